Background: an optimization exercise with open tools, aiming at small area. Do not read the settings as production practice.
RTL that was checked went through simulation tests only; none was proved equivalent to the original.
Runs are listed by start time; runs that overlapped did not see each other's results, and the first one shown may already differ from the original design.
The series may have gaps, and a smaller design here may also do less where the tests do not look.
The RTL of runs 2 and 3 was laid out without a check of its function.
Power and IR drop assume default switching activity.

### config.mk
export PLATFORM = sky130hd
export DESIGN_NAME = crc_frame_validator
export DESIGN_NICKNAME = crc_frame_validator
export VERILOG_FILES = /design/flow/design.v
export SDC_FILE = /design/flow/constraint.sdc
export NUM_CORES = 4
export LEC_CHECK = 0
export CAP_MARGIN = 20
export CORE_MARGIN = 2
export CORE_UTILIZATION = 40
export PLACE_DENSITY = 0.6
export SLEW_MARGIN = 20
### constraint.sdc
create_clock -name core_clock -period 12.0 [get_ports {clk}]
set_input_delay 2.4000 -clock core_clock [delete_from_list [all_inputs] [get_ports {clk}]]
set_output_delay 2.4000 -clock core_clock [all_outputs]
set_load 0.01 [all_outputs]
### design.v
module cfv_rx_decoder #(
    parameter [7:0] START = 8'h7E,
    parameter [7:0] END   = 8'h7F,
    parameter [7:0] ESC   = 8'h7D,
    parameter [7:0] MASK  = 8'h20
) (
    input  wire       byte_valid,    
    input  wire [7:0] byte_in,
    input  wire       timeout,       
    input  wire [1:0] state,
    input  wire [2:0] cnt,
    input  wire       x_zero,        
    output reg  [1:0] state_n,
    output reg        begin_f,       
    output reg        take,          
    output reg        xor_en,        
    output wire [7:0] take_val,
    output reg        res_valid_n,   
    output reg  [1:0] res_n,
    output reg        frame_ok       
);
    localparam [1:0] S_IDLE = 2'd0, S_INFRAME = 2'd1, S_ESCAPED = 2'd2, S_CKSUM = 2'd3;
    localparam [1:0] R_NEEDMORE = 2'd0, R_OK = 2'd1, R_CORRUPT = 2'd2, R_TOOSHORT = 2'd3;
    wire is_start = (byte_in == START);
    wire is_end   = (byte_in == END);
    wire is_esc   = (byte_in == ESC);
    wire is_image = !is_start && !is_end &&
                    ((byte_in ^ MASK) == START || (byte_in ^ MASK) == END || (byte_in ^ MASK) == ESC);
    assign take_val = {byte_in[7:6], byte_in[5] ^ (state == S_ESCAPED), byte_in[4:0]};
    always @* begin
        state_n     = state;
        begin_f     = 1'b0;
        take        = 1'b0;
        xor_en      = 1'b0;
        res_valid_n = 1'b0;
        res_n       = R_NEEDMORE;
        frame_ok    = 1'b0;
        if (byte_valid) begin
            res_valid_n = 1'b1;
            case (state)
                S_IDLE: begin
                    if (is_start) begin
                        state_n = S_INFRAME;
                        begin_f = 1'b1;
                    end
                end
                S_INFRAME: begin
                    if (is_start) begin
                        begin_f = 1'b1;
                        res_n   = R_TOOSHORT;
                    end else if (is_end) begin
                        state_n = S_IDLE;
                        res_n   = R_TOOSHORT;
                    end else if (is_esc) begin
                        state_n = S_ESCAPED;
                    end else begin
                        take = 1'b1;
                    end
                end
                S_ESCAPED: begin
                    if (is_start) begin
                        state_n = S_INFRAME;
                        begin_f = 1'b1;
                        res_n   = R_TOOSHORT;
                    end else if (is_end) begin
                        state_n = S_IDLE;
                        res_n   = R_TOOSHORT;
                    end else if (is_image) begin
                        state_n = S_INFRAME;
                        take    = 1'b1;
                    end else begin
                        state_n = S_IDLE;
                        res_n   = R_CORRUPT;
                    end
                end
                default: begin  
                    if (!cnt[0]) begin
                        xor_en = 1'b1;
                    end else if (is_end) begin
                        state_n = S_IDLE;
                        if (x_zero) begin
                            res_n    = R_OK;
                            frame_ok = 1'b1;
                        end else begin
                            res_n = R_CORRUPT;
                        end
                    end else if (is_start) begin
                        state_n = S_INFRAME;
                        begin_f = 1'b1;
                        res_n   = R_TOOSHORT;
                    end else begin
                        state_n = S_IDLE;
                        res_n   = R_TOOSHORT;
                    end
                end
            endcase
            if (take) begin
                xor_en  = 1'b1;
                state_n = (cnt == 3'd5) ? S_CKSUM : S_INFRAME;
            end
        end else if (timeout && state != S_IDLE) begin
            state_n     = S_IDLE;
            res_valid_n = 1'b1;
            res_n       = R_TOOSHORT;
        end
    end
endmodule
module cfv_dispatch_table (
    input  wire       clk,
    input  wire       rst,
    input  wire       wr_en,       
    input  wire [7:0] addr,
    input  wire [1:0] wr_sel,
    output wire       rd_bound,
    output wire [1:0] rd_sel,
    output wire       estop_bound  
);
    wire [447:0] ga;     
    wire [111:0] gb;
    wire [27:0]  gc;
    reg [6:0]   gd;
    reg [2:0] ge;
    wire in_a = (addr[7:6] != 2'd3);
    wire in_b = !in_a && (addr[5:4] != 2'd3);
    wire in_c = !in_a && !in_b && (addr[3:2] != 2'd3);
    wire in_d = !in_a && !in_b && !in_c && (addr[1:0] != 2'd3);
    wire in_e = (addr == 8'hFF);
    reg [1:0] pos;
    reg [6:0] code;
    always @* begin
        if (in_a) begin
            pos  = addr[7:6];
            code = ga[addr[5:0]*7 +: 7];
        end else if (in_b) begin
            pos  = addr[5:4];
            code = gb[addr[3:0]*7 +: 7];
        end else if (in_c) begin
            pos  = addr[3:2];
            code = gc[addr[1:0]*7 +: 7];
        end else if (in_d) begin
            pos  = addr[1:0];
            code = gd;
        end else begin
            pos  = 2'd0;
            code = {4'd0, ge};
        end
    end
    reg [2:0] v;
    always @* begin
        case (pos)
            2'd0:    v = code % 7'd5;
            2'd1:    v = (code / 7'd5) % 7'd5;
            default: v = code / 7'd25;
        endcase
    end
    assign rd_bound    = (v != 3'd0);
    assign rd_sel      = v[1:0] - 2'd1;
    assign estop_bound = (ge != 3'd0);
    reg [6:0] add;
    always @* begin
        case (pos)
            2'd0:    add = {5'd0, wr_sel} + 7'd1;
            2'd1:    add = ({5'd0, wr_sel} + 7'd1) * 7'd5;
            default: add = ({5'd0, wr_sel} + 7'd1) * 7'd25;
        endcase
    end
    wire [6:0] wdata = rst ? 7'd0 : code + add;
    genvar k;
    generate
        for (k = 0; k < 64; k = k + 1) begin : g_a
            reg [6:0] q;
            always @(posedge clk)
                if (rst || (wr_en && in_a && addr[5:0] == k)) q <= wdata;
            assign ga[7*k +: 7] = q;
        end
        for (k = 0; k < 16; k = k + 1) begin : g_b
            reg [6:0] q;
            always @(posedge clk)
                if (rst || (wr_en && in_b && addr[3:0] == k)) q <= wdata;
            assign gb[7*k +: 7] = q;
        end
        for (k = 0; k < 4; k = k + 1) begin : g_c
            reg [6:0] q;
            always @(posedge clk)
                if (rst || (wr_en && in_c && addr[1:0] == k)) q <= wdata;
            assign gc[7*k +: 7] = q;
        end
    endgenerate
    always @(posedge clk) begin
        if (rst || (wr_en && in_d)) gd <= wdata;
        if (rst || (wr_en && in_e)) ge <= wdata[2:0];
    end
endmodule
module cfv_tx_encoder #(
    parameter [7:0] START = 8'h7E,
    parameter [7:0] END   = 8'h7F,
    parameter [7:0] ESC   = 8'h7D,
    parameter [7:0] MASK  = 8'h20
) (
    input  wire [1:0] state,
    input  wire [2:0] cnt,
    input  wire [7:0] top,
    input  wire [7:0] x,
    output reg  [7:0] data,
    output reg        send_esc,    
    output reg        send_body,   
    output reg        last         
);
    wire special = (top == START) || (top == END) || (top == ESC);
    wire escaped = (state == 2'd2);
    always @* begin
        send_esc  = 1'b0;
        send_body = 1'b0;
        last      = 1'b0;
        if (cnt == 3'd7) begin
            if (state == 2'd3) begin
                data = END;
                last = 1'b1;
            end else begin
                data = START;
            end
        end else if (cnt == 3'd6) begin
            data = x;
        end else if (special && !escaped) begin
            data     = ESC;
            send_esc = 1'b1;
        end else begin
            data      = escaped ? (top ^ MASK) : top;
            send_body = 1'b1;
        end
    end
endmodule
module crc_frame_validator (
    input  wire        clk,
    input  wire        rst,         
    input  wire [7:0]  my_addr,     
    input  wire        reg_valid,   
    input  wire [7:0]  reg_id,
    input  wire [1:0]  reg_sel,
    input  wire        start,       
    input  wire        rx_valid,    
    input  wire [7:0]  rx_data,
    input  wire        rx_timeout,  
    output wire        tx_valid,
    output wire [7:0]  tx_data,
    input  wire        tx_ready,
    input  wire        cs_valid,    
    input  wire [31:0] cs_enc,
    input  wire        cs_limit,
    output wire [2:0]  ctl_state,
    output wire [1:0]  boot_err,
    output wire        outcome,
    output wire        rx_res_valid,
    output wire [1:0]  rx_result,
    output wire [47:0] rx_frame,
    output wire [31:0] goal
);
    localparam [2:0] C_REGISTERING = 3'd0, C_WAITING = 3'd1, C_DISPATCHING = 3'd2,
                     C_REPLYING = 3'd3, C_HALTED = 3'd4;
    localparam [1:0] E_NONE = 2'd0, E_DUPLICATE = 2'd1, E_MISSING_SAFE = 2'd2;
    localparam [1:0] H_SPIN = 2'd0, H_READ = 2'd1, H_ESTOP = 2'd2, H_PART = 2'd3;
    localparam       O_OK = 1'b0, O_UNKNOWN = 1'b1;
    reg  [2:0]  ctl;
    reg  [1:0]  boot_err_q;
    reg         last_outcome;
    reg  [31:0] board_goal;
    reg  [31:0] board_pos;
    reg         pos_set;       
    reg  [1:0]  d_state;
    reg  [2:0]  d_cnt;
    reg  [47:0] d_buf;
    reg  [7:0]  d_x;
    reg         d_res_valid;
    reg  [1:0]  d_result;
    wire waiting     = (ctl == C_WAITING);
    wire dispatching = (ctl == C_DISPATCHING);
    wire replying    = (ctl == C_REPLYING);
    wire registering = (ctl == C_REGISTERING);
    assign ctl_state    = ctl;
    assign boot_err     = boot_err_q;
    assign outcome      = last_outcome;
    assign goal         = board_goal;
    assign rx_res_valid = d_res_valid;
    assign rx_result    = d_result;
    assign rx_frame     = d_buf;
    assign tx_valid     = replying;
    wire [1:0] rx_state_n, rx_res_n;
    wire [7:0] take_val;
    wire       rx_begin, rx_take, rx_xor, rx_res_valid_n, frame_ok;
    cfv_rx_decoder u_rx (
        .byte_valid  (waiting && rx_valid),
        .byte_in     (rx_data),
        .timeout     (waiting && rx_timeout),
        .state       (d_state),
        .cnt         (d_cnt),
        .x_zero      (d_x == 8'd0),
        .state_n     (rx_state_n),
        .begin_f     (rx_begin),
        .take        (rx_take),
        .xor_en      (rx_xor),
        .take_val    (take_val),
        .res_valid_n (rx_res_valid_n),
        .res_n       (rx_res_n),
        .frame_ok    (frame_ok)
    );
    wire accept = frame_ok && (d_buf[47:40] == my_addr);
    wire tx_esc, tx_body, tx_last;
    cfv_tx_encoder u_tx (
        .state     (d_state),
        .cnt       (d_cnt),
        .top       (d_buf[47:40]),
        .x         (d_x),
        .data      (tx_data),
        .send_esc  (tx_esc),
        .send_body (tx_body),
        .last      (tx_last)
    );
    wire tx_step = replying && tx_ready;
    wire       rd_bound, estop_bound;
    wire [1:0] rd_sel;
    wire       dt_wr = registering && reg_valid && !rd_bound;
    cfv_dispatch_table u_dt (
        .clk         (clk),
        .rst         (rst),
        .wr_en       (dt_wr),
        .addr        (ctl[1] ? d_buf[39:32] : reg_id),
        .wr_sel      (reg_sel),
        .rd_bound    (rd_bound),
        .rd_sel      (rd_sel),
        .estop_bound (estop_bound)
    );
    wire [7:0]  req_cmd     = d_buf[39:32];
    wire [31:0] req_payload = d_buf[31:0];
    wire        h_spin  = rd_bound && rd_sel == H_SPIN;
    wire        h_read  = rd_bound && rd_sel == H_READ;
    wire        h_estop = rd_bound && rd_sel == H_ESTOP;
    wire        h_part  = rd_bound && rd_sel == H_PART;
    wire        cmd10   = (req_cmd == 8'd10);
    reg [31:0] resp;       
    always @* begin
        if (h_read && pos_set)
            resp = board_pos;
        else if (h_part && cmd10)
            resp = req_payload + 32'd1;
        else if (h_part)
            resp = 32'd77;
        else
            resp = 32'd0;
    end
    wire resp_outcome = !rd_bound || (h_part && !cmd10);
    wire shift    = (rx_take) || (tx_step && tx_body);
    wire cnt_inc  = rx_xor || (tx_step && !tx_esc && !tx_last);
    wire loop_cs  = cs_valid && (waiting || dispatching || replying);
    always @(posedge clk) begin
        if (shift)
            d_buf <= {d_buf[39:0], take_val};
        else if (dispatching && !h_spin)
            d_buf[31:0] <= resp;
        if (rx_begin)
            d_cnt <= 3'd0;
        else if (cnt_inc)
            d_cnt <= d_cnt + 3'd1;
        if (rx_begin)
            d_x <= 8'd0;
        else if (rx_xor || (tx_step && tx_body))
            d_x <= d_x ^ (replying ? d_buf[47:40] : take_val);
        d_result <= rx_res_n;
        if (loop_cs)
            board_pos <= cs_enc;
        if (rst) begin
            ctl          <= C_REGISTERING;
            boot_err_q   <= E_NONE;
            last_outcome <= O_OK;
            board_goal   <= 32'd0;
            pos_set      <= 1'b0;
            d_state      <= 2'd0;
            d_res_valid  <= 1'b0;
        end else begin
            d_res_valid <= rx_res_valid_n;
            if (waiting)
                d_state <= rx_state_n;
            else if (tx_step)
                d_state <= tx_esc ? 2'd2 : (d_cnt == 3'd6) ? 2'd3 : 2'd0;
            case (ctl)
                C_REGISTERING: begin
                    if (reg_valid) begin
                        if (rd_bound) begin
                            ctl        <= C_HALTED;
                            boot_err_q <= E_DUPLICATE;
                        end
                    end else if (start) begin
                        if (estop_bound) begin
                            ctl <= C_WAITING;
                        end else begin
                            ctl        <= C_HALTED;
                            boot_err_q <= E_MISSING_SAFE;
                        end
                    end
                end
                C_WAITING: begin
                    if (accept)
                        ctl <= C_DISPATCHING;
                end
                C_DISPATCHING: begin
                    last_outcome <= resp_outcome;
                    ctl          <= C_REPLYING;
                end
                C_REPLYING: begin
                    if (tx_ready && tx_last)
                        ctl <= C_WAITING;
                end
                default: ;  
            endcase
            if (loop_cs && cs_limit)
                board_goal <= 32'd0;
            else if (dispatching && h_spin)
                board_goal <= req_payload;
            else if (dispatching && h_estop)
                board_goal <= 32'd0;
            if (loop_cs)
                pos_set <= 1'b1;
        end
    end
endmodule
### run.sh
#!/bin/bash
# synth_recipe.tcl (not shown) runs the flow's synth.tcl, then flattens the netlist and writes it again
# the make line also repeats each setting of config.mk as NAME=value (left out here)
make -C /OpenROAD-flow-scripts/flow DESIGN_CONFIG=/design/flow/config.mk WORK_HOME=/design/flow/orfs CLKGATE_MAP_FILE= SYNTH_SCRIPT=/design/flow/synth_recipe.tcl finish
==> flow_metrics.py, run 1 <==
metrics = {
    "outcome": {
        "status": "complete, no violations",
    },
    "cts": {
        "cts.reportedPaths.clkPinSlew_ns": 0.06,
        "ctsRootBufferMaster": "clkbuf_16",
        "cts_tree": "done",
        "cts_buffer_depth": 3,
        "clkLatencyLatePin_ns": 0.64,
        "cts.htree.levels": 3,
        "clock_sinks": 733,
        "cts_inserted_buffers": 77,
        "cts_hold_buf": 0,
    },
    "final_layout": {
        "final_util": 0.478,
        "areaGrowthSynthToFinish_pct": 18.1,
        "final_nets": 3360,
        "final_cells": 4561,
        "layout-drive-gt1-share": 0.181,
    },
    "sta": {
        "hold_violations": 0,
        "drv_slew": 0,
        "setup_viol": 0,
        "tightestPinTransition_ns": 1.21,
        "period_share": 0.959,
        "slew_headroom": 0.192,
        "finClkSkew_ns": 0.0404,
        "fin_crit_ns": 11.51,
        "timing.fmax_ghz": 0.0869,
    },
    "grt": {
        "gr-total-overflow": 0,
        "grt_pass1_vias": 27917,
        "antenna_found_initial": 7,
        "grt_pass1_wl_mm": 187,
        "grt_max_degree": 105,
        "gr-usage-all-layers": 0.263,
    },
    "setup_path": {
        "start_kind": "input pin",
        "worstPathRequired_ns": 12.30,
        "critPathCaptureType": "register",
        "arrival_ns": 11.81,
        "crit_top_cell": "buf_4",
        "criticalPathCategory": "in -> reg",
        "cp_top_family": "compound AO/OA/AOI/OAI gates",
        "slowest_delay_ns": 0.50,
        "critPathSlowestCell": "nor4_1",
        "critPathMaxFanout": 20,
        "cp_num_buf_inv": 9,
    },
    "route": {
        "ant_nets": 0,
        "wl_per_cell_um": 28.2,
        "viasPerCell": 6.33,
        "drcViolationCount": 0,
        "drt_iter0_drc": 3833,
        "wirelength_mm": 129,
        "vias": 28864,
        "first_pass_iters": 8,
    },
    "yosys": {
        "synth_area_leaders": "edfxtp_1, dfxtp_1, mux4_2, a31o_2, o32a_1",
        "synth_cells": 3028,
        "synthTopCellsByCount": "edfxtp_1, nand2_1, inv_1",
        "synth_fp_nets": 3136,
        "ys_seq_elements": 733,
        "netlist-cell-type-count": 106,
        "yosysWarnings": 4,
        "syn_avg_cell_area_um2": 12.3,
        "synth_area_leader_cell": "edfxtp_1",
        "syn-cell-area_um2": 37300,
        "yosysSeqAreaShare": 0.575,
        "synth_enable_flop_cells": 678,
        "ys.flop_type": "edfxtp_1",
        "async_reset_ff_frac": 0,
        "synth.most_common_cell": "edfxtp_1",
        "synth.top_cell.area_share": 0.546,
    },
    "placement": {
        "place_hpwl_mm": 84.7,
        "gp_congestion": 0.946,
        "placed_cells": 4410,
        "portBuffers": 164,
    },
    "job": {
        "cap_violations": 0,
    },
    "power_and_ir_drop": {
        "power.density_nw_per_um2": 181,
        "ir_drop_mv": 0.156,
        "leakage_nw": 15.5,
    },
    "floorplan": {
        "rows": 111,
        "dieArea_um2": 95700,
        "die_w_um": 309,
        "die_y_um": 309,
        "initial_core_util": 0.405,
        "coreArea_um2": 92100,
        "ioPinCount": 165,
    },
    "min_path": {
        "hold_class": "reg -> reg",
    },
}
## per-stage QoR
| step | hold slack, ns | instance area [µm²] | total power, mW | worst slack [ns] | setup TNS, ns |
|---|---|---|---|---|---|
| global route | 0.507 | 44100 | 8.27 | -0.0233 | -0.529 |
| CTS | 0.465 | 43900 | 7.95 | 0.284 | 0 |
| finish | 0.480 | 44100 | 7.98 | 0.488 | 0 |
| global placement | 0.449 | 41600 | 5.66 | -0.334 | -175.76 |
| floorplan | 0.440 | 37300 | 4.74 | 0.0398 | 0 |
| detailed placement | 0.454 | 41600 | 5.68 | -0.315 | -137.22 |
## worst register-to-register path, delay by kind of cell (launching register included)
kind / cells / cell delay, ns
AOI/OAI and AO/OA: 19 / 4.49
and+or+nand+nor: 13 / 2.99
buffers and inverters: 6 / 1.40
DFF: 1 / 0.79
adders and majority gates: 3 / 0.59
muxes: 1 / 0.10
## cell families after synthesis
group	synth area share
fa+ha+maj	0.0140
buf+inv	0.0493
xor+xnor	0.0153
compound gates	0.178
simple gates	0.123
mux	0.0443
flops	0.575
## layer usage
layer | global-route usage | routed length (µm) | share of wire | vias up
met1 | 0.356 | 52100 | 0.40 | 14545
met2 | 0.418 | 59800 | 0.46 | 1576
met5 | 0 | 67 | 0.00052 | -
met3 | 0.0457 | 11300 | 0.087 | 304
met4 | 0.112 | 5450 | 0.042 | 10
li1 | - | - | - | 12429
## final timing paths
check / start / to / slack (ns) / depth (start not counted)
hold / removal: boot_err_q[0] / boot_err_q[0] / 0.48 / 2
setup / recovery: reg_id[0] / u_dt.g_a[28].q[3] / 0.49 / 47
hold reg to reg: boot_err_q[0] / boot_err_q[0] / 0.48 / 2
setup reg to reg: d_buf[33] / u_dt.g_a[28].q[3] / 1.29 / 42
## sequential cells by signal (all words and copies together) (netlist names)
register / cells
u_dt.g_c.q: 28
d_x: 8
board_pos: 32
boot_err_q: 2
last_outcome: 1
u_dt.gd: 7
d_result: 2
pos_set: 1
d_res_valid: 1
u_dt.g_b.q: 112
d_cnt: 3
ctl: 3
u_dt.ge: 3
d_state: 2
board_goal: 32
d_buf: 48
u_dt.g_a.q: 448
## what timing repair did
item | CTS | global route
setup buffers | 0 | 5
endpoints found under the setup margin | 0 | 676
gates resized for setup | 0 | 12
## power breakdown
part           internal [mW]  switching (mW)  total, mW
logic                  0.803            1.36       2.16
registers               3.37           0.166       3.54
clock network           1.27            1.00       2.28
## cell type report
cell class,count,area (µm²)
fill,8059,48000
clock buffer,108,2110
clock inverter,32,244
inverter,167,627
multi-input combinational,1881,14200
timing repair buffer,392,3820
antenna,5,12.5
tap,1243,1560
sequential,733,21500
## cell usage in the layout (no fill, tap or decap), drive strengths merged, types with 63 or more instances in the layout
master / synthesis / layout
a31oi: 81 / 81
buf: 133 / 231
nor2: 119 / 119
a31o: 90 / 90
clkdlybuf4s50: 0 / 161
or4: 65 / 65
nand2: 173 / 173
edfxtp: 678 / 678
or2: 68 / 68
o31a: 71 / 71
clkbuf: 114 / 108
inv: 166 / 169
a41oi: 64 / 64
o32a: 65 / 65
o21ai: 68 / 68
nand3: 98 / 98
a21o: 73 / 73
nor4b: 63 / 63
==> run 2, diff against run 1 <==
--- a/design.v
+++ b/design.v
@@ -115,75 +115,103 @@
     output wire [1:0] rd_sel,
     output wire       estop_bound  
 );
-    wire [447:0] ga;     
-    wire [111:0] gb;
-    wire [27:0]  gc;
+    wire [6:0] ga [0:63];
+    wire [6:0] gb [0:15];
+    wire [6:0] gc [0:3];
     reg [6:0]   gd;
-    reg [2:0] ge;
+    reg [2:0] ge;        
+    localparam [6:0] EMPTY = 7'b0111100;
     wire in_a = (addr[7:6] != 2'd3);
     wire in_b = !in_a && (addr[5:4] != 2'd3);
     wire in_c = !in_a && !in_b && (addr[3:2] != 2'd3);
     wire in_d = !in_a && !in_b && !in_c && (addr[1:0] != 2'd3);
     wire in_e = (addr == 8'hFF);
+    wire [63:0] sel_a;
+    wire [15:0] sel_b;
+    wire [3:0]  sel_c;
+    wire        sel_d = in_d;
+    wire        sel_e = in_e;
+    genvar k;
+    generate
+        for (k = 0; k < 64; k = k + 1) begin : g_sa
+            assign sel_a[k] = in_a && (addr[5:0] == k);
+        end
+        for (k = 0; k < 16; k = k + 1) begin : g_sb
+            assign sel_b[k] = in_b && (addr[3:0] == k);
+        end
+        for (k = 0; k < 4; k = k + 1) begin : g_sc
+            assign sel_c[k] = in_c && (addr[1:0] == k);
+        end
+    endgenerate
     reg [1:0] pos;
     reg [6:0] code;
+    integer i;
     always @* begin
-        if (in_a) begin
-            pos  = addr[7:6];
-            code = ga[addr[5:0]*7 +: 7];
-        end else if (in_b) begin
-            pos  = addr[5:4];
-            code = gb[addr[3:0]*7 +: 7];
-        end else if (in_c) begin
-            pos  = addr[3:2];
-            code = gc[addr[1:0]*7 +: 7];
-        end else if (in_d) begin
-            pos  = addr[1:0];
-            code = gd;
-        end else begin
-            pos  = 2'd0;
-            code = {4'd0, ge};
-        end
+        pos = in_a ? addr[7:6] : in_b ? addr[5:4] : in_c ? addr[3:2] : in_d ? addr[1:0] : 2'd0;
+        code = ({7{sel_d}} & gd) | ({7{sel_e}} & {3'b011, ge[2], ge});
+        for (i = 0; i < 64; i = i + 1) code = code | ({7{sel_a[i]}} & ga[i]);
+        for (i = 0; i < 16; i = i + 1) code = code | ({7{sel_b[i]}} & gb[i]);
+        for (i = 0; i < 4; i = i + 1)  code = code | ({7{sel_c[i]}} & gc[i]);
     end
-    reg [2:0] v;
+    wire       f  = code[6];
+    wire [1:0] m  = code[5:4];
+    wire [1:0] q  = code[3:2];
+    wire [1:0] s0 = code[1:0];
+    wire [1:0] s1 = code[3:2];
+    wire [1:0] s2 = code[5:4];
+    reg        bound;
+    reg  [1:0] sel;
     always @* begin
-        case (pos)
-            2'd0:    v = code % 7'd5;
-            2'd1:    v = (code / 7'd5) % 7'd5;
-            default: v = code / 7'd25;
-        endcase
+        if (f) begin
+            bound = 1'b1;
+            sel   = (pos == 2'd0) ? s0 : (pos == 2'd1) ? s1 : s2;
+        end else if (m != 2'd3) begin
+            bound = (pos != m);
+            sel   = (pos == 2'd0) ? s0 : (pos == 2'd1) ? s1 : (m == 2'd0) ? s0 : s1;
+        end else begin
+            bound = (pos == q);
+            sel   = s0;
+        end
     end
-    assign rd_bound    = (v != 3'd0);
-    assign rd_sel      = v[1:0] - 2'd1;
-    assign estop_bound = (ge != 3'd0);
-    reg [6:0] add;
+    assign rd_bound    = bound;
+    assign rd_sel      = sel;
+    assign estop_bound = !ge[2];
+    wire [1:0] mm = 2'd3 - pos - q;    
+    reg  [6:0] code_n;
     always @* begin
-        case (pos)
-            2'd0:    add = {5'd0, wr_sel} + 7'd1;
-            2'd1:    add = ({5'd0, wr_sel} + 7'd1) * 7'd5;
-            default: add = ({5'd0, wr_sel} + 7'd1) * 7'd25;
-        endcase
+        if (m == 2'd3) begin
+            if (q == 2'd3)
+                code_n = {1'b0, 2'd3, pos, wr_sel};
+            else
+                code_n = {1'b0, mm,
+                          (pos == 2'd1 || (pos == 2'd2 && mm == 2'd1)) ? wr_sel : s0,
+                          (pos == 2'd0 || (pos == 2'd2 && mm == 2'd0)) ? wr_sel : s0};
+        end else begin
+            code_n = {1'b1,
+                      (pos == 2'd2) ? wr_sel : (pos == 2'd0) ? s0 : s1,
+                      (pos == 2'd1) ? wr_sel : s1,
+                      (pos == 2'd0) ? wr_sel : s0};
+        end
     end
-    wire [6:0] wdata = rst ? 7'd0 : code + add;
-    genvar k;
+    wire [6:0] wdata = rst ? EMPTY : code_n;
     generate
         for (k = 0; k < 64; k = k + 1) begin : g_a
             reg [6:0] q;
             always @(posedge clk)
-                if (rst || (wr_en && in_a && addr[5:0] == k)) q <= wdata;
-            assign ga[7*k +: 7] = q;
+                if (rst || (wr_en && sel_a[k])) q <= wdata;
+            assign ga[k] = q;
         end
         for (k = 0; k < 16; k = k + 1) begin : g_b
             reg [6:0] q;
             always @(posedge clk)
-                if (rst || (wr_en && in_b && addr[3:0] == k)) q <= wdata;
-            assign gb[7*k +: 7] = q;
+                if (rst || (wr_en && sel_b[k])) q <= wdata;
+            assign gb[k] = q;
         end
         for (k = 0; k < 4; k = k + 1) begin : g_c
             reg [6:0] q;
             always @(posedge clk)
-                if (rst || (wr_en && in_c && addr[1:0] == k)) q <= wdata;
-            assign gc[7*k +: 7] = q;
+                if (rst || (wr_en && sel_c[k])) q <= wdata;
+            assign gc[k] = q;
         end
     endgenerate
     always @(posedge clk) begin
==> config.mk (replaced) <==
export PLATFORM = sky130hd
export DESIGN_NAME = crc_frame_validator
export DESIGN_NICKNAME = crc_frame_validator
export VERILOG_FILES = /design/flow/design.v
export SDC_FILE = /design/flow/constraint.sdc
export NUM_CORES = 4
export LEC_CHECK = 0
export CAP_MARGIN = 0
export CORE_MARGIN = 2
export CORE_UTILIZATION = 60
export CTS_BUF_LIST = sky130_fd_sc_hd__clkbuf_8
export CTS_CLUSTER_SIZE = 40
export PLACE_DENSITY = 0.75
export SLEW_MARGIN = 0
==> run 2 against run 1 <==
Effect of this change: non-clock buffer count down 155; largest power group unchanged; design area down 17%; synthesized area down 15%; setup slack better by 2.4 ns; sequential share of layout area up 10 points; flip-flop and latch count unchanged; still clean on timing, DRC and antenna; maximum frequency up 27%; global-route usage up 20 points; first-iteration DRC count up 34%; power down 23%; largest cell class unchanged; count of clock-buffer cells in the layout up 12.
==> flow_metrics.py, run 2 <==
metrics = {
    "setup_path": {
        "reg2reg_to": "u_dt.g_a[35].q[4]",
        "slowest_delay_ns": 0.89,
        "r2r-start": "ctl[1]",
        "critPathCaptureType": "register",
        "critPathMaxFanout": 88,
        "cp_top_family": "simple AND/OR/NAND/NOR gates",
        "critPathSlowestCell": "nor4_1",
        "cp_num_buf_inv": 5,
        "path_cells": "clkdlybuf4s50_1 > and3b_1 > a211oi_4 > buf_12 > and2_1 > a22o_1 > nor4_1 > nand3_1 > nor4_2 > inv_1 > ha_1 > nor2_1 > nand3_1 > o41ai_1 > nor4_4 > buf_4 > buf_4 > and2_1 > a21o_1",
        "critical_path_depth": 19,
        "rrSetupSlack_ns": 4.38,
        "start_kind": "input pin",
        "criticalPathCategory": "in -> reg",
        "reg2reg_depth": 19,
        "worstPathRequired_ns": 12.39,
        "arrival_ns": 9.49,
    },
    "cts": {
        "clock_sinks": 733,
        "cts_inserted_buffers": 114,
        "ctsRootBufferMaster": "clkbuf_8",
        "post_cts_buffers": 0,
        "cts_buffer_depth": 3,
        "clkLatencyLatePin_ns": 0.75,
        "cts_tree": "done",
        "cts.reportedPaths.clkPinSlew_ns": 0.07,
        "cts_resized": 0,
        "cts_hold_buf": 0,
        "cts.htree.levels": 3,
    },
    "final_layout": {
        "seq_area_um2": 21500,
        "final_cell_area_um2": 36400,
        "largest_reg_flops": 448,
        "num-fill-cells": 3642,
        "layout_commonest_cell": "edfxtp_1",
        "final_util": 0.696,
        "regMostFlops": "u_dt.g_a.q",
        "areaGrowthSynthToFinish_pct": 15.1,
        "mostFrequentLayoutCells": "edfxtp_1, nand3_1, nand2_1",
        "final_nets": 2643,
        "reg_top3": "u_dt.g_a.q: 448 flops, u_dt.g_b.q: 112 flops, d_buf: 48 flops",
        "multi_input_comb_area_um2": 9560,
        "layout-drive-gt1-share": 0.119,
    },
    "placement": {
        "place_ws_ns": 2.64,
        "gp_congestion": 1.07,
        "postPlaceCellArea_um2": 34200,
        "place_hpwl_mm": 83.0,
        "portBuffers": 164,
    },
    "floorplan": {
        "ioPinCount": 165,
        "initial_core_util": 0.605,
        "die_y_um": 234,
        "die_w_um": 234,
        "rows": 84,
        "coreArea_um2": 52300,
        "dieArea_um2": 54600,
    },
    "power_and_ir_drop": {
        "power.density_nw_per_um2": 169,
        "ir_drop_mv": 0.123,
        "leakage_nw": 12.6,
    },
    "yosys": {
        "async_reset_ff_frac": 0,
        "syn-cell-area_um2": 31700,
        "synth.most_common_cell": "edfxtp_1",
        "syn_avg_cell_area_um2": 13.3,
        "synth_fp_nets": 2453,
        "synth_enable_flop_cells": 678,
        "netlist-cell-type-count": 81,
        "synth_area_leader_cell": "edfxtp_1",
        "synthTopCellsByCount": "edfxtp_1, nand3_1, nand2_1",
        "ys.flop_type": "edfxtp_1",
        "synth_area_leaders": "edfxtp_1, nand3_1, dfxtp_1, nand2_1, mux2i_1",
        "yosysSeqAreaShare": 0.678,
        "synth_cells": 2375,
        "ys_seq_elements": 733,
        "synth.top_cell.area_share": 0.643,
        "yosysWarnings": 4,
    },
    "grt": {
        "grt_pass1_wl_mm": 173,
        "grt_max_degree": 89,
        "grt_pass1_vias": 23108,
        "gr-total-overflow": 0,
        "antenna_found_initial": 7,
        "gr-usage-all-layers": 0.459,
    },
    "route": {
        "drt_iter0_drc": 5155,
        "drcViolationCount": 0,
        "ant_nets": 0,
        "vias": 25226,
        "wl_per_cell_um": 37.5,
        "wirelength_mm": 126,
        "first_pass_iters": 7,
        "viasPerCell": 7.52,
    },
    "sta": {
        "hold_violations": 0,
        "setup_viol": 0,
        "tns_ns": 0,
        "fin_crit_ns": 9.10,
        "drv_slew": 0,
        "whs_ns": 0.460,
        "slew_headroom": 0.144,
        "timing.fmax_ghz": 0.110,
        "tightestPinTransition_ns": 1.28,
        "period_share": 0.758,
        "setup_ws_ns": 2.90,
        "finClkSkew_ns": 0.0355,
        "rsz0062_at_grt": "false",
    },
    "min_path": {
        "min_path_cells": 2,
        "hold_start": "board_goal[9]",
        "min_to": "board_goal[9]",
        "hold_class": "reg -> reg",
    },
    "job": {
        "cap_violations": 0,
    },
    "outcome": {
        "status": "complete, no violations",
    },
}
## run 2: through the flow
stage / instances / power [mW]
finish: 3355 / 6.14
CTS: 3352 / 6.07
global placement: 3137 / 4.04
global route: 3353 / 6.24
detailed placement: 3137 / 4.04
floorplan: 2375 / 3.67
## run 2: cell type report
cell class / instances / share of cell area
diodes: 3 / 0.000206
clock buffers: 120 / 0.0453
clock inverters: 95 / 0.0157
inverters: 21 / 0.00216
multi-input cells: 1458 / 0.262
flip-flops and latches: 733 / 0.589
well taps: 688 / 0.0236
repair buffers: 237 / 0.0614
## run 2: worst reg2reg max path: cells and delay by family (launching register included)
kind	cells	cell delay, ns
adder cells (fa/ha/maj)	1	0.39
buffers and inverters	5	1.80
AND/OR/NAND/NOR	9	3.71
AO/OA/AOI/OAI	4	1.04
flip-flops	1	0.30
## run 2: logic make-up (layout without fill, tap and decap cells)
kind of cell               after synthesis  after routing  synth area share
and+or+nand+nor                        876            876             0.145
buffers and inverters                  184            473            0.0259
xor gates and xnor gates                49             49            0.0136
adders and majority gates               11             11           0.00435
muxes                                   60             60            0.0190
DFF                                    733            733             0.678
other                                    0              3                 0
AOI/OAI and AO/OA                      462            462             0.114
## run 2: worst max-delay path by stage
| stage | startpoint | endpoint | slack [ns] |
|---|---|---|---|
| after floorplan | reg_id[3] | u_dt.g_a[0].q[4] | 2.68 |
| after global placement | reg_id[6] | u_dt.g_a[32].q[1] | 2.66 |
| after detailed placement | reg_id[6] | u_dt.g_a[32].q[1] | 2.64 |
| after CTS | reg_id[6] | u_dt.g_a[35].q[4] | 3.39 |
| after global routing | reg_id[6] | u_dt.g_a[32].q[6] | 3.07 |
| final | reg_id[6] | u_dt.g_a[35].q[4] | 2.90 |
## run 2: routing by layer
layer / track usage / routed length (µm) / vias to the layer above
met5: 0.0156 / 110 / -
met4: 0.316 / 10900 / 4
met3: 0.150 / 19900 / 577
li1: - / - / 9810
met2: 0.664 / 53300 / 2692
met1: 0.589 / 41700 / 12143
## run 2: power breakdown
part	total (mW)	internal, mW	switching, mW
Combinational	0.703	0.160	0.543
Clock	2.09	1.04	1.04
Sequential	3.35	3.20	0.151
Total	6.14	4.40	1.74
==> run 3, diff against run 2 <==
==> config.mk (replaced) <==
export PLATFORM = sky130hd
export DESIGN_NAME = crc_frame_validator
export DESIGN_NICKNAME = crc_frame_validator
export VERILOG_FILES = /design/flow/design.v
export SDC_FILE = /design/flow/constraint.sdc
export NUM_CORES = 4
export LEC_CHECK = 0
export CAP_MARGIN = 20
export CORE_MARGIN = 2
export CORE_UTILIZATION = 40
export PLACE_DENSITY = 0.6
export SLEW_MARGIN = 20
==> run 3 against run 2 <==
Effect of this change: synthesized area unchanged; sequential power barely moved; via count is 4.3% lower; combinational power rose by 2%; register-to-register slack lost 0.16 ns; sequential share of layout area down 1.4 points; maximum frequency about the same; largest cell class unchanged; still clean on timing, DRC and antenna.
==> flow_metrics.py, run 3 <==
metrics = {
    "route": {
        "drt_iter0_drc": 3757,
        "vias": 24151,
        "wl_per_cell_um": 35.2,
        "first_pass_iters": 6,
        "ant_nets": 0,
        "wirelength_mm": 128,
        "viasPerCell": 6.62,
        "drcViolationCount": 0,
    },
    "cts": {
        "ctsRootBufferMaster": "clkbuf_16",
        "cts_tree": "done",
        "cts.htree.levels": 3,
        "cts_buffer_depth": 3,
        "clkLatencyLatePin_ns": 0.67,
        "post_cts_buffers": 0,
        "cts_resized": 0,
        "cts_inserted_buffers": 80,
        "cts_hold_buf": 0,
        "cts.reportedPaths.clkPinSlew_ns": 0.06,
        "clock_sinks": 733,
    },
    "final_layout": {
        "layout_commonest_cell": "edfxtp_1",
        "final_nets": 2609,
        "largest_reg_flops": 448,
        "mostFrequentLayoutCells": "edfxtp_1, nand3_1, nand2_1",
        "layout-drive-gt1-share": 0.108,
        "regMostFlops": "u_dt.g_a.q",
        "final_cell_area_um2": 37300,
        "num-fill-cells": 6914,
        "final_cells": 3650,
        "reg_top3": "u_dt.g_a.q: 448 flops, u_dt.g_b.q: 112 flops, d_buf: 48 flops",
        "areaGrowthSynthToFinish_pct": 17.9,
        "final_util": 0.475,
    },
    "sta": {
        "setup_ws_ns": 2.91,
        "finClkSkew_ns": 0.0740,
        "tightestPinTransition_ns": 1.20,
        "setup_viol": 0,
        "period_share": 0.758,
        "drv_slew": 0,
        "fin_crit_ns": 9.09,
        "timing.fmax_ghz": 0.110,
        "rsz0062_at_grt": "false",
        "hold_violations": 0,
        "slew_headroom": 0.195,
        "tns_ns": 0,
    },
    "setup_path": {
        "arrival_ns": 9.38,
        "critPathMaxFanout": 88,
        "critPathCaptureType": "register",
        "reg2reg_depth": 17,
        "worstPathRequired_ns": 12.28,
        "start_kind": "input pin",
        "criticalPathCategory": "in -> reg",
    },
    "grt": {
        "gr-total-overflow": 0,
        "gr-usage-all-layers": 0.308,
        "antenna_found_initial": 5,
        "grt_pass1_wl_mm": 178,
        "grt_max_degree": 89,
        "grt_pass1_vias": 22559,
    },
    "min_path": {
        "min_path_cells": 2,
        "hold_class": "reg -> reg",
    },
    "power_and_ir_drop": {
        "clockPowerShare": 0.379,
        "power.density_nw_per_um2": 174,
        "p_sw_mw": 1.76,
        "p_int_mw": 4.73,
        "seqPwrFrac": 0.511,
        "combPwrFrac": 0.110,
        "ir_drop_mv": 0.120,
        "swShare": 0.271,
        "leakage_nw": 12.6,
    },
    "placement": {
        "placed_cells": 3497,
        "place_ws_ns": 2.59,
        "gp_congestion": 0.991,
        "place_hpwl_mm": 85.4,
        "portBuffers": 164,
        "postPlaceCellArea_um2": 34700,
    },
    "yosys": {
        "syn_avg_cell_area_um2": 13.3,
        "syn-cell-area_um2": 31700,
        "yosysSeqAreaShare": 0.678,
        "netlist-cell-type-count": 81,
        "synth_area_leaders": "edfxtp_1, nand3_1, dfxtp_1, nand2_1, mux2i_1",
        "ys.flop_type": "edfxtp_1",
        "synth_area_leader_cell": "edfxtp_1",
        "synth_cells": 2375,
        "synth.most_common_cell": "edfxtp_1",
        "yosysWarnings": 4,
        "synthTopCellsByCount": "edfxtp_1, nand3_1, nand2_1",
        "ys_seq_elements": 733,
        "synth_fp_nets": 2453,
        "async_reset_ff_frac": 0,
        "synth_enable_flop_cells": 678,
        "synth.top_cell.area_share": 0.643,
    },
    "job": {
        "cap_violations": 0,
    },
    "floorplan": {
        "die_w_um": 285,
        "dieArea_um2": 81400,
        "rows": 103,
        "ioPinCount": 165,
        "die_y_um": 285,
        "coreArea_um2": 78600,
        "initial_core_util": 0.403,
    },
    "outcome": {
        "status": "complete, no violations",
    },
}
[run 3: cell counts after synthesis]
No cell type changed its count.
[run 3: worst paths after layout]
kind / slack, ns / endpoint / from
max: 2.91 / u_dt.g_b[7].q[4] / reg_id[6]
min: 0.45 / board_goal[24] / board_goal[24]
max reg2reg: 4.22 / u_dt.g_b[7].q[4] / ctl[1]
min reg2reg: 0.45 / board_goal[24] / board_goal[24]
[run 3: layout make-up]
class	count	area, µm²	area share
flip-flops and latches	733	21500	0.575
multi-input cells	1458	9580	0.257
repair buffers	237	2290	0.0612
clock buffers	96	2090	0.0561
well taps	1050	1310	0.0352
clock inverters	52	517	0.0138
inverters	21	78.8	0.00211
diodes	3	7.51	0.000201
[run 3: per-stage QoR]
stage | hold WS, ns | power, mW
after floorplan | 0.475 | 3.67
after global routing | 0.477 | 6.63
final | 0.454 | 6.49
after detailed placement | 0.450 | 4.04
after global placement | 0.444 | 4.03
after CTS | 0.457 | 6.46
[run 3: critical path, cell delays in order]
cell,delay [ns]
clkdlybuf4s50_1,0.60
and3b_1,0.62
a211oi_4,0.07
buf_12,0.24
and2_0,0.43
a221o_1,0.42
a221oi_1,0.68
nand4_1,0.19
nor4_2,0.73
inv_1,0.11
ha_1,0.40
nor2_1,0.07
nand3_1,0.09
o41ai_1,0.14
nor4_4,0.32
buf_12,0.35
and2_1,0.89
a21o_1,0.41
[run 3: power groups by stage]
stage	clock, mW	sequential, mW	combinational (mW)
finish	2.46	3.32	0.714
global route	2.57	3.33	0.731
CTS	2.47	3.31	0.689
detailed placement	0	3.36	0.687
global placement	0	3.35	0.680
floorplan	0	3.31	0.367
[run 3: routing by layer]
metal | global-route usage | vias to the layer above | part of all wire
met1 | 0.411 | 12136 | 0.37
met5 | 0 | - | 0.00022
met4 | 0.137 | 4 | 0.051
met2 | 0.459 | 1953 | 0.44
li1 | - | 9725 | -
met3 | 0.0981 | 333 | 0.14
[run 3: logic make-up after synthesis]
kind of cell,after synthesis,synth area share
adders and majority gates,11,0.00435
buffers and inverters,184,0.0259
xor gates and xnor gates,49,0.0136
muxes,60,0.0190
DFF,733,0.678
AOI/OAI and AO/OA,462,0.114
and+or+nand+nor,876,0.145
==> run 4, diff against run 3 <==
--- a/design.v
+++ b/design.v
@@ -294,6 +294,7 @@
     reg  [31:0] board_goal;
     reg  [31:0] board_pos;
     reg         pos_set;       
+    reg         inc_f;         
     reg  [1:0]  d_state;
     reg  [2:0]  d_cnt;
     reg  [47:0] d_buf;
@@ -332,11 +333,17 @@
         .frame_ok    (frame_ok)
     );
     wire accept = frame_ok && (d_buf[47:40] == my_addr);
+    wire tx_payload = (d_cnt >= 3'd2) && (d_cnt <= 3'd5);
+    wire tx_carry   = inc_f && tx_payload &&
+                      (d_cnt >= 3'd5 || d_buf[39:32] == 8'hFF) &&
+                      (d_cnt >= 3'd4 || d_buf[31:24] == 8'hFF) &&
+                      (d_cnt >= 3'd3 || d_buf[23:16] == 8'hFF);
+    wire [7:0] tx_top = d_buf[47:40] + {7'd0, tx_carry};
     wire tx_esc, tx_body, tx_last;
     cfv_tx_encoder u_tx (
         .state     (d_state),
         .cnt       (d_cnt),
-        .top       (d_buf[47:40]),
+        .top       (tx_top),
         .x         (d_x),
         .data      (tx_data),
         .send_esc  (tx_esc),
@@ -364,12 +371,11 @@
     wire        h_estop = rd_bound && rd_sel == H_ESTOP;
     wire        h_part  = rd_bound && rd_sel == H_PART;
     wire        cmd10   = (req_cmd == 8'd10);
+    wire       keep_payload = h_spin || (h_part && cmd10);
     reg [31:0] resp;       
     always @* begin
         if (h_read && pos_set)
             resp = board_pos;
-        else if (h_part && cmd10)
-            resp = req_payload + 32'd1;
         else if (h_part)
             resp = 32'd77;
         else
@@ -382,7 +388,7 @@
     always @(posedge clk) begin
         if (shift)
             d_buf <= {d_buf[39:0], take_val};
-        else if (dispatching && !h_spin)
+        else if (dispatching && !keep_payload)
             d_buf[31:0] <= resp;
         if (rx_begin)
             d_cnt <= 3'd0;
@@ -391,10 +397,12 @@
         if (rx_begin)
             d_x <= 8'd0;
         else if (rx_xor || (tx_step && tx_body))
-            d_x <= d_x ^ (replying ? d_buf[47:40] : take_val);
+            d_x <= d_x ^ (replying ? tx_top : take_val);
         d_result <= rx_res_n;
         if (loop_cs)
             board_pos <= cs_enc;
+        if (dispatching)
+            inc_f <= h_part && cmd10;
         if (rst) begin
             ctl          <= C_REGISTERING;
             boot_err_q   <= E_NONE;
==> config.mk (replaced) <==
export PLATFORM = sky130hd
export DESIGN_NAME = crc_frame_validator
export DESIGN_NICKNAME = crc_frame_validator
export VERILOG_FILES = /design/flow/design.v
export SDC_FILE = /design/flow/constraint.sdc
export NUM_CORES = 4
export LEC_CHECK = 0
export CAP_MARGIN = 0
export CORE_MARGIN = 2
export CORE_UTILIZATION = 60
export CTS_BUF_LIST = sky130_fd_sc_hd__clkbuf_8
export CTS_CLUSTER_DIAMETER = 60
export CTS_CLUSTER_SIZE = 16
export PLACE_DENSITY = 0.75
export SLEW_MARGIN = 0
==> run 4 against run 3 <==
Effect of this change: now fails the layout checks on max-capacitance violations; power shrank 17%; synthesized cell count fell by 13%; clock power shrank 46%; register-to-register slack got worse by 0.35 ns; flip-flop and latch count increased by 1; final cell count fell by 20%; setup slack worse by 0.17 ns; first-iteration DRC count grew 29%; synthesized area shrank 3.5%; design area is 8.9% lower; core utilization increased by 20 points; clock skew decreased by 0.033 ns.
==> flow_metrics.py, run 4 <==
metrics = {
    "setup_path": {
        "critPathMaxFanout": 54,
        "criticalPathCategory": "in -> reg",
        "r2r-start": "ctl[1]",
        "critPathSlowestCell": "a2111oi_0",
        "cp_top_family": "simple AND/OR/NAND/NOR gates",
        "arrival_ns": 9.69,
        "worstPathRequired_ns": 12.42,
        "cp-startpoint": "reg_id[7]",
        "reg2reg_to": "u_dt.g_a[37].q[1]",
        "critPathCaptureType": "register",
        "path_cells": "clkdlybuf4s50_1 > and3b_1 > nor2_1 > nor3_1 > a2111oi_0 > and4_1 > nand4_1 > nor4_4 > or2_2 > o31ai_1 > a21oi_1 > nor2_1 > a211oi_4 > buf_4 > buf_4",
        "critical_path_depth": 15,
        "cp-endpoint": "u_dt.g_a[37].q[1]",
        "rrSetupSlack_ns": 3.87,
        "cp_num_buf_inv": 3,
        "start_kind": "input pin",
        "reg2reg_depth": 15,
        "slowest_delay_ns": 1.11,
    },
    "grt": {
        "gr-usage-all-layers": 0.473,
        "grt_pass1_vias": 21253,
        "grt_pass1_wl_mm": 172,
        "gr-total-overflow": 0,
        "antenna_found_initial": 19,
        "grt_max_degree": 86,
    },
    "power_and_ir_drop": {
        "total_power_mw": 5.40,
        "power.density_nw_per_um2": 159,
        "ir_drop_mv": 0.121,
        "leakage_nw": 11.6,
    },
    "yosys": {
        "syn-cell-area_um2": 30600,
        "netlist-cell-type-count": 96,
        "synthTopCellsByCount": "edfxtp_1, nand3_1, a22o_1",
        "yosysWarnings": 4,
        "ys.flop_type": "edfxtp_1",
        "synth_area_leader_cell": "edfxtp_1",
        "synth_enable_flop_cells": 679,
        "synth_fp_nets": 2147,
        "synth.top_cell.area_share": 0.667,
        "syn_avg_cell_area_um2": 14.8,
        "ys_seq_elements": 734,
        "async_reset_ff_frac": 0,
        "yosysSeqAreaShare": 0.703,
        "synth.most_common_cell": "edfxtp_1",
        "synth_area_leaders": "edfxtp_1, dfxtp_1, a22o_1, a32oi_1, a22oi_1",
        "synth_cells": 2067,
    },
    "route": {
        "viasPerCell": 7.93,
        "drt_iter0_drc": 4853,
        "vias": 23219,
        "first_pass_iters": 14,
        "wirelength_mm": 125,
        "wl_per_cell_um": 42.7,
        "drcViolationCount": 0,
        "ant_nets": 0,
    },
    "cts": {
        "post_cts_buffers": 0,
        "cts_resized": 0,
        "cts_inserted_buffers": 56,
        "cts.reportedPaths.clkPinSlew_ns": 0.11,
        "cts_tree": "done",
        "cts_buffer_depth": 3,
        "clkLatencyLatePin_ns": 0.75,
        "clock_sinks": 734,
        "cts_hold_buf": 0,
        "cts.htree.levels": 2,
        "ctsRootBufferMaster": "clkbuf_8",
    },
    "outcome": {
        "violations": "max-capacitance violations",
        "status": "complete, but fails checks",
    },
    "min_path": {
        "hold_class": "reg -> reg",
    },
    "placement": {
        "portBuffers": 164,
        "gp_congestion": 1.15,
        "placed_cells": 2829,
        "postPlaceCellArea_um2": 33000,
        "place_ws_ns": 2.45,
        "place_hpwl_mm": 86.7,
    },
    "floorplan": {
        "ioPinCount": 165,
        "initial_core_util": 0.609,
        "die_y_um": 230,
        "rows": 82,
        "die_w_um": 230,
        "dieArea_um2": 52700,
        "coreArea_um2": 50200,
    },
    "final_layout": {
        "final_cells": 2927,
        "layout-drive-gt1-share": 0.108,
        "reg_top3": "u_dt.g_a.q: 448 flops, u_dt.g_b.q: 112 flops, d_buf: 48 flops",
        "regMostFlops": "u_dt.g_a.q",
        "final_nets": 2295,
        "final_util": 0.678,
        "final_cell_area_um2": 34000,
        "layout_commonest_cell": "edfxtp_1",
        "largest_reg_flops": 448,
        "areaGrowthSynthToFinish_pct": 11.4,
        "mostFrequentLayoutCells": "edfxtp_1, clkdlybuf4s50_1, nand3_1",
    },
    "sta": {
        "fin_crit_ns": 9.26,
        "drv_slew": 1,
        "slew_headroom": -0.00256,
        "setup_ws_ns": 2.74,
        "hold_violations": 0,
        "whs_ns": 0.492,
        "period_share": 0.772,
        "finClkSkew_ns": 0.0408,
        "timing.fmax_ghz": 0.108,
        "setup_viol": 0,
        "rsz0062_at_grt": "false",
        "tightestPinTransition_ns": 1.47,
        "tns_ns": 0,
    },
    "job": {
        "cap_violations": 1,
    },
}
==> run 4: cell types whose count changed in the layout (fill, tap and decap cells not counted), sizes merged, moves of 33 or more <==
cell    change
a22o       +46
clkbuf     -37
clkinv     -36
mux2i      -54
nand2     -137
nand3     -149
nand4      -33
xnor2      -33
==> run 4: per-layer routing <==
layer / vias up / wire length [µm] / GRT usage
met5: - / 155 / 0.0129
met4: 16 / 11600 / 0.317
met3: 644 / 20200 / 0.177
met2: 2555 / 52200 / 0.678
met1: 11256 / 41000 / 0.602
li1: 8748 / - / -
==> run 4: power by group <==
part	leakage [nW]	switching, mW	internal, mW
Combinational	4.25	0.509	0.145
Clock	0.564	0.842	0.484
Sequential	6.83	0.193	3.23
==> run 4: logic make-up after synthesis <==
logic type                 synth area share
DFF                                   0.703
AOI/OAI and AO/OA                     0.147
and+or+nand+nor                       0.107
buffers and inverters                0.0248
xor gates and xnor gates            0.00774
muxes                               0.00455
adders and majority gates           0.00532
==> run 4: worst min path at each step <==
stage | start | endpoint | cells after the start
2_1_floorplan | pos_set | pos_set | 2
3_3_place_gp | board_goal[10] | board_goal[10] | 1
3_5_place_dp | board_goal[30] | board_goal[30] | 1
4_1_cts | board_goal[30] | board_goal[30] | 1
5_1_grt | board_goal[7] | board_goal[7] | 1
6_report | board_goal[7] | board_goal[7] | 1
==> run 4: cell type report <==
cell class	instances	area (µm²)
antenna	12	30.0
clock buffer	59	812
clock inverter	27	193
fill	3453	16100
inverter	22	82.6
multi-input combinational	1170	8430
sequential	734	21500
tap	672	841
timing repair buffer	231	2140
==> run 4: worst reg2reg max path, cell delays in order (launching register included) <==
cell	delay [ns]
dfxtp_1	0.64
buf_4	0.46
and3b_1	0.55
nor2_1	0.81
nor3_1	0.42
a2111oi_0	1.11
and4_1	0.34
nand4_1	0.30
nor4_4	0.74
or2_2	0.27
o31ai_1	0.08
a21oi_1	0.53
nor2_1	0.15
a211oi_4	0.23
buf_4	0.44
buf_4	0.72
==> run 5, diff against run 4 <==
--- a/config.mk
+++ b/config.mk
@@ -9,7 +9,6 @@
 export CORE_MARGIN = 2
 export CORE_UTILIZATION = 60
 export CTS_BUF_LIST = sky130_fd_sc_hd__clkbuf_8
-export CTS_CLUSTER_DIAMETER = 60
-export CTS_CLUSTER_SIZE = 16
+export CTS_CLUSTER_SIZE = 40
 export PLACE_DENSITY = 0.75
 export SLEW_MARGIN = 0
==> run 5 against run 4 <==
Effect of this change: the layout still fails its checks (max-capacitance violations); core utilization rose by 2.4 points; routed wire length up 1.5%; via count is 1.9% higher; design area increased by 3.5%; die area is the same; synthesized cell count unchanged; combinational power hardly changed; sequential power hardly changed; register-to-register slack got worse by 0.11 ns; hold slack got worse by 0.0097 ns; global-route usage grew 0.81 points; setup slack lost 0.19 ns.
==> flow_metrics.py, run 5 <==
metrics = {
    "outcome": {
        "status": "complete, but fails checks",
        "violations": "max-capacitance violations",
    },
    "cts": {
        "cts_resized": 0,
        "cts_tree": "done",
        "cts_inserted_buffers": 114,
        "cts.htree.levels": 3,
        "clkLatencyLatePin_ns": 0.74,
        "ctsRootBufferMaster": "clkbuf_8",
        "cts_buffer_depth": 3,
        "cts_hold_buf": 0,
        "clock_sinks": 734,
        "cts.reportedPaths.clkPinSlew_ns": 0.06,
        "post_cts_buffers": 0,
    },
    "power_and_ir_drop": {
        "p_int_mw": 4.45,
        "power.density_nw_per_um2": 175,
        "leakage_nw": 12.4,
        "clockPowerShare": 0.336,
        "p_sw_mw": 1.71,
        "seqPwrFrac": 0.557,
        "combPwrFrac": 0.106,
        "swShare": 0.278,
        "ir_drop_mv": 0.170,
    },
    "floorplan": {
        "dieArea_um2": 52700,
        "die_w_um": 230,
        "ioPinCount": 165,
        "die_y_um": 230,
        "coreArea_um2": 50200,
        "initial_core_util": 0.609,
        "rows": 82,
    },
    "setup_path": {
        "critPathMaxFanout": 54,
        "slowest_delay_ns": 1.24,
        "start_kind": "input pin",
        "path_cells": "clkdlybuf4s50_1 > and3b_1 > a211o_1 > nor3_2 > buf_4 > a22o_1 > a211oi_1 > nand4_1 > nor4_4 > or2_2 > o31ai_1 > a21oi_1 > nor2_1 > a211oi_4 > buf_4 > buf_4",
        "criticalPathCategory": "in -> reg",
        "cp_num_buf_inv": 4,
        "critPathSlowestCell": "a211oi_1",
        "critPathCaptureType": "register",
        "cp_top_family": "compound AO/OA/AOI/OAI gates",
        "crit_top_cell": "buf_4",
        "arrival_ns": 9.86,
        "worstPathRequired_ns": 12.41,
    },
    "yosys": {
        "synth_area_leader_cell": "edfxtp_1",
        "synth_fp_nets": 2147,
        "yosysSeqAreaShare": 0.703,
        "async_reset_ff_frac": 0,
        "synth_cells": 2067,
        "syn_avg_cell_area_um2": 14.8,
        "synth.most_common_cell": "edfxtp_1",
        "syn-cell-area_um2": 30600,
        "yosysWarnings": 4,
        "synth_enable_flop_cells": 679,
        "netlist-cell-type-count": 96,
        "synth_area_leaders": "edfxtp_1, dfxtp_1, a22o_1, a32oi_1, a22oi_1",
        "ys_seq_elements": 734,
        "synthTopCellsByCount": "edfxtp_1, nand3_1, a22o_1",
        "synth.top_cell.area_share": 0.667,
        "ys.flop_type": "edfxtp_1",
    },
    "min_path": {
        "hold_class": "reg -> reg",
    },
    "sta": {
        "period_share": 0.788,
        "timing.fmax_ghz": 0.106,
        "rsz0062_at_grt": "false",
        "tightestPinTransition_ns": 1.62,
        "fin_crit_ns": 9.45,
        "setup_ws_ns": 2.55,
        "tns_ns": 0,
        "drv_slew": 2,
        "slew_headroom": -0.0844,
        "setup_viol": 0,
        "finClkSkew_ns": 0.0415,
        "hold_violations": 0,
    },
    "placement": {
        "portBuffers": 164,
        "gp_congestion": 1.15,
        "place_ws_ns": 2.45,
        "place_hpwl_mm": 86.7,
    },
    "grt": {
        "gr-usage-all-layers": 0.481,
        "grt_max_degree": 86,
        "grt_pass1_wl_mm": 174,
        "grt_pass1_vias": 21870,
        "antenna_found_initial": 14,
        "gr-total-overflow": 0,
    },
    "final_layout": {
        "largest_reg_flops": 448,
        "num-fill-cells": 3346,
        "layout-drive-gt1-share": 0.133,
        "mostFrequentLayoutCells": "edfxtp_1, clkdlybuf4s50_1, clkbuf_8",
        "reg_top3": "u_dt.g_a.q: 448 flops, u_dt.g_b.q: 112 flops, d_buf: 48 flops",
        "layout_commonest_cell": "edfxtp_1",
        "areaGrowthSynthToFinish_pct": 15.3,
        "regMostFlops": "u_dt.g_a.q",
        "final_nets": 2353,
    },
    "route": {
        "wirelength_mm": 127,
        "first_pass_iters": 14,
        "vias": 23661,
        "viasPerCell": 7.76,
        "drcViolationCount": 0,
        "wl_per_cell_um": 41.6,
        "drt_iter0_drc": 5099,
        "ant_nets": 0,
    },
    "job": {
        "cap_violations": 1,
    },
}
-- run 5: cell families after synthesis --
group,Yosys count,share of synthesized area
AOI/OAI and AO/OA,561,0.147
muxes,13,0.00455
and+or+nand+nor,556,0.107
xor gates and xnor gates,27,0.00774
DFF,734,0.703
adders and majority gates,13,0.00532
buffers and inverters,163,0.0248
-- run 5: final cells by class --
cell class	instances	area (µm²)	area share
flip-flops and latches	734	21500	0.610
multi-input cells	1170	8430	0.239
repair buffers	231	2140	0.0608
clock buffers	122	1680	0.0477
well taps	672	841	0.0239
clock inverters	90	534	0.0152
inverters	22	82.6	0.00234
diodes	10	25.0	0.000710
-- run 5: worst register-to-register path, stage by stage (launching register included) --
cell and delay [ns]:
dfxtp_1 0.64, buf_4 0.46, and3_1 0.86, a211o_1 0.47
nor3_2 0.09, buf_4 0.21, a22o_1 0.27, a211oi_1 1.24
nand4_1 0.55, nor4_4 0.66, or2_2 0.28, o31ai_1 0.09
a21oi_1 0.53, nor2_1 0.15, a211oi_4 0.23, buf_4 0.44
buf_4 0.71
-- run 5: path summary, 6_finish.rpt --
path / startpoint / cells past startpoint / slack [ns] / endpoint
setup / recovery: reg_id[7] / 16 / 2.55 / u_dt.g_b[10].q[1]
hold / removal: board_goal[30] / 1 / 0.48 / board_goal[30]
setup reg to reg: ctl[1] / 16 / 3.76 / u_dt.g_b[10].q[1]
hold reg to reg: board_goal[30] / 1 / 0.48 / board_goal[30]
-- run 5: routing by layer --
metal / track usage / part of all wire / up-vias / wire (µm)
met5: 0.000919 / 0.0014 / - / 173
met4: 0.356 / 0.098 / 14 / 12400
met3: 0.194 / 0.16 / 654 / 20800
met2: 0.679 / 0.41 / 2629 / 52500
met1: 0.599 / 0.32 / 11428 / 41100
li1: - / - / 8936 / -
-- run 5: metrics by stage --
| step | power, mW | util | hold WS [ns] | std cells | cell area, µm² |
|---|---|---|---|---|---|
| after floorplan | 3.66 | - | 0.455 | 2067 | 30600 |
| after detailed placement | 4.07 | 0.657 | 0.466 | 2829 | 33000 |
| after global placement | 4.06 | 0.657 | 0.462 | 2829 | 33000 |
| final | 6.16 | 0.702 | 0.482 | 3051 | 35200 |
| after global routing | 6.27 | 0.702 | 0.495 | 3042 | 35200 |
| after CTS | 6.08 | 0.702 | 0.480 | 3041 | 35200 |
-- run 5: power by group through the flow --
| stage | Clock, mW | Sequential [mW] | Combinational (mW) |
|---|---|---|---|
| 2_1_floorplan | 0 | 3.34 | 0.322 |
| 3_3_place_gp | 0 | 3.46 | 0.604 |
| 3_5_place_dp | 0 | 3.45 | 0.615 |
| 4_1_cts | 2.06 | 3.41 | 0.617 |
| 5_1_grt | 2.18 | 3.43 | 0.661 |
| 6_report | 2.07 | 3.43 | 0.656 |
==> run 6, diff against run 5 <==
--- a/config.mk
+++ b/config.mk
@@ -5,10 +5,11 @@
 export SDC_FILE = /design/flow/constraint.sdc
 export NUM_CORES = 4
 export LEC_CHECK = 0
-export CAP_MARGIN = 0
+export CAP_MARGIN = 15
 export CORE_MARGIN = 2
 export CORE_UTILIZATION = 60
 export CTS_BUF_LIST = sky130_fd_sc_hd__clkbuf_8
-export CTS_CLUSTER_SIZE = 40
+export CTS_CLUSTER_DIAMETER = 60
+export CTS_CLUSTER_SIZE = 14
 export PLACE_DENSITY = 0.75
-export SLEW_MARGIN = 0
+export SLEW_MARGIN = 15
==> run 6 against run 5 <==
Effect of this change: design area down 3.2%; the run now finishes clean; critical endpoint is now u_dt.g_a[56].q[1]; die area unchanged; critical path depth up 2; critical path type unchanged.
==> flow_metrics.py, run 6 <==
metrics = {
    "cts": {
        "clock_sinks": 734,
        "clkLatencyLatePin_ns": 0.77,
        "cts.reportedPaths.clkPinSlew_ns": 0.10,
        "cts_buffer_depth": 3,
        "cts_inserted_buffers": 61,
        "cts_tree": "done",
        "cts.htree.levels": 2,
        "cts_resized": 0,
        "cts_hold_buf": 0,
        "ctsRootBufferMaster": "clkbuf_8",
        "post_cts_buffers": 0,
    },
    "final_layout": {
        "largest_reg_flops": 448,
        "final_nets": 2305,
        "num-fill-cells": 3487,
        "areaGrowthSynthToFinish_pct": 11.6,
        "final_cells": 2936,
        "reg_top3": "u_dt.g_a.q: 448 flops, u_dt.g_b.q: 112 flops, d_buf: 48 flops",
        "multi_input_comb_area_um2": 8440,
        "layout-drive-gt1-share": 0.110,
        "regMostFlops": "u_dt.g_a.q",
        "layout_commonest_cell": "edfxtp_1",
        "mostFrequentLayoutCells": "edfxtp_1, clkdlybuf4s50_1, nand3_1",
        "seq_area_um2": 21500,
    },
    "route": {
        "wl_per_cell_um": 42.8,
        "viasPerCell": 7.99,
        "vias": 23462,
        "first_pass_iters": 8,
        "drcViolationCount": 0,
        "drt_iter0_drc": 4976,
        "ant_nets": 0,
        "wirelength_mm": 126,
    },
    "sta": {
        "tns_ns": 0,
        "whs_ns": 0.495,
        "setup_ws_ns": 2.89,
        "tightestPinTransition_ns": 1.35,
        "setup_viol": 0,
        "finClkSkew_ns": 0.0306,
        "fin_crit_ns": 9.11,
        "rsz0062_at_grt": "false",
        "period_share": 0.760,
        "timing.fmax_ghz": 0.110,
        "hold_violations": 0,
        "slew_headroom": 0.0977,
        "drv_slew": 0,
    },
    "setup_path": {
        "worstPathRequired_ns": 12.45,
        "arrival_ns": 9.56,
        "criticalPathCategory": "in -> reg",
        "start_kind": "input pin",
        "critPathCaptureType": "register",
        "critPathMaxFanout": 54,
    },
    "yosys": {
        "yosysSeqAreaShare": 0.703,
        "netlist-cell-type-count": 96,
        "synth_area_leaders": "edfxtp_1, dfxtp_1, a22o_1, a32oi_1, a22oi_1",
        "synth_enable_flop_cells": 679,
        "synth.most_common_cell": "edfxtp_1",
        "ys_seq_elements": 734,
        "synth_fp_nets": 2147,
        "yosysWarnings": 4,
        "ys.flop_type": "edfxtp_1",
        "synth_cells": 2067,
        "synth.top_cell.area_share": 0.667,
        "syn_avg_cell_area_um2": 14.8,
        "syn-cell-area_um2": 30600,
        "synth_area_leader_cell": "edfxtp_1",
        "async_reset_ff_frac": 0,
        "synthTopCellsByCount": "edfxtp_1, nand3_1, a22o_1",
    },
    "floorplan": {
        "ioPinCount": 165,
        "die_w_um": 230,
        "die_y_um": 230,
        "coreArea_um2": 50200,
        "rows": 82,
        "initial_core_util": 0.609,
        "dieArea_um2": 52700,
    },
    "grt": {
        "met1_usage": 0.592,
        "grt_pass1_vias": 21298,
        "busiest_layer": "met2",
        "gr-usage-all-layers": 0.476,
        "antenna_found_initial": 20,
        "grt_pass1_wl_mm": 172,
        "met3_usage": 0.203,
        "grtUsageMet2": 0.672,
        "gr-total-overflow": 0,
        "grt_max_degree": 86,
    },
    "job": {
        "cap_violations": 0,
    },
    "power_and_ir_drop": {
        "leakage_nw": 11.7,
        "power.density_nw_per_um2": 160,
        "ir_drop_mv": 0.121,
    },
    "placement": {
        "place_ws_ns": 2.45,
        "placed_cells": 2832,
        "portBuffers": 164,
        "place_hpwl_mm": 86.8,
        "gp_congestion": 1.15,
    },
    "outcome": {
        "status": "complete, no violations",
    },
    "min_path": {
        "hold_class": "reg -> reg",
    },
}
==> run 6: changes by cell type in the layout (fill, tap and decap cells not counted), sizes merged <==
cell	change
buf	+4
bufinv	-5
clkbuf	-57
clkinv	-33
clkinvlp	-1
diode	+2
inv	-25
==> run 6: power by group <==
part | switching (mW) | internal [mW] | total, mW
logic | 0.509 | 0.149 | 0.657
registers | 0.198 | 3.23 | 3.43
clock network | 0.843 | 0.512 | 1.36
total | 1.55 | 3.89 | 5.44
==> run 6: routing by layer <==
metal	share of wire	vias up
met5	0.00066	-
met4	0.096	12
met3	0.17	653
met2	0.41	2651
met1	0.32	11389
li1	-	8757
==> run 6: worst max-delay path, cell delays in order <==
cell	delay (ns)
clkdlybuf4s50_1	0.60
and3b_1	0.87
a211oi_4	0.28
buf_4	0.34
and3_1	0.20
a31oi_1	0.13
nand4_1	0.41
or4b_4	0.71
nor4_4	0.67
inv_2	0.14
ha_1	0.24
xnor2_1	0.31
o31ai_1	0.11
a21oi_1	0.55
nor2_1	0.15
a211oi_4	0.23
buf_4	0.43
buf_4	0.68
==> run 6: worst paths after layout <==
| path | startpoint | slack (ns) | endpoint | depth (start not counted) |
|---|---|---|---|---|
| max | reg_id[6] | 2.89 | u_dt.g_a[56].q[1] | 18 |
| min | board_goal[17] | 0.49 | board_goal[17] | 1 |
| max reg2reg | ctl[1] | 3.98 | u_dt.g_a[56].q[1] | 18 |
| min reg2reg | board_goal[17] | 0.49 | board_goal[17] | 1 |
==> run 6: cells by family after synthesis <==
family,count (synthesis),synth area share
flops,734,0.703
compound gates,561,0.147
simple gates,556,0.107
buf+inv,163,0.0248
xor+xnor,27,0.00774
mux,13,0.00455
fa+ha+maj,13,0.00532
==> run 6: per-stage QoR <==
step                      utilization  area (µm²)  total power [mW]
after floorplan                     -       30600              3.66
after global placement          0.657       33000              4.06
after detailed placement        0.658       33000              4.07
after CTS                       0.679       34000              5.35
after global routing            0.679       34100              5.52
final                           0.680       34100              5.44
==> run 6: cell type report <==
cell class,count,share of cell area
Antenna cell,12,0.000880
Sequential cell,734,0.630
Timing Repair Buffer,236,0.0642
Tap cell,672,0.0247
Multi-Input combinational cell,1170,0.247
Inverter,22,0.00242
Clock inverter,26,0.00459
Clock buffer,64,0.0258
==> run 7, diff against run 6 <==
==> flow/run.sh (new file) <==
#!/bin/bash
# The standard layout (bash standard.sh, which runs the standard flow's own synthesis
# unchanged), with two options changed:
#  - port buffers are the smallest buffer cell (buf_1) instead of
#    clkdlybuf4s50_1;
#  - the clock tree uses clkbuf_8 in sink clusters of up to 14 and no
#    dummy loads.
# make's full output goes to flow.log; each ORFS step logs under orfs/logs/.
set -euo pipefail
export BUFFER_PORTS_ARGS="-buffer_cell sky130_fd_sc_hd__buf_1"
export CTS_ARGS="-sink_clustering_enable -repair_clock_nets -buf_list sky130_fd_sc_hd__clkbuf_8 -sink_clustering_size 14 -sink_clustering_max_diameter 60 -dont_use_dummy_load"
bash standard.sh > flow.log 2>&1
==> standard.sh (new file) <==
#!/bin/bash
# synth_recipe.tcl (not shown) runs the flow's synth.tcl, then flattens the netlist and writes it again
# the make line also repeats each setting of config.mk as NAME=value (left out here)
make -C /OpenROAD-flow-scripts/flow DESIGN_CONFIG=/design/flow/config.mk WORK_HOME=/design/flow/orfs CLKGATE_MAP_FILE= SYNTH_SCRIPT=/design/flow/synth_recipe.tcl "${@:-finish}"
--- a/config.mk
+++ b/config.mk
@@ -8,8 +8,5 @@
 export CAP_MARGIN = 15
 export CORE_MARGIN = 2
 export CORE_UTILIZATION = 60
-export CTS_BUF_LIST = sky130_fd_sc_hd__clkbuf_8
-export CTS_CLUSTER_DIAMETER = 60
-export CTS_CLUSTER_SIZE = 14
 export PLACE_DENSITY = 0.75
 export SLEW_MARGIN = 15
removed: run.sh
==> run 7 against run 6 <==
Effect of this change: non-clock buffer count unchanged; core utilization down 2.5 points; clock power down 9%; count of clock-buffer cells in the layout down 3; global-route usage up 0.39 points; clock skew up 0.077 ns; die area unchanged; synthesized cell count unchanged; highest routed layer unchanged; critical path depth unchanged; routed wire length up 1.3%; hold slack worse by 0.0040 ns; first-iteration DRC count down 11%.
==> flow_metrics.py, run 7 <==
metrics = {
    "cts": {
        "ctsRootBufferMaster": "clkbuf_8",
        "cts_buffer_depth": 3,
        "cts_resized": 0,
        "cts.reportedPaths.clkPinSlew_ns": 0.09,
        "cts_tree": "done",
        "clkLatencyLatePin_ns": 0.75,
        "post_cts_buffers": 0,
        "cts_inserted_buffers": 61,
        "cts.htree.levels": 2,
        "clock_sinks": 734,
        "cts_hold_buf": 0,
    },
    "final_layout": {
        "layout_commonest_cell": "edfxtp_1",
        "regMostFlops": "u_dt.g_a.q",
        "layout-drive-gt1-share": 0.108,
        "final_nets": 2305,
        "largest_reg_flops": 448,
        "num-fill-cells": 3559,
        "reg_top3": "u_dt.g_a.q: 448 flops, u_dt.g_b.q: 112 flops, d_buf: 48 flops",
        "areaGrowthSynthToFinish_pct": 7.60,
        "mostFrequentLayoutCells": "edfxtp_1, buf_1, nand3_1",
        "final_util": 0.655,
    },
    "floorplan": {
        "die_w_um": 230,
        "dieArea_um2": 52700,
        "initial_core_util": 0.609,
        "coreArea_um2": 50200,
        "rows": 82,
        "die_y_um": 230,
        "ioPinCount": 165,
    },
    "sta": {
        "timing.fmax_ghz": 0.111,
        "hold_violations": 0,
        "setup_ws_ns": 2.95,
        "slew_headroom": 0.0620,
        "setup_viol": 0,
        "period_share": 0.754,
        "drv_slew": 0,
        "fin_crit_ns": 9.05,
        "tightestPinTransition_ns": 1.41,
        "finClkSkew_ns": 0.107,
        "tns_ns": 0,
        "rsz0062_at_grt": "false",
    },
    "placement": {
        "portBuffers": 164,
        "place_ws_ns": 2.73,
        "place_hpwl_mm": 89.0,
        "gp_congestion": 1.19,
    },
    "yosys": {
        "yosysSeqAreaShare": 0.703,
        "ys_seq_elements": 734,
        "ys.flop_type": "edfxtp_1",
        "synth_area_leaders": "edfxtp_1, dfxtp_1, a22o_1, a32oi_1, a22oi_1",
        "synth_area_leader_cell": "edfxtp_1",
        "synth.most_common_cell": "edfxtp_1",
        "netlist-cell-type-count": 96,
        "syn_avg_cell_area_um2": 14.8,
        "syn-cell-area_um2": 30600,
        "synth_cells": 2067,
        "synth_enable_flop_cells": 679,
        "yosysWarnings": 4,
        "async_reset_ff_frac": 0,
        "synthTopCellsByCount": "edfxtp_1, nand3_1, a22o_1",
        "synth.top_cell.area_share": 0.667,
        "synth_fp_nets": 2147,
    },
    "route": {
        "wl_per_cell_um": 43.9,
        "wirelength_mm": 127,
        "ant_nets": 0,
        "vias": 23159,
        "drt_iter0_drc": 4445,
        "drcViolationCount": 0,
        "viasPerCell": 7.99,
        "first_pass_iters": 7,
    },
    "grt": {
        "grt_pass1_wl_mm": 172,
        "gr-usage-all-layers": 0.480,
        "grt_pass1_vias": 21042,
        "gr-total-overflow": 0,
        "grt_max_degree": 86,
        "antenna_found_initial": 10,
    },
    "setup_path": {
        "critPathMaxFanout": 48,
        "criticalPathCategory": "in -> reg",
        "worstPathRequired_ns": 12.42,
        "cp-startpoint": "reg_id[1]",
        "start_kind": "input pin",
        "reg2reg_depth": 17,
        "critPathCaptureType": "register",
        "rrSetupSlack_ns": 3.91,
        "r2r-start": "d_buf[38]",
        "reg2reg_to": "u_dt.g_a[43].q[0]",
        "arrival_ns": 9.47,
        "cp-endpoint": "u_dt.g_a[43].q[0]",
    },
    "power_and_ir_drop": {
        "leakage_nw": 11.1,
        "total_power_mw": 5.29,
        "power.density_nw_per_um2": 161,
        "ir_drop_mv": 0.118,
    },
    "outcome": {
        "status": "complete, no violations",
    },
    "job": {
        "cap_violations": 0,
    },
    "min_path": {
        "hold_class": "reg -> reg",
    },
}
==> run 7: changes by cell type in the layout (fill, tap and decap cells not counted), sizes merged <==
cell / change
clkinv: -3
inv: -21
clkbuf: -2
bufinv: -1
clkinvlp: -1
diode: -8
clkdlybuf4s50: -163
buf: +162
==> run 7: worst min-delay path by stage <==
stage,startpoint,to,slack (ns),cells past startpoint
2_1_floorplan,pos_set,pos_set,0.45,2
3_3_place_gp,boot_err_q[1],boot_err_q[1],0.46,2
3_5_place_dp,board_goal[31],board_goal[31],0.46,1
4_1_cts,board_goal[18],board_goal[18],0.49,1
5_1_grt,board_goal[18],board_goal[18],0.50,1
6_report,board_goal[30],board_goal[30],0.49,1
==> run 7: critical path, cell delays in order <==
cell	delay [ns]
buf_1	0.40
or3_1	0.34
a211oi_2	0.11
buf_4	0.27
and2_0	0.43
a2111oi_0	1.16
nand3_1	0.25
or4_1	0.71
nor4_4	0.51
inv_2	0.13
ha_1	0.24
xnor2_1	0.28
o31ai_1	0.12
a21oi_1	0.53
nor2_1	0.15
a211oi_4	0.23
buf_4	0.52
buf_4	0.63
==> run 7: stage by stage <==
step	instance area (µm²)	cells	hold WS, ns
2_1_floorplan	30600	2067	0.455
3_3_place_gp	32000	2833	0.459
3_5_place_dp	32000	2833	0.463
4_1_cts	32900	2894	0.488
5_1_grt	32900	2895	0.498
6_report	32900	2899	0.491
==> run 7: cells by family after synthesis <==
logic type,Yosys count,synth area share
buffers and inverters,163,0.0248
AND/OR/NAND/NOR,556,0.107
XOR/XNOR,27,0.00774
AO/OA/AOI/OAI,561,0.147
flip-flops,734,0.703
adder cells (fa/ha/maj),13,0.00532
multiplexers,13,0.00455
==> run 7: layout make-up <==
cell class	count	area, µm²	area share
clock buffer	61	840	0.0255
antenna	4	10.0	0.000305
timing repair buffer	236	1160	0.0352
tap	672	841	0.0256
multi-input combinational	1170	8450	0.257
inverter	22	82.6	0.00251
sequential	734	21500	0.654
==> run 7: power by group <==
group	internal [mW]	total (mW)	switching, mW
clock	0.451	1.24	0.794
combinational	0.128	0.635	0.506
sequential	3.23	3.42	0.185
total	3.81	5.29	1.48
==> run 7: per-layer routing <==
metal / wire [µm] / vias up / share of wire / track usage
met5: 39 / - / 0.00031 / 0
met4: 12400 / 8 / 0.097 / 0.342
met3: 20500 / 590 / 0.16 / 0.183
met2: 53600 / 2466 / 0.42 / 0.692
met1: 40800 / 11384 / 0.32 / 0.597
li1: - / 8711 / - / -
==> run 8, diff against run 7 <==
==> flow/run.sh (replaced) <==
#!/bin/bash
# The standard layout (bash standard.sh, which runs the standard flow's own synthesis
# unchanged), with two options changed:
#  - port buffers are the smallest buffer cell (buf_1) instead of
#    clkdlybuf4s50_1;
#  - the clock tree uses clkbuf_16 in sink clusters of up to 30 and no
#    dummy loads.
# make's full output goes to flow.log; each ORFS step logs under orfs/logs/.
set -euo pipefail
export BUFFER_PORTS_ARGS="-buffer_cell sky130_fd_sc_hd__buf_1"
export CTS_ARGS="-sink_clustering_enable -repair_clock_nets -buf_list sky130_fd_sc_hd__clkbuf_16 -sink_clustering_size 30 -sink_clustering_max_diameter 80 -dont_use_dummy_load"
bash standard.sh > flow.log 2>&1
==> run 8 against run 7 <==
Effect of this change: clock skew shrank 0.041 ns; still clean on timing, DRC and antenna; setup slack got worse by 0.052 ns; hold slack worse by 0.00070 ns; synthesized area unchanged; non-clock buffer count down 1; via count shrank 0.55%; highest routed layer unchanged; flip-flop and latch count unchanged; design area is 0.13% higher; critical endpoint is now u_dt.g_a[7].q[0].
==> flow_metrics.py, run 8 <==
metrics = {
    "outcome": {
        "status": "complete, no violations",
    },
    "placement": {
        "place_hpwl_mm": 89.0,
        "place_ws_ns": 2.73,
        "portBuffers": 164,
        "gp_congestion": 1.19,
    },
    "setup_path": {
        "rrSetupSlack_ns": 3.97,
        "slowest_delay_ns": 1.12,
        "critical_path_depth": 18,
        "r2r-start": "d_buf[38]",
        "reg2reg_depth": 17,
        "cp-startpoint": "reg_id[0]",
        "start_kind": "input pin",
        "worstPathRequired_ns": 12.28,
        "cp-endpoint": "u_dt.g_a[7].q[0]",
        "critPathSlowestCell": "a2111oi_0",
        "path_cells": "buf_1 > or3_1 > a211oi_2 > buf_4 > and2_0 > a2111oi_0 > nand3_1 > or4_1 > nor4_4 > inv_2 > ha_1 > xnor2_1 > o31ai_1 > a21oi_1 > nor2_1 > a211oi_4 > buf_4 > buf_4",
        "critPathCaptureType": "register",
        "criticalPathCategory": "in -> reg",
        "crit_top_cell": "buf_4",
        "cp_num_buf_inv": 5,
        "critPathMaxFanout": 48,
        "arrival_ns": 9.39,
        "cp_top_family": "simple AND/OR/NAND/NOR gates",
        "reg2reg_to": "u_dt.g_a[7].q[0]",
    },
    "yosys": {
        "synth_enable_flop_cells": 679,
        "synth_xor_area_frac": 0.00774,
        "synth.most_common_cell": "edfxtp_1",
        "synth_area_leader_cell": "edfxtp_1",
        "syn_avg_cell_area_um2": 14.8,
        "yosysSeqAreaShare": 0.703,
        "ys_seq_elements": 734,
        "yosys.area_share.adder": 0.00532,
        "synthMuxAreaShare": 0.00455,
        "ys.flop_type": "edfxtp_1",
        "async_reset_ff_frac": 0,
        "synth_area_leaders": "edfxtp_1, dfxtp_1, a22o_1, a32oi_1, a22oi_1",
        "synth.top_cell.area_share": 0.667,
        "synth_comb_area_leader": "compound AO/OA/AOI/OAI gates",
        "synthSimpleGateAreaFrac": 0.107,
        "synthTopCellsByCount": "edfxtp_1, nand3_1, a22o_1",
        "yosysWarnings": 4,
        "synth_compound_area_frac": 0.147,
        "syn-cell-area_um2": 30600,
        "synth_cells": 2067,
        "netlist-cell-type-count": 96,
        "synth_fp_nets": 2147,
    },
    "floorplan": {
        "dieArea_um2": 52700,
        "die_w_um": 230,
        "die_y_um": 230,
        "rows": 82,
        "initial_core_util": 0.609,
        "ioPinCount": 165,
        "coreArea_um2": 50200,
    },
    "sta": {
        "setup_viol": 0,
        "finClkSkew_ns": 0.0664,
        "tns_ns": 0,
        "setup_ws_ns": 2.90,
        "fin_crit_ns": 9.10,
        "tightestPinTransition_ns": 1.37,
        "hold_violations": 0,
        "drv_slew": 0,
        "whs_ns": 0.490,
        "timing.fmax_ghz": 0.110,
        "period_share": 0.758,
        "rsz0062_at_grt": "false",
        "slew_headroom": 0.0831,
    },
    "route": {
        "met1_length_mm": 40.6,
        "wl_per_cell_um": 44.2,
        "met2RoutedLength_mm": 53.7,
        "vias": 23032,
        "drcViolationCount": 0,
        "viasPerCell": 8.01,
        "wirelength_mm": 127,
        "first_pass_iters": 10,
        "ant_nets": 0,
        "drt_iter0_drc": 4777,
        "top_layer": "met5",
        "wl_met3_mm": 20.4,
    },
    "min_path": {
        "hold_class": "reg -> reg",
    },
    "power_and_ir_drop": {
        "p_sw_mw": 1.46,
        "total_power_mw": 5.34,
        "ir_drop_mv": 0.176,
        "clockPowerShare": 0.242,
        "swShare": 0.273,
        "seqPwrFrac": 0.639,
        "leakage_nw": 11.1,
        "combPwrFrac": 0.119,
        "power.density_nw_per_um2": 162,
        "p_int_mw": 3.89,
    },
    "final_layout": {
        "final_nets": 2278,
        "layout_commonest_cell": "edfxtp_1",
        "mostFrequentLayoutCells": "edfxtp_1, buf_1, nand3_1",
        "areaGrowthSynthToFinish_pct": 7.73,
        "regMostFlops": "u_dt.g_a.q",
        "final_util": 0.656,
        "layout-drive-gt1-share": 0.0979,
        "largest_reg_flops": 448,
        "reg_top3": "u_dt.g_a.q: 448 flops, u_dt.g_b.q: 112 flops, d_buf: 48 flops",
    },
    "job": {
        "cap_violations": 0,
    },
    "cts": {
        "post_cts_buffers": 0,
        "cts_hold_buf": 0,
        "cts.reportedPaths.clkPinSlew_ns": 0.09,
        "cts_buffer_depth": 3,
        "clkLatencyLatePin_ns": 0.61,
        "clock_sinks": 734,
        "cts_tree": "done",
        "cts.htree.levels": 2,
        "ctsRootBufferMaster": "clkbuf_16",
        "cts_inserted_buffers": 35,
        "cts_resized": 0,
    },
    "grt": {
        "antenna_found_initial": 14,
        "gr-usage-all-layers": 0.478,
        "grt_pass1_wl_mm": 171,
        "gr-total-overflow": 0,
        "grt_pass1_vias": 20834,
        "grt_max_degree": 86,
    },
}
[run 8: power by group through the flow]
stage	registers (mW)	clock network (mW)	logic [mW]
2_1_floorplan	3.34	0	0.322
3_3_place_gp	3.44	0	0.592
3_5_place_dp	3.45	0	0.601
4_1_cts	3.39	1.27	0.601
5_1_grt	3.41	1.35	0.641
6_report	3.41	1.29	0.637
[run 8: final cells by class]
cell class,instances,area [µm²]
well taps,672,841
flip-flops and latches,734,21500
diodes,6,15.0
fillers,3549,17300
multi-input cells,1170,8460
inverters,22,82.6
repair buffers,235,1150
clock buffers,35,876
[run 8: worst min-delay path by stage]
stage / start / end / slack [ns] / cells past startpoint
finish: board_goal[31] / board_goal[31] / 0.49 / 1
global route: board_goal[18] / board_goal[18] / 0.50 / 1
CTS: board_goal[31] / board_goal[31] / 0.49 / 1
detailed placement: board_goal[31] / board_goal[31] / 0.46 / 1
global placement: boot_err_q[1] / boot_err_q[1] / 0.46 / 2
floorplan: pos_set / pos_set / 0.45 / 2
[run 8: logic make-up after synthesis]
group / Yosys count
buffers and inverters: 163
flip-flops: 734
multiplexers: 13
AND/OR/NAND/NOR: 556
XOR/XNOR: 27
adder cells (fa/ha/maj): 13
AO/OA/AOI/OAI: 561
[run 8: per-stage QoR]
step / instances / instance area [µm²]
global route: 2869 / 32900
finish: 2874 / 32900
floorplan: 2067 / 30600
global placement: 2833 / 32000
detailed placement: 2833 / 32000
CTS: 2868 / 32900
[run 8: per-layer routing]
| metal | GRT usage | vias to the layer above |
|---|---|---|
| li1 | - | 8676 |
| met1 | 0.594 | 11230 |
| met2 | 0.695 | 2527 |
| met3 | 0.179 | 589 |
| met4 | 0.335 | 10 |
| met5 | 0.00919 | - |
==> run 9, diff against run 8 <==
==> flow/run.sh (replaced) <==
#!/bin/bash
# The standard layout (bash standard.sh, which runs the standard flow's own synthesis
# unchanged), with three options changed:
#  - port buffers are the smallest buffer cell (buf_1) instead of
#    clkdlybuf4s50_1;
#  - the clock tree uses clkbuf_8 in sink clusters of up to 14 and no
#    dummy loads;
#  - after global routing, gates on paths with slack are downsized
#    (ORFS's power recovery, RECOVER_POWER) to recover area.
# make's full output goes to flow.log; each ORFS step logs under orfs/logs/.
set -euo pipefail
export BUFFER_PORTS_ARGS="-buffer_cell sky130_fd_sc_hd__buf_1"
export CTS_ARGS="-sink_clustering_enable -repair_clock_nets -buf_list sky130_fd_sc_hd__clkbuf_8 -sink_clustering_size 14 -sink_clustering_max_diameter 60 -dont_use_dummy_load"
export RECOVER_POWER=100
bash standard.sh > flow.log 2>&1
==> run 9 against run 8 <==
Effect of this change: the layout now fails its checks (max-capacitance violations, max-slew violations); count of clock-buffer cells in the layout is 26 higher; clock skew is 0.035 ns higher; routed wire length is 0.37% higher; via count is 0.73% higher; flip-flop and latch count stayed put; global-route usage is 0.19 points higher; first-iteration DRC count is 3.2% lower; power is 0.95% lower; critical endpoint is now u_dt.g_a[23].q[3]; setup slack worse by 1.6 ns.
==> flow_metrics.py, run 9 <==
metrics = {
    "cts": {
        "post_cts_buffers": 0,
        "cts.htree.levels": 2,
        "cts_resized": 0,
        "cts_inserted_buffers": 61,
        "cts.reportedPaths.clkPinSlew_ns": 0.09,
        "cts_buffer_depth": 3,
        "ctsRootBufferMaster": "clkbuf_8",
        "cts_hold_buf": 0,
        "cts_tree": "done",
        "clock_sinks": 734,
        "clkLatencyLatePin_ns": 0.75,
    },
    "final_layout": {
        "seq_area_um2": 21500,
        "reg_top3": "u_dt.g_a.q: 448 flops, u_dt.g_b.q: 112 flops, d_buf: 48 flops",
        "regMostFlops": "u_dt.g_a.q",
        "mostFrequentLayoutCells": "edfxtp_1, buf_1, nand3_1",
        "multi_input_comb_area_um2": 8390,
        "num-fill-cells": 3578,
        "areaGrowthSynthToFinish_pct": 7.33,
        "layout-drive-gt1-share": 0.0927,
        "largest_reg_flops": 448,
        "layout_commonest_cell": "edfxtp_1",
        "final_nets": 2305,
    },
    "floorplan": {
        "rows": 82,
        "die_y_um": 230,
        "die_w_um": 230,
        "initial_core_util": 0.609,
        "ioPinCount": 165,
        "coreArea_um2": 50200,
        "dieArea_um2": 52700,
    },
    "yosys": {
        "synth_area_leaders": "edfxtp_1, dfxtp_1, a22o_1, a32oi_1, a22oi_1",
        "synth.most_common_cell": "edfxtp_1",
        "syn-cell-area_um2": 30600,
        "yosysWarnings": 4,
        "synth_enable_flop_cells": 679,
        "yosysSeqAreaShare": 0.703,
        "synthTopCellsByCount": "edfxtp_1, nand3_1, a22o_1",
        "synth_area_leader_cell": "edfxtp_1",
        "async_reset_ff_frac": 0,
        "synth_fp_nets": 2147,
        "netlist-cell-type-count": 96,
        "syn_avg_cell_area_um2": 14.8,
        "ys.flop_type": "edfxtp_1",
        "ys_seq_elements": 734,
        "synth_cells": 2067,
        "synth.top_cell.area_share": 0.667,
    },
    "power_and_ir_drop": {
        "leakage_nw": 11.0,
        "combPwrFrac": 0.119,
        "p_int_mw": 3.81,
        "swShare": 0.280,
        "p_sw_mw": 1.48,
        "ir_drop_mv": 0.119,
        "clockPowerShare": 0.235,
        "power.density_nw_per_um2": 161,
        "total_power_mw": 5.29,
        "seqPwrFrac": 0.646,
    },
    "sta": {
        "whs_ns": 0.490,
        "timing.fmax_ghz": 0.0933,
        "setup_viol": 0,
        "finClkSkew_ns": 0.101,
        "slew_headroom": -1.74,
        "hold_violations": 0,
        "period_share": 0.894,
        "drv_slew": 499,
        "rsz0062_at_grt": "false",
        "fin_crit_ns": 10.72,
        "tightestPinTransition_ns": 4.10,
        "tns_ns": 0,
    },
    "setup_path": {
        "r2r-start": "ctl[1]",
        "rrSetupSlack_ns": 1.28,
        "start_kind": "register",
        "critPathCaptureType": "register",
        "arrival_ns": 10.68,
        "critPathMaxFanout": 85,
        "reg2reg_to": "u_dt.g_a[23].q[3]",
        "criticalPathCategory": "reg -> reg",
        "reg2reg_depth": 14,
        "worstPathRequired_ns": 11.96,
    },
    "min_path": {
        "min_to": "board_goal[30]",
        "hold_start": "board_goal[30]",
        "hold_class": "reg -> reg",
        "min_path_cells": 1,
    },
    "grt": {
        "grt_pass1_vias": 21042,
        "grt_max_degree": 86,
        "grt_pass1_wl_mm": 172,
        "gr-total-overflow": 0,
        "gr-usage-all-layers": 0.480,
        "antenna_found_initial": 10,
    },
    "route": {
        "vias": 23201,
        "drcViolationCount": 0,
        "ant_nets": 0,
        "first_pass_iters": 8,
        "viasPerCell": 8.00,
        "wirelength_mm": 127,
        "wl_per_cell_um": 43.9,
        "drt_iter0_drc": 4622,
    },
    "placement": {
        "place_hpwl_mm": 89.0,
        "gp_congestion": 1.19,
        "portBuffers": 164,
    },
    "outcome": {
        "status": "complete, but fails checks",
        "violations": "max-capacitance violations, max-slew violations",
    },
    "job": {
        "cap_violations": 11,
    },
}
## run 9: cell counts after synthesis
Identical to the previous run, type by type.
## run 9: routing by layer
metal,track usage,wire length [µm]
met5,0,94
met4,0.342,12600
met3,0.183,20400
met2,0.692,53400
met1,0.597,40900
## run 9: cells by family (layout without fill, tap and decap cells)
logic type	count (synthesis)	count (layout)	share of synthesized area
adder cells (fa/ha/maj)	13	13	0.00532
AND/OR/NAND/NOR	556	556	0.107
buffers and inverters	163	319	0.0248
other	0	6	0
AO/OA/AOI/OAI	561	561	0.147
XOR/XNOR	27	27	0.00774
multiplexers	13	13	0.00455
flip-flops	734	734	0.703
## run 9: worst max path at each step
stage	start	end	slack (ns)	depth (start not counted)
CTS	reg_id[1]	u_dt.g_a[43].q[0]	3.41	18
global placement	reg_id[7]	u_dt.g_b[0].q[6]	2.75	15
detailed placement	reg_id[1]	u_dt.g_a[4].q[0]	2.73	18
floorplan	reg_id[1]	u_dt.g_a[0].q[0]	1.93	17
finish	ctl[1]	u_dt.g_a[23].q[3]	1.28	14
global route	ctl[1]	u_dt.g_a[23].q[3]	1.48	14
## run 9: stage by stage
step           utilization  cells  cell area (µm²)  setup slack (ns)
5_1_grt              0.653   2895            32800              1.48
3_5_place_dp         0.638   2833            32000              2.73
3_3_place_gp         0.638   2833            32000              2.75
2_1_floorplan            -   2067            30600              1.93
6_report             0.654   2901            32800              1.28
4_1_cts              0.655   2894            32900              3.41
## run 9: area by class of cell
class	instances	area share
flip-flops and latches	734	0.655
multi-input cells	1170	0.256
repair buffers	236	0.0345
well taps	672	0.0256
clock buffers	61	0.0256
inverters	22	0.00252
diodes	6	0.000458
## run 9: power groups by stage
stage          sequential, mW  combinational (mW)  clock (mW)
5_1_grt                  3.42               0.632        1.32
6_report                 3.42               0.627        1.24
2_1_floorplan            3.34               0.322           0
3_5_place_dp             3.45               0.601           0
3_3_place_gp             3.44               0.592           0
4_1_cts                  3.39               0.601        1.23
## run 9: critical path, cell delays in order, from the launching register on
cell	delay, ns
dfxtp_1	0.33
clkbuf_1	1.47
and3b_1	0.31
clkbuf_1	0.45
nor2_1	0.86
nor3_1	0.33
o2bb2ai_1	0.40
a2111oi_0	1.06
or4b_2	0.64
nor4_1	1.53
nor2_1	0.46
o21ai_0	0.32
nor2_1	0.09
a2111o_2	0.44
clkbuf_2	1.12
==> run 10, diff against run 9 <==
==> flow/run.sh (replaced) <==
#!/bin/bash
# The standard layout (bash standard.sh, which runs the standard flow's own synthesis
# unchanged), with two options changed:
#  - port buffers are the smallest buffer cell (buf_1) instead of
#    clkdlybuf4s50_1;
#  - the clock tree uses clkbuf_8 in sink clusters of up to 18 and no
#    dummy loads.
# make's full output goes to flow.log; each ORFS step logs under orfs/logs/.
set -euo pipefail
export BUFFER_PORTS_ARGS="-buffer_cell sky130_fd_sc_hd__buf_1"
export CTS_ARGS="-sink_clustering_enable -repair_clock_nets -buf_list sky130_fd_sc_hd__clkbuf_8 -sink_clustering_size 18 -sink_clustering_max_diameter 60 -dont_use_dummy_load"
bash standard.sh > flow.log 2>&1
==> run 10 against run 9 <==
Effect of this change: the run now finishes clean; hold slack hardly changed; final cell count is essentially flat; die area unchanged; sequential power barely moved; synthesized cell count did not move; highest routed layer unchanged.
==> flow_metrics.py, run 10 <==
metrics = {
    "final_layout": {
        "layout-drive-gt1-share": 0.105,
        "final_util": 0.653,
        "layout_commonest_cell": "edfxtp_1",
        "largest_reg_flops": 448,
        "final_cell_area_um2": 32800,
        "regMostFlops": "u_dt.g_a.q",
        "seq_area_um2": 21500,
        "reg_top3": "u_dt.g_a.q: 448 flops, u_dt.g_b.q: 112 flops, d_buf: 48 flops",
        "num-fill-cells": 3595,
        "mostFrequentLayoutCells": "edfxtp_1, buf_1, nand3_1",
        "final_nets": 2295,
        "areaGrowthSynthToFinish_pct": 7.27,
        "multi_input_comb_area_um2": 8460,
    },
    "yosys": {
        "synth_area_leader_cell": "edfxtp_1",
        "syn_avg_cell_area_um2": 14.8,
        "yosysWarnings": 4,
        "syn-cell-area_um2": 30600,
        "yosysSeqAreaShare": 0.703,
        "synth.top_cell.area_share": 0.667,
        "synth_fp_nets": 2147,
        "synth_enable_flop_cells": 679,
        "ys_seq_elements": 734,
        "ys.flop_type": "edfxtp_1",
        "synth.most_common_cell": "edfxtp_1",
        "async_reset_ff_frac": 0,
        "synth_area_leaders": "edfxtp_1, dfxtp_1, a22o_1, a32oi_1, a22oi_1",
        "synth_cells": 2067,
        "synthTopCellsByCount": "edfxtp_1, nand3_1, a22o_1",
        "netlist-cell-type-count": 96,
    },
    "cts": {
        "cts_inserted_buffers": 52,
        "cts_buffer_depth": 3,
        "cts_resized": 0,
        "cts.htree.levels": 2,
        "post_cts_buffers": 0,
        "cts_hold_buf": 0,
        "clkLatencyLatePin_ns": 0.72,
        "clock_sinks": 734,
        "ctsRootBufferMaster": "clkbuf_8",
        "cts_tree": "done",
        "cts.reportedPaths.clkPinSlew_ns": 0.09,
    },
    "min_path": {
        "min_path_cells": 1,
        "hold_start": "board_goal[31]",
        "hold_class": "reg -> reg",
    },
    "floorplan": {
        "dieArea_um2": 52700,
        "coreArea_um2": 50200,
        "ioPinCount": 165,
        "die_y_um": 230,
        "rows": 82,
        "initial_core_util": 0.609,
        "die_w_um": 230,
    },
    "setup_path": {
        "r2r-start": "d_buf[38]",
        "rrSetupSlack_ns": 3.98,
        "arrival_ns": 9.35,
        "cp_num_buf_inv": 5,
        "reg2reg_depth": 17,
        "cp_top_family": "simple AND/OR/NAND/NOR gates",
        "slowest_delay_ns": 1.10,
        "worstPathRequired_ns": 12.38,
        "crit_top_cell": "buf_4",
        "criticalPathCategory": "in -> reg",
        "start_kind": "input pin",
        "critPathMaxFanout": 48,
        "critPathSlowestCell": "a2111oi_0",
        "critical_path_depth": 18,
        "critPathCaptureType": "register",
        "cp-endpoint": "u_dt.g_a[2].q[0]",
        "path_cells": "buf_1 > or3_1 > a211oi_2 > buf_4 > and2_0 > a2111oi_0 > nand3_1 > or4_1 > nor4_4 > inv_2 > ha_1 > xnor2_1 > o31ai_1 > a21oi_1 > nor2_1 > a211oi_4 > buf_4 > buf_4",
        "reg2reg_to": "u_dt.g_a[2].q[0]",
        "cp-startpoint": "reg_id[1]",
    },
    "grt": {
        "gr-total-overflow": 0,
        "gr-usage-all-layers": 0.478,
        "met1_usage": 0.595,
        "grt_max_degree": 86,
        "met3_usage": 0.182,
        "antenna_found_initial": 15,
        "grt_pass1_vias": 20901,
        "busiest_layer": "met2",
        "grtUsageMet2": 0.687,
        "grt_pass1_wl_mm": 171,
    },
    "sta": {
        "tns_ns": 0,
        "whs_ns": 0.490,
        "period_share": 0.747,
        "finClkSkew_ns": 0.0893,
        "timing.fmax_ghz": 0.112,
        "slew_headroom": 0.0877,
        "hold_violations": 0,
        "setup_viol": 0,
        "tightestPinTransition_ns": 1.36,
        "drv_slew": 0,
        "rsz0062_at_grt": "false",
        "fin_crit_ns": 8.97,
    },
    "route": {
        "ant_nets": 0,
        "wirelength_mm": 126,
        "first_pass_iters": 8,
        "drt_iter0_drc": 4515,
        "vias": 23168,
        "wl_per_cell_um": 43.5,
        "drcViolationCount": 0,
        "viasPerCell": 7.99,
    },
    "power_and_ir_drop": {
        "p_sw_mw": 1.45,
        "swShare": 0.279,
        "seqPwrFrac": 0.657,
        "power.density_nw_per_um2": 158,
        "combPwrFrac": 0.122,
        "p_int_mw": 3.75,
        "leakage_nw": 11.0,
        "clockPowerShare": 0.221,
        "ir_drop_mv": 0.129,
    },
    "outcome": {
        "status": "complete, no violations",
    },
    "placement": {
        "place_hpwl_mm": 89.0,
        "postPlaceCellArea_um2": 32000,
        "gp_congestion": 1.19,
        "portBuffers": 164,
    },
    "job": {
        "cap_violations": 0,
    },
}
==> run 10: layout make-up <==
type | instances | share of cell area
Tap cell | 672 | 0.0257
Clock buffer | 52 | 0.0218
Multi-Input combinational cell | 1170 | 0.258
Inverter | 22 | 0.00252
Sequential cell | 734 | 0.656
Antenna cell | 14 | 0.00107
Timing Repair Buffer | 235 | 0.0352
==> run 10: layer usage <==
metal / wire [µm] / up-vias
met2: 53500 / 2500
li1: - / 8707
met4: 12000 / 6
met3: 19600 / 565
met1: 40900 / 11390
met5: 37 / -
==> run 10: worst min-delay path by stage <==
| stage | to | slack (ns) |
|---|---|---|
| after floorplan | pos_set | 0.45 |
| after global placement | boot_err_q[1] | 0.46 |
| after detailed placement | board_goal[31] | 0.46 |
| after CTS | board_goal[31] | 0.49 |
| after global routing | board_goal[18] | 0.50 |
| final | board_goal[31] | 0.49 |
==> run 10: worst reg2reg max path: stages (launching register included) <==
cell and delay [ns]:
edfxtp_1 0.62, and3_1 0.90, a211oi_2 0.10, buf_4 0.27
and2_0 0.42, a2111oi_0 1.11, nand3_1 0.25, or4_1 0.70
nor4_4 0.45, inv_2 0.12, ha_1 0.24, xnor2_1 0.29
o31ai_1 0.13, a21oi_1 0.53, nor2_1 0.15, a211oi_4 0.23
buf_4 0.53, buf_4 0.66
==> run 10: power groups by stage <==
stage	logic [mW]	clock network (mW)	registers, mW
global placement	0.592	0	3.44
finish	0.633	1.15	3.41
detailed placement	0.601	0	3.45
CTS	0.601	1.14	3.39
floorplan	0.322	0	3.34
global route	0.641	1.22	3.41
==> run 10: logic make-up (layout without fill, tap and decap cells) <==
logic type,count (synthesis),in the layout,share of synthesized area
and+or+nand+nor,556,556,0.107
adders and majority gates,13,13,0.00532
other,0,14,0
buffers and inverters,163,309,0.0248
DFF,734,734,0.703
AOI/OAI and AO/OA,561,561,0.147
xor gates and xnor gates,27,27,0.00774
muxes,13,13,0.00455
==> run 10: per-stage QoR <==
step | std cells | worst slack [ns] | total power [mW]
finish | 2899 | 3.03 | 5.19
global route | 2887 | 2.91 | 5.27
CTS | 2885 | 3.38 | 5.13
detailed placement | 2833 | 2.73 | 4.05
global placement | 2833 | 2.75 | 4.04
floorplan | 2067 | 1.93 | 3.66
==> run 11, diff against run 10 <==
--- a/config.mk
+++ b/config.mk
@@ -5,8 +5,8 @@
 export SDC_FILE = /design/flow/constraint.sdc
 export NUM_CORES = 4
 export LEC_CHECK = 0
-export CAP_MARGIN = 15
+export CAP_MARGIN = 10
 export CORE_MARGIN = 2
 export CORE_UTILIZATION = 60
 export PLACE_DENSITY = 0.75
-export SLEW_MARGIN = 15
+export SLEW_MARGIN = 10
==> run 11 against run 10 <==
Effect of this change: highest routed layer unchanged; final cell count decreased by 0.21%; power about the same; core utilization about the same; via count about the same; critical endpoint is now u_dt.g_a[44].q[0].
==> flow_metrics.py, run 11 <==
metrics = {
    "cts": {
        "cts_inserted_buffers": 52,
        "cts_tree": "done",
        "ctsRootBufferMaster": "clkbuf_8",
        "cts.reportedPaths.clkPinSlew_ns": 0.10,
        "cts.htree.levels": 2,
        "cts_hold_buf": 0,
        "cts_resized": 0,
        "cts_buffer_depth": 3,
        "post_cts_buffers": 0,
        "clkLatencyLatePin_ns": 0.72,
        "clock_sinks": 734,
    },
    "setup_path": {
        "rrSetupSlack_ns": 3.92,
        "path_cells": "buf_1 > or3_1 > a211oi_2 > buf_4 > and2_0 > a2111oi_0 > nand3_1 > or4_1 > nor4_4 > inv_2 > ha_1 > xnor2_1 > o31ai_1 > a21oi_1 > nor2_1 > a211oi_4 > buf_4 > buf_4",
        "critPathMaxFanout": 48,
        "crit_top_cell": "buf_4",
        "reg2reg_depth": 17,
        "critical_path_depth": 18,
        "cp_top_family": "simple AND/OR/NAND/NOR gates",
        "critPathCaptureType": "register",
        "slowest_delay_ns": 1.14,
        "criticalPathCategory": "in -> reg",
        "start_kind": "input pin",
        "cp_num_buf_inv": 5,
        "worstPathRequired_ns": 12.38,
        "critPathSlowestCell": "a2111oi_0",
        "arrival_ns": 9.39,
    },
    "sta": {
        "setup_viol": 0,
        "drv_slew": 0,
        "rsz0062_at_grt": "false",
        "timing.fmax_ghz": 0.111,
        "tns_ns": 0,
        "finClkSkew_ns": 0.115,
        "tightestPinTransition_ns": 1.36,
        "fin_crit_ns": 9.01,
        "period_share": 0.751,
        "slew_headroom": 0.0903,
        "hold_violations": 0,
    },
    "final_layout": {
        "reg_top3": "u_dt.g_a.q: 448 flops, u_dt.g_b.q: 112 flops, d_buf: 48 flops",
        "layout-drive-gt1-share": 0.104,
        "regMostFlops": "u_dt.g_a.q",
        "areaGrowthSynthToFinish_pct": 7.20,
        "mostFrequentLayoutCells": "edfxtp_1, buf_1, nand3_1",
        "final_nets": 2295,
        "num-fill-cells": 3615,
        "seq_area_um2": 21500,
        "multi_input_comb_area_um2": 8450,
        "largest_reg_flops": 448,
        "final_cell_area_um2": 32800,
        "layout_commonest_cell": "edfxtp_1",
    },
    "grt": {
        "grt_max_degree": 86,
        "grt_pass1_wl_mm": 172,
        "antenna_found_initial": 14,
        "gr-total-overflow": 0,
        "gr-usage-all-layers": 0.478,
        "grt_pass1_vias": 20935,
    },
    "floorplan": {
        "initial_core_util": 0.609,
        "die_w_um": 230,
        "ioPinCount": 165,
        "rows": 82,
        "die_y_um": 230,
        "coreArea_um2": 50200,
        "dieArea_um2": 52700,
    },
    "yosys": {
        "yosysSeqAreaShare": 0.703,
        "yosys.area_share.adder": 0.00532,
        "synth_xor_area_frac": 0.00774,
        "syn-cell-area_um2": 30600,
        "synth_area_leaders": "edfxtp_1, dfxtp_1, a22o_1, a32oi_1, a22oi_1",
        "ys_seq_elements": 734,
        "yosysWarnings": 4,
        "synthMuxAreaShare": 0.00455,
        "synth_comb_area_leader": "compound AO/OA/AOI/OAI gates",
        "synth_fp_nets": 2147,
        "synth_compound_area_frac": 0.147,
        "synth.top_cell.area_share": 0.667,
        "synthTopCellsByCount": "edfxtp_1, nand3_1, a22o_1",
        "synthSimpleGateAreaFrac": 0.107,
        "syn_avg_cell_area_um2": 14.8,
        "synth_cells": 2067,
        "synth_area_leader_cell": "edfxtp_1",
        "synth.most_common_cell": "edfxtp_1",
        "async_reset_ff_frac": 0,
        "netlist-cell-type-count": 96,
        "ys.flop_type": "edfxtp_1",
        "synth_enable_flop_cells": 679,
    },
    "route": {
        "viasPerCell": 8.00,
        "vias": 23155,
        "wl_per_cell_um": 43.9,
        "drcViolationCount": 0,
        "drt_iter0_drc": 4702,
        "ant_nets": 0,
        "wirelength_mm": 127,
        "first_pass_iters": 9,
    },
    "outcome": {
        "status": "complete, no violations",
    },
    "power_and_ir_drop": {
        "clockPowerShare": 0.221,
        "p_sw_mw": 1.45,
        "ir_drop_mv": 0.131,
        "leakage_nw": 11.0,
        "combPwrFrac": 0.122,
        "swShare": 0.279,
        "power.density_nw_per_um2": 159,
        "seqPwrFrac": 0.657,
        "p_int_mw": 3.75,
    },
    "placement": {
        "place_hpwl_mm": 89.0,
        "postPlaceCellArea_um2": 32000,
        "gp_congestion": 1.19,
        "portBuffers": 164,
    },
    "min_path": {
        "min_path_cells": 1,
        "hold_class": "reg -> reg",
    },
    "job": {
        "cap_violations": 0,
    },
}
run 11: cell types whose count changed in the layout (fill, tap and decap cells not counted), sizes merged:
cell   previous run  this run
diode            14         8
run 11: routing by layer:
layer  global-route usage  part of all wire
met1                0.596              0.33
met3                0.181              0.16
met2                0.691              0.42
met5                    0           0.00058
met4                0.339             0.096
run 11: layout make-up:
| class | count | area share |
|---|---|---|
| sequential | 734 | 0.656 |
| multi-input combinational | 1170 | 0.258 |
| timing repair buffer | 235 | 0.0352 |
| tap | 672 | 0.0257 |
| clock buffer | 52 | 0.0219 |
| inverter | 22 | 0.00252 |
| antenna | 8 | 0.000611 |
run 11: logic make-up (layout without fill, tap and decap cells):
| logic type | Yosys count | in the layout |
|---|---|---|
| fa+ha+maj | 13 | 13 |
| xor+xnor | 27 | 27 |
| other cells | 0 | 8 |
| buf+inv | 163 | 309 |
| mux | 13 | 13 |
| simple gates | 556 | 556 |
| compound gates | 561 | 561 |
| flops | 734 | 734 |
run 11: stage by stage:
stage / power (mW) / std cells / hold slack, ns / setup WS (ns) / util
after global routing: 5.28 / 2886 / 0.501 / 2.99 / 0.652
after detailed placement: 4.05 / 2833 / 0.465 / 2.74 / 0.638
after global placement: 4.04 / 2833 / 0.459 / 2.75 / 0.638
final: 5.20 / 2893 / 0.492 / 2.99 / 0.653
after floorplan: 3.66 / 2067 / 0.455 / 1.93 / -
after CTS: 5.13 / 2885 / 0.488 / 3.41 / 0.652
run 11: worst register-to-register path: stages, from the launching register on:
cell	delay [ns]
edfxtp_1	0.63
and3_1	0.90
a211oi_2	0.09
buf_4	0.28
and2_0	0.42
a2111oi_0	1.14
nand3_1	0.24
or4_1	0.71
nor4_4	0.48
inv_2	0.13
ha_1	0.24
xnor2_1	0.29
o31ai_1	0.12
a21oi_1	0.54
nor2_1	0.15
a211oi_4	0.23
buf_4	0.52
buf_4	0.66
run 11: power by group through the flow:
stage | sequential [mW] | combinational (mW) | clock, mW
5_1_grt | 3.41 | 0.642 | 1.22
3_5_place_dp | 3.45 | 0.600 | 0
4_1_cts | 3.39 | 0.601 | 1.14
3_3_place_gp | 3.44 | 0.592 | 0
6_report | 3.42 | 0.636 | 1.15
2_1_floorplan | 3.34 | 0.322 | 0
run 11: path summary, 6_finish.rpt:
| kind | from | end |
|---|---|---|
| max | reg_id[1] | u_dt.g_a[44].q[0] |
| min | board_goal[31] | board_goal[31] |
| max reg2reg | d_buf[38] | u_dt.g_a[44].q[0] |
| min reg2reg | board_goal[31] | board_goal[31] |

-- what the ideal ports hide --
Ports are ideal in the flow. The routed layouts listed here were re-timed in OpenROAD. Step 1 (the two cells are an assumption about what drives the block):
set clk [get_ports {clk}]
set_driving_cell -lib_cell sky130_fd_sc_hd__clkbuf_16 $clk
set_driving_cell -lib_cell sky130_fd_sc_hd__buf_2 [delete_from_list [all_inputs] $clk]
Step 2 adds t to the input delays and takes it off the output delays; t is the mean of the earliest and latest rising clock arrival at the registers after step 1. Input paths then give back, and output paths get back, about the clock's delay inside the block. Slacks: ideal ports / drivers / drivers and shift; pairs: ideal ports / drivers.
run	t (ns)	setup slack, ns	worst hold slack (ns)	worst setup path after step 2	cell pins on the clock port's net
run 1	0.688	0.488 / 0.530 / -0.158	0.480 / 0.480 / 0.480	input to register	1
run 2	0.799	2.902 / 2.930 / 2.130	0.460 / 0.460 / 0.460	input to register	1
run 3	0.697	2.907 / 2.937 / 2.240	0.454 / 0.454 / 0.454	input to register	1
run 4	0.791	2.737 / 2.766 / 1.975	0.492 / 0.492 / 0.492	input to register	1
run 5	0.782	2.550 / 2.572 / 1.791	0.482 / 0.482 / 0.482	input to register	1
run 6	0.821	2.885 / 2.895 / 2.075	0.495 / 0.495 / 0.495	input to register	1
run 7	0.759	2.950 / 2.943 / 2.184	0.491 / 0.491 / 0.491	input to register	1
run 8	0.639	2.898 / 2.892 / 2.254	0.490 / 0.490 / 0.490	input to register	1
run 9	0.760	1.278 / 1.278 / 0.584	0.490 / 0.490 / 0.490	input to register	1
run 10	0.740	3.033 / 3.027 / 2.287	0.490 / 0.490 / 0.490	input to register	1
run 11	0.722	2.991 / 2.981 / 2.260	0.492 / 0.492 / 0.492	input to register	1
With both steps, setup timing fails in run 1, where it was met with ideal ports. For run 6, which loses most, drivers alone change the setup slack by +0.010 ns; drivers and shift together by -0.810 ns.
